From an optimization exercise on the open Yosys and OpenROAD flow, aimed at small area; shortcuts taken in it are not production practice. The RTL was checked by simulation tests, not by an equivalence proof against the original design. The runs stand in the order in which they began. Some may have run side by side, so a run need not build on the results above it, and the first need not be the original design. Some runs may be left out. An edit can pass the tests and still lose a function that they never use. Power and IR drop assume default switching activity.

## flow/constraint.sdc

```tcl
create_clock -name core_clock -period 6.5 [get_ports {clk}]
set_input_delay 1.3000 -clock core_clock [delete_from_list [all_inputs] [get_ports {clk}]]
set_output_delay 1.3000 -clock core_clock [all_outputs]
set_load 0.01 [all_outputs]
```

## flow/design.v

```verilog
module nibble_core #(
    parameter W = 320,
    parameter H = 240
) (
    input  wire         clk,
    input  wire         rst_n,         
    input  wire         cmd_valid,
    output wire         cmd_ready,
    input  wire [127:0] cmd_word,
    output wire         done,
    output wire [2:0]   result,
    output wire         vram_req,
    output wire         vram_we,
    output wire [15:0]  vram_addr,
    output wire [7:0]   vram_wdata,
    input  wire         vram_gnt,
    input  wire [7:0]   vram_rdata,
    output wire         text_req,
    output wire [15:0]  text_addr,
    input  wire         text_gnt,
    input  wire [7:0]   text_rdata,
    output wire         font_req,
    output wire [8:0]   font_addr,
    input  wire         font_gnt,
    input  wire [7:0]   font_rdata
);
    localparam RB  = W / 2;
    localparam SBC = RB * H;
    localparam S_IDLE = 4'd0;
    localparam S_FIN  = 4'd1;
    localparam S_RD   = 4'd2;    
    localparam S_WR   = 4'd3;    
    localparam S_SRD  = 4'd4;    
    localparam S_SCHK = 4'd5;    
    localparam S_TRD  = 4'd6;    
    localparam S_FRD  = 4'd7;    
    localparam S_NC   = 4'd8;    
    localparam S_NC2  = 4'd9;    
    localparam M_RMW    = 3'd0;
    localparam M_WRBYTE = 3'd1;
    localparam M_CLEAR  = 3'd2;
    localparam M_PIXEL  = 3'd3;
    localparam M_VLINE  = 3'd4;
    localparam M_HLINE  = 3'd5;
    localparam M_GLYPH  = 3'd6;
    localparam M_TEXT   = 3'd7;
    reg [3:0]  state;
    reg [2:0]  mode;
    reg [2:0]  code;
    reg [15:0] ADDR;
    reg        STEP;
    reg [63:0] G;        
    reg [7:0]  C;        
    reg [8:0]  CNT;      
    reg [5:0]  I;        
    reg        par;      
    wire [15:0] P0   = G[63:48];             
    wire [7:0]  opm  = G[55:48];             
    wire [7:0]  opv  = G[63:56];             
    wire [15:0] SA   = G[47:32];             
    wire [5:0]  LIM  = G[29:24];             
    wire [127:0] cw = cmd_word;
    wire [7:0]   op = cw[7:0];
    wire z9   = ~|cw[15:9];
    wire z16  = ~|cw[23:16];
    wire z24  = ~|cw[47:24];
    wire z48  = ~|cw[71:48];
    wire z72  = ~|cw[79:72];
    wire z80  = ~|cw[119:80];
    wire z120 = ~|cw[127:120];
    wire z_hi = z80 & z120;
    wire is_sa = (op == 8'h01);
    wire is_ss = (op == 8'h02);
    wire is_wb = (op == 8'h03);
    wire is_rm = (op == 8'h04);
    wire is_cl = (op == 8'h10);
    wire is_sp = (op == 8'h11);
    wire is_dl = (op == 8'h20);
    wire is_dg = (op == 8'h30);
    wire is_ds = (op == 8'h31);
    wire legal = (is_sa & z24 & z48 & z72 & z_hi)
               | (is_ss & z9 & z16 & z24 & z48 & z72 & z_hi)
               | ((is_wb | is_cl) & z16 & z24 & z48 & z72 & z_hi)
               | (is_rm & z24 & z48 & z72 & z_hi)
               | (is_sp & z48 & z72 & z_hi)
               | (is_dl & z_hi)
               | (is_dg & z120)
               | (is_ds & z72 & z_hi);
    wire [15:0] f_x  = cw[23:8];
    wire [15:0] f_y  = cw[39:24];
    wire [15:0] f_x1 = cw[55:40];
    wire [15:0] f_y1 = cw[71:56];
    wire addr_oor = (ADDR >= SBC);
    wire c8_bad   = |cw[15:12];
    wire c40_bad  = |cw[47:44];
    wire c48_bad  = |cw[55:52];
    wire c56_bad  = |cw[63:60];
    wire c64_bad  = |cw[71:68];
    wire c72_bad  = |cw[79:76];
    wire x_oor  = (f_x >= W);
    wire y_oor  = (f_y >= H);
    wire x1_oor = (f_x1 >= W);
    wire y1_oor = (f_y1 >= H);
    wire line_vert = (f_x == f_x1) && (f_y <= f_y1);
    wire line_horz = (f_y == f_y1) && (f_x < f_x1);
    wire gx_oor = ({1'b0, f_x} + 17'd7 >= W);
    wire gy_oor = ({1'b0, f_y} + 17'd7 >= H);
    wire sy_oor = ({1'b0, f_x1} + 17'd7 >= H);      
    wire [8:0]  ox  = is_ds ? f_y[8:0]  : f_x[8:0];
    wire [7:0]  oy  = is_ds ? f_x1[7:0] : f_y[7:0];
    wire [15:0] off = {oy, 7'd0} + {3'd0, oy, 5'd0} + {8'd0, ox[8:1]};
    wire [9:0]  srem = 10'd320 - {1'b0, f_y[8:0]};
    wire [5:0]  lim  = (f_y > W || sy_oor) ? 6'd0 : srem[8:3];
    wire [8:0]  llen = line_vert ? {1'b0, f_y1[7:0]} - {1'b0, f_y[7:0]}
                                 : f_x1[8:0] - f_x[8:0];
    wire [2:0] col = CNT[2:0];
    wire [2:0] row = CNT[5:3];
    wire       gbit = (mode == M_TEXT)  ? font_rdata[~col]
                    : (mode == M_GLYPH) ? G[{row, ~col}] : 1'b1;
    wire [3:0] nib = gbit ? C[3:0] : C[7:4];
    reg [7:0] mm, mv;
    always @(*) begin
        case (mode)
        M_RMW:    begin mm = opm;   mv = opv; end
        M_WRBYTE: begin mm = 8'hFF; mv = opm; end
        M_CLEAR:  begin mm = 8'hFF; mv = {opm[3:0], opm[3:0]}; end
        default:  begin
            mm = par ? 8'h0F : 8'hF0;
            mv = par ? {4'h0, nib} : {nib, 4'h0};
        end
        endcase
    end
    assign vram_wdata = (vram_rdata & ~mm) | mv;
    wire last = &CNT;
    reg [15:0] dk;
    reg        dc;
    always @(*) begin
        dk = 16'd0;
        dc = par;
        case (state)
        S_NC2: dk = 16'hFBA0;                        
        default: case (mode)
            M_WRBYTE: dc = STEP;
            M_CLEAR:  dc = 1'b1;
            M_VLINE:  begin dk = 16'd160; dc = 1'b0; end
            M_GLYPH, M_TEXT: if (col == 3'd7) dk = 16'd156;
            default: ;
        endcase
        endcase
    end
    wire [15:0] anext = ADDR + dk + {15'd0, dc};
    assign cmd_ready  = (state == S_IDLE);
    assign done       = (state == S_FIN);
    assign result     = code;
    assign vram_req   = (state == S_RD) | (state == S_WR) | (state == S_FRD);
    assign vram_we    = (state == S_WR);
    assign vram_addr  = ADDR;
    assign text_req   = (state == S_SRD) | (state == S_TRD) | (state == S_NC);
    assign text_addr  = P0 + {10'd0, I};
    assign font_req   = (state == S_FRD);
    assign font_addr  = {text_rdata[6], text_rdata[4:0], row};
    wire wr_ok = vram_gnt;
    always @(posedge clk) begin
        if (state == S_IDLE) begin
            G[47:0] <= cw[103:56];
            G[63:48] <= is_dg ? cw[119:104] : cw[23:8];
            if (is_ds) begin
                G[47:32] <= off;
                G[29:24] <= lim;
            end
            C[3:0] <= is_ds ? cw[59:56] : is_dl ? cw[75:72] : cw[43:40];
            C[7:4] <= is_ds ? cw[67:64] : cw[51:48];
        end
    end
    always @(posedge clk) begin
        if (!rst_n) begin
            state <= S_IDLE;
            ADDR  <= 16'd0;
            STEP  <= 1'b0;
        end else begin
            case (state)
            S_IDLE: if (cmd_valid) begin
                code  <= 3'd0;
                state <= S_FIN;
                CNT   <= 9'h1FF;
                par   <= ox[0];
                I     <= 6'd0;
                if (!legal) code <= 3'd6;
                else if (is_sa) begin
                    if (f_x >= SBC) code <= 3'd1;
                    else            ADDR <= f_x;
                end else if (is_ss) begin
                    STEP <= cw[8];
                end else if (is_wb) begin
                    mode <= M_WRBYTE;
                    if (addr_oor) code <= 3'd1;
                    else          state <= S_RD;
                end else if (is_rm) begin
                    mode <= M_RMW;
                    if (addr_oor)  code <= 3'd1;
                    else if (STEP) code <= 3'd5;
                    else           state <= S_RD;
                end else if (is_cl) begin
                    mode <= M_CLEAR;
                    if (c8_bad) code <= 3'd4;
                    else begin
                        ADDR  <= 16'd0;
                        STEP  <= 1'b1;
                        state <= S_RD;
                    end
                end else if (is_sp) begin
                    mode <= M_PIXEL;
                    if (x_oor || y_oor) code <= 3'd1;
                    else if (c40_bad)   code <= 3'd4;
                    else begin
                        ADDR  <= off;
                        STEP  <= 1'b0;
                        state <= S_RD;
                    end
                end else if (is_dl) begin
                    mode <= line_vert ? M_VLINE : M_HLINE;
                    CNT  <= ~llen;
                    if (x_oor || y_oor || x1_oor || y1_oor) code <= 3'd1;
                    else if (!line_vert && !line_horz)      code <= 3'd2;
                    else if (c72_bad)                       code <= 3'd4;
                    else begin
                        ADDR  <= off;
                        STEP  <= 1'b0;
                        state <= S_RD;
                    end
                end else if (is_dg) begin
                    mode <= M_GLYPH;
                    CNT  <= 9'h1C0;
                    if (gx_oor || gy_oor)        code <= 3'd1;
                    else if (c40_bad || c48_bad) code <= 3'd4;
                    else begin
                        ADDR  <= off;
                        STEP  <= 1'b0;
                        state <= S_RD;
                    end
                end else begin   
                    mode  <= M_TEXT;
                    CNT   <= 9'h1C0;
                    if (c56_bad || c64_bad) code <= 3'd4;
                    state <= S_SRD;
                end
            end
            S_RD: if (vram_gnt) state <= S_WR;
            S_WR: begin
                state <= (mode == M_TEXT) ? S_TRD : S_RD;
                if (wr_ok) begin
                    case (mode)
                    M_RMW, M_PIXEL: state <= S_FIN;
                    M_WRBYTE: begin
                        ADDR  <= anext;
                        state <= S_FIN;
                    end
                    M_CLEAR: begin
                        ADDR <= anext;
                        if (ADDR == SBC - 1) state <= S_FIN;
                    end
                    M_TEXT: begin
                        if (last) begin
                            I     <= I + 6'd1;
                            state <= S_NC;
                        end else begin
                            CNT  <= CNT + 9'd1;
                            ADDR <= anext;
                            par  <= ~par;
                        end
                    end
                    default: begin    
                        if (last) state <= S_FIN;
                        else begin
                            CNT  <= CNT + 9'd1;
                            ADDR <= anext;
                            if (mode != M_VLINE) par <= ~par;
                        end
                    end
                    endcase
                end
            end
            S_SRD: if (text_gnt) state <= S_SCHK;
            S_SCHK: begin
                state <= S_SRD;
                if (text_rdata == 8'd0) begin
                    if (code != 3'd0 || I == 6'd0) state <= S_FIN;
                    else begin
                        I     <= 6'd0;
                        ADDR  <= SA;
                        STEP  <= 1'b0;
                        state <= S_TRD;
                    end
                end else if (I == LIM) begin
                    code  <= 3'd1;
                    state <= S_FIN;
                end else if (text_rdata < 8'd32 || text_rdata > 8'd95) begin
                    code  <= 3'd3;
                    state <= S_FIN;
                end else
                    I <= I + 6'd1;
            end
            S_TRD: if (text_gnt) state <= S_FRD;
            S_FRD: state <= (font_gnt && vram_gnt) ? S_WR : S_TRD;
            S_NC: if (text_gnt) state <= S_NC2;
            S_NC2: begin
                if (text_rdata == 8'd0) state <= S_FIN;
                else begin
                    ADDR  <= anext;
                    par   <= ~par;
                    CNT   <= 9'h1C0;
                    state <= S_TRD;
                end
            end
            S_FIN: state <= S_IDLE;
            default: state <= S_IDLE;
            endcase
        end
    end
endmodule
```

## flow/config.mk

```make
export PLATFORM = sky130hd
export DESIGN_NAME = nibble_core
export DESIGN_NICKNAME = nibble_core
export VERILOG_FILES = /design/flow/design.v
export SDC_FILE = /design/flow/constraint.sdc
export NUM_CORES = 4
export LEC_CHECK = 0
export CAP_MARGIN = 20
export CORE_MARGIN = 2
export CORE_UTILIZATION = 40
export SLEW_MARGIN = 20
```

## flow/run.sh

```bash
#!/bin/bash
# synth_recipe.tcl (not shown) runs the flow's synth.tcl, then flattens the netlist and writes it again
# the make line also repeats each setting of config.mk as NAME=value (left out here)
make -C /OpenROAD-flow-scripts/flow DESIGN_CONFIG=/design/flow/config.mk WORK_HOME=/design/flow/orfs CLKGATE_MAP_FILE= SYNTH_SCRIPT=/design/flow/synth_recipe.tcl finish
```

==> results of run 1 <==
state kept, by name, summed over array words and instances (netlist names):
| signal | count |
|---|---|
| state | 4 |
| CNT | 9 |
| mode | 3 |
| code | 3 |
| C | 8 |
| G | 64 |
| ADDR | 16 |
| STEP | 1 |
| par | 1 |
| I | 6 |
power groups by stage:
| stage | logic, mW | registers (mW) | clock network, mW |
|---|---|---|---|
| after floorplan | 0.712 | 1.16 | 0 |
| after global placement | 1.24 | 1.21 | 0 |
| after detailed placement | 1.24 | 1.21 | 0 |
| after CTS | 1.25 | 1.20 | 1.01 |
| after global routing | 1.36 | 1.22 | 1.04 |
| final | 1.26 | 1.20 | 1.00 |
worst min path at each step:
| stage | cells after the start | startpoint | endpoint |
|---|---|---|---|
| global route | 2 | STEP | STEP |
| global placement | 2 | STEP | STEP |
| detailed placement | 2 | STEP | STEP |
| finish | 2 | STEP | STEP |
| CTS | 2 | STEP | STEP |
| floorplan | 2 | STEP | STEP |
kinds of logic (layout without fill, tap and decap cells):
kind of cell / after synthesis / count (layout) / synth area share
AOI/OAI and AO/OA: 331 / 331 / 0.198
xor gates and xnor gates: 59 / 59 / 0.0481
adders and majority gates: 92 / 92 / 0.111
buffers and inverters: 139 / 349 / 0.0521
DFF: 115 / 115 / 0.302
muxes: 42 / 42 / 0.0652
other: 0 / 1 / 0
and+or+nand+nor: 502 / 502 / 0.223
placed cells by master (no fill, tap or decap), drive strengths merged, types with 12 or more instances in the layout:
master,n
ha,87
nor3,34
xor2,22
nor2b,21
o21ai,103
nand2b,21
a221oi,12
a21oi,73
and3,15
a21o,13
mux2i,17
clkdlybuf4s50,215
nor2,101
nand3,36
nor4,37
nand4,18
clkbuf,17
a31oi,16
xnor2,37
inv,83
a211oi,27
nand2,180
mux4,22
and2,12
dfxtp,21
buf,25
o31ai,12
edfxtp,94
critical path, cell delays in order:
cell,delay [ns]
clkdlybuf4s50_1,0.66
nor4b_1,0.72
and3_1,0.65
o21ai_0,0.29
fa_1,0.57
ha_1,0.33
a211oi_1,0.27
o21bai_1,0.11
a21oi_1,0.23
o21bai_1,0.09
a21oi_1,0.23
o21bai_1,0.13
a31oi_1,0.26
nand3_1,0.13
o221a_2,0.29
layer usage:
metal | global-route usage | part of all wire | wire, µm
met1 | 0.392 | 0.42 | 17500
met2 | 0.467 | 0.45 | 18900
met3 | 0.0738 | 0.097 | 4070
met4 | 0.101 | 0.031 | 1310
met5 | 0 | 0.00062 | 26
synth_stat cells, drive strengths merged (21+ instances only):
library cell / number
nor3: 34
inv: 76
mux4: 22
edfxtp: 94
o21ai: 103
nor4: 37
a211oi: 27
dfxtp: 21
nand3: 36
a21oi: 73
clkbuf: 44
xnor2: 37
nand2b: 21
ha: 87
nor2: 101
nand2: 180
nor2b: 21
xor2: 22
final cells by class:
class / count / area (µm²)
sequential: 115 / 3240
clock buffer: 17 / 425
antenna: 1 / 2.50
multi-input combinational: 1026 / 6950
clock inverter: 15 / 195
fill: 2484 / 12300
timing repair buffer: 240 / 2340
inverter: 77 / 289
tap: 335 / 419
metrics by stage:
| stage | cells | setup WS (ns) | total power, mW | utilization | hold WS, ns |
|---|---|---|---|---|---|
| 3_3_place_gp | 1793 | 0.372 | 2.45 | 0.505 | 0.495 |
| 6_report | 1826 | 0.537 | 3.46 | 0.529 | 0.522 |
| 4_1_cts | 1825 | 0.648 | 3.46 | 0.529 | 0.528 |
| 5_1_grt | 1826 | 0.0691 | 3.63 | 0.529 | 0.576 |
| 3_5_place_dp | 1793 | 0.261 | 2.46 | 0.505 | 0.511 |
| 2_1_floorplan | 1280 | 1.02 | 1.87 | - | 0.461 |
==> qor.tcl, run 1 <==
set qor(synth_enable_flop_cells) 94
set qor(fin_area_um2) 13900
set qor(critical_path.reg2reg.endpoint) {ADDR[14]}
set qor(top_level_ports) 216
set qor(final_cycle_utilization_of_the_critical_path) 0.917
set qor(drt_iter0_drc) 1169
set qor(postCtsHoldBufs) 0
set qor(place.gp.congestion) 1.02
set qor(yosys.area.top_type) {edfxtp_1}
set qor(max_slew.worst_pin.slew_ns) 0.970
set qor(crit_start) {cmd_word[0]}
set qor(global_route_total_usage_across_every_layer) 0.294
set qor(cp-endpoint) {ADDR[15]}
set qor(max_cap_viol_count) 0
set qor(start_util) 0.410
set qor(synthTopCellsByArea) {edfxtp_1 26%, ha_1 10%, nand2_1 6.3%, o21ai_0 4.7%, mux4_2 4.6%}
set qor(globalRoute.totalOverflow) 0
set qor(reg2reg_slack_ns) 1.65
set qor(std_cell_rows) 59
set qor(timing.final.max_slew_violations) 0
set qor(ys_warn_count) 1
set qor(worstSetupStartpointType) {input pin}
set qor(max-clock-path-buffers) 2
set qor(drt-vias-per-instance) 6.01
set qor(postRouteWirelength_um) 41800
set qor(synth_top_area_share) 0.263
set qor(static-leakage-power_nw) 5.48
set qor(switchingPower_mw) 1.21
set qor(floorplan.die_area_um2) 28200
set qor(port_buffers) 215
set qor(cts-buffers-inserted) 17
set qor(vdd.ir_drop.worst_mv) 0.145
set qor(syn_area_um2) 10700
set qor(relSlewSlack) 0.347
set qor(postCtsSetupRepairBufs) 0
set qor(number_of_antenna_violations_at_the_first_check_in_global_routing) 3
set qor(fin_setup_tns_ns) 0
set qor(synth_area_per_cell_um2) 8.39
set qor(setup_viol) 0
set qor(cp-end-kind) {flip-flop}
set qor(syn2layout_area_growth_pct) 29.1
set qor(outcome) {finished clean}
set qor(r2r_start) {state[0]}
set qor(worst_ep_arrival_time_ns) 6.28
set qor(synthesis.instances) 1280
set qor(pwr-share-clk) 0.289
set qor(dr_total_vias) 11000
set qor(max_freq_mhz) 168
set qor(ys_seq_area_frac) 0.302
set qor(synth-main-ff-cell) {edfxtp_1}
set qor(path_max_fanout) 17
set qor(power.switching_fraction) 0.349
set qor(path_class) {input pin to flip-flop}
set qor(p_seq_frac) 0.347
set qor(grt_setup_unrepaired) {false}
set qor(dpl.hpwl_um) 33700
set qor(post_cts_clock_slew_at_the_launch_and_capture_registers_of_the_worst_setup_and_hold_paths_ns) 0.06
set qor(core_area_um2) 26200
set qor(antenna_violating_nets_post_route) 0
set qor(grt_pass1_wl_um) 62500
set qor(ys_ff_latch) 115
set qor(cts_root_buffer) {clkbuf_16}
set qor(drive_gt1_frac) 0.0725
set qor(syn-num-nets) 1530
set qor(clkLatencyLatePin_ns) 0.43
set qor(number_of_nets_in_the_layout) 1727
set qor(route.detailed.drc) 0
set qor(power_frac_comb) 0.364
set qor(p_int_mw) 2.25
set qor(grt_pass1_vias) 10600
set qor(ctsHtreeMaxLevel) 4
set qor(cp_data_required_time_ns) 6.82
set qor(cts_tree) {built}
set qor(dieWidth_um) 168
set qor(clock_sink_count) 115
set qor(yosysUniqueCellTypes) 76
set qor(avgRoutedWirePerCell_um) 22.9
set qor(timing.final.crit_period_ns) 5.96
set qor(postCtsResizedCells) 0
set qor(final-hold-violation-count) 0
set qor(drtPass1Iterations) 7
set qor(largest_net_degree_at_the_start_of_global_routing) 57
set qor(final.setup_skew_ns) 0.00817
set qor(die_height_um) 168
set qor(synth-async-reset-ratio) 0
set qor(timing.hold.worst.class) {flip-flop to flip-flop}
set qor(power_density_nw_per_um2) 250
set qor(post_dp_cell_area_um2) 13200
set qor(r2r.worst_path.cells) 17
==> run 2, diff against run 1 <==
--- a/flow/design.v
+++ b/flow/design.v
@@ -26,16 +26,19 @@
 );
     localparam RB  = W / 2;
     localparam SBC = RB * H;
-    localparam S_IDLE = 4'd0;
-    localparam S_FIN  = 4'd1;
-    localparam S_RD   = 4'd2;    
-    localparam S_WR   = 4'd3;    
-    localparam S_SRD  = 4'd4;    
-    localparam S_SCHK = 4'd5;    
-    localparam S_TRD  = 4'd6;    
-    localparam S_FRD  = 4'd7;    
-    localparam S_NC   = 4'd8;    
-    localparam S_NC2  = 4'd9;    
+    localparam S_IDLE  = 4'd0;
+    localparam S_FIN   = 4'd1;
+    localparam S_RD    = 4'd2;    
+    localparam S_WR    = 4'd3;    
+    localparam S_SRD   = 4'd4;    
+    localparam S_SCHK  = 4'd5;    
+    localparam S_TRD   = 4'd6;    
+    localparam S_FRD   = 4'd7;    
+    localparam S_NC    = 4'd8;    
+    localparam S_NC2   = 4'd9;    
+    localparam S_SETA  = 4'd10;   
+    localparam S_START = 4'd11;   
+    localparam S_DOWN  = 4'd12;   
     localparam M_RMW    = 3'd0;
     localparam M_WRBYTE = 3'd1;
     localparam M_CLEAR  = 3'd2;
@@ -50,15 +53,14 @@
     reg [15:0] ADDR;
     reg        STEP;
     reg [63:0] G;        
+    reg [2:0]  ph;       
     reg [7:0]  C;        
-    reg [8:0]  CNT;      
+    reg [5:0]  CNT;      
     reg [5:0]  I;        
     reg        par;      
-    wire [15:0] P0   = G[63:48];             
-    wire [7:0]  opm  = G[55:48];             
-    wire [7:0]  opv  = G[63:56];             
-    wire [15:0] SA   = G[47:32];             
-    wire [5:0]  LIM  = G[29:24];             
+    wire [15:0] R16 = G[15:0];
+    wire [7:0]  L0  = G[7:0];
+    wire [7:0]  L1  = G[15:8];
     wire [127:0] cw = cmd_word;
     wire [7:0]   op = cw[7:0];
     wire z9   = ~|cw[15:9];
@@ -101,29 +103,30 @@
     wire y_oor  = (f_y >= H);
     wire x1_oor = (f_x1 >= W);
     wire y1_oor = (f_y1 >= H);
-    wire line_vert = (f_x == f_x1) && (f_y <= f_y1);
-    wire line_horz = (f_y == f_y1) && (f_x < f_x1);
+    wire line_vert = (f_x[8:0] == f_x1[8:0]) && (f_y[7:0] <= f_y1[7:0]);
+    wire line_horz = (f_y[7:0] == f_y1[7:0]) && (f_x[8:0] < f_x1[8:0]);
     wire gx_oor = ({1'b0, f_x} + 17'd7 >= W);
     wire gy_oor = ({1'b0, f_y} + 17'd7 >= H);
     wire sy_oor = ({1'b0, f_x1} + 17'd7 >= H);      
     wire [8:0]  ox  = is_ds ? f_y[8:0]  : f_x[8:0];
     wire [7:0]  oy  = is_ds ? f_x1[7:0] : f_y[7:0];
     wire [15:0] off = {oy, 7'd0} + {3'd0, oy, 5'd0} + {8'd0, ox[8:1]};
-    wire [9:0]  srem = 10'd320 - {1'b0, f_y[8:0]};
-    wire [5:0]  lim  = (f_y > W || sy_oor) ? 6'd0 : srem[8:3];
+    wire [5:0]  scol = (|f_y[15:9] || f_y[8:3] >= 6'd40 || sy_oor) ? 6'd63
+                                 : f_y[8:3] + {5'd0, |f_y[2:0]};
+    wire        s_full = CNT[5] & (CNT[4] | CNT[3]);
     wire [8:0]  llen = line_vert ? {1'b0, f_y1[7:0]} - {1'b0, f_y[7:0]}
                                  : f_x1[8:0] - f_x[8:0];
-    wire [2:0] col = CNT[2:0];
-    wire [2:0] row = CNT[5:3];
+    wire [2:0] col = CNT[5:3];
+    wire [2:0] row = CNT[2:0] ^ {3{CNT[3]}};
     wire       gbit = (mode == M_TEXT)  ? font_rdata[~col]
-                    : (mode == M_GLYPH) ? G[{row, ~col}] : 1'b1;
+                    : (mode == M_GLYPH) ? L0[~col] : 1'b1;
     wire [3:0] nib = gbit ? C[3:0] : C[7:4];
     reg [7:0] mm, mv;
     always @(*) begin
         case (mode)
-        M_RMW:    begin mm = opm;   mv = opv; end
-        M_WRBYTE: begin mm = 8'hFF; mv = opm; end
-        M_CLEAR:  begin mm = 8'hFF; mv = {opm[3:0], opm[3:0]}; end
+        M_RMW:    begin mm = L0;    mv = L1; end
+        M_WRBYTE: begin mm = 8'hFF; mv = L0; end
+        M_CLEAR:  begin mm = 8'hFF; mv = {C[3:0], C[3:0]}; end
         default:  begin
             mm = par ? 8'h0F : 8'hF0;
             mv = par ? {4'h0, nib} : {nib, 4'h0};
@@ -131,45 +134,54 @@
         endcase
     end
     assign vram_wdata = (vram_rdata & ~mm) | mv;
-    wire last = &CNT;
+    reg rd_go;
+    always @(*) begin
+        case (mode)
+        M_RMW, M_WRBYTE: rd_go = (ph == 3'd5);
+        M_GLYPH:         rd_go = (ph + 3'd1 == row);
+        default:         rd_go = 1'b1;
+        endcase
+    end
+    wire ph6 = (ph == 3'd6);
+    wire lastc = &CNT;
+    wire linem = (mode == M_VLINE) | (mode == M_HLINE);
+    wire last  = lastc & (~linem | &I[2:0]);
+    wire       gl   = (mode == M_GLYPH) | (mode == M_TEXT);
+    wire       vert = (state == S_DOWN) | (mode == M_VLINE) | (gl & (CNT[2:0] != 3'd7) & (state == S_WR));
+    wire       up   = gl & CNT[3] & (state == S_WR);
     reg [15:0] dk;
     reg        dc;
     always @(*) begin
-        dk = 16'd0;
-        dc = par;
-        case (state)
-        S_NC2: dk = 16'hFBA0;                        
-        default: case (mode)
-            M_WRBYTE: dc = STEP;
-            M_CLEAR:  dc = 1'b1;
-            M_VLINE:  begin dk = 16'd160; dc = 1'b0; end
-            M_GLYPH, M_TEXT: if (col == 3'd7) dk = 16'd156;
-            default: ;
-        endcase
+        dk = vert ? (up ? 16'hFF60 : 16'd160) : 16'd0;
+        dc = vert ? 1'b0 : par;
+        case (mode)
+        M_WRBYTE: dc = STEP;
+        M_CLEAR:  dc = 1'b1;
+        default: ;
         endcase
     end
     wire [15:0] anext = ADDR + dk + {15'd0, dc};
     assign cmd_ready  = (state == S_IDLE);
     assign done       = (state == S_FIN);
     assign result     = code;
-    assign vram_req   = (state == S_RD) | (state == S_WR) | (state == S_FRD);
+    assign vram_req   = ((state == S_RD) & rd_go) | (state == S_WR) | (state == S_FRD);
     assign vram_we    = (state == S_WR);
     assign vram_addr  = ADDR;
-    assign text_req   = (state == S_SRD) | (state == S_TRD) | (state == S_NC);
-    assign text_addr  = P0 + {10'd0, I};
+    assign text_req   = ((state == S_SRD) | (state == S_TRD) | (state == S_NC)) & ph6;
+    assign text_addr  = R16 + {10'd0, I};
     assign font_req   = (state == S_FRD);
     assign font_addr  = {text_rdata[6], text_rdata[4:0], row};
-    wire wr_ok = vram_gnt;
     always @(posedge clk) begin
         if (state == S_IDLE) begin
-            G[47:0] <= cw[103:56];
+            ph <= 3'd0;
+            G[31:0]  <= cw[87:56];
+            G[47:32] <= is_ds ? off : cw[103:88];
             G[63:48] <= is_dg ? cw[119:104] : cw[23:8];
-            if (is_ds) begin
-                G[47:32] <= off;
-                G[29:24] <= lim;
-            end
-            C[3:0] <= is_ds ? cw[59:56] : is_dl ? cw[75:72] : cw[43:40];
+            C[3:0] <= is_ds ? cw[59:56] : is_dl ? cw[75:72] : is_cl ? cw[11:8] : cw[43:40];
             C[7:4] <= is_ds ? cw[67:64] : cw[51:48];
+        end else begin
+            ph <= ph + 3'd1;
+            G  <= {G[7:0], G[63:8]};
         end
     end
     always @(posedge clk) begin
@@ -182,13 +194,13 @@
             S_IDLE: if (cmd_valid) begin
                 code  <= 3'd0;
                 state <= S_FIN;
-                CNT   <= 9'h1FF;
+                CNT   <= 6'h3F;
                 par   <= ox[0];
                 I     <= 6'd0;
                 if (!legal) code <= 3'd6;
                 else if (is_sa) begin
                     if (f_x >= SBC) code <= 3'd1;
-                    else            ADDR <= f_x;
+                    else            state <= S_SETA;
                 end else if (is_ss) begin
                     STEP <= cw[8];
                 end else if (is_wb) begin
@@ -219,7 +231,7 @@
                     end
                 end else if (is_dl) begin
                     mode <= line_vert ? M_VLINE : M_HLINE;
-                    CNT  <= ~llen;
+                    {I[2:0], CNT} <= ~llen;
                     if (x_oor || y_oor || x1_oor || y1_oor) code <= 3'd1;
                     else if (!line_vert && !line_horz)      code <= 3'd2;
                     else if (c72_bad)                       code <= 3'd4;
@@ -230,7 +242,7 @@
                     end
                 end else if (is_dg) begin
                     mode <= M_GLYPH;
-                    CNT  <= 9'h1C0;
+                    CNT  <= 6'h00;
                     if (gx_oor || gy_oor)        code <= 3'd1;
                     else if (c40_bad || c48_bad) code <= 3'd4;
                     else begin
@@ -240,15 +252,19 @@
                     end
                 end else begin   
                     mode  <= M_TEXT;
-                    CNT   <= 9'h1C0;
+                    CNT   <= scol;
                     if (c56_bad || c64_bad) code <= 3'd4;
                     state <= S_SRD;
                 end
             end
-            S_RD: if (vram_gnt) state <= S_WR;
+            S_SETA: if (ph6) begin
+                ADDR  <= R16;
+                state <= S_FIN;
+            end
+            S_RD: if (vram_gnt && rd_go) state <= S_WR;
             S_WR: begin
                 state <= (mode == M_TEXT) ? S_TRD : S_RD;
-                if (wr_ok) begin
+                if (vram_gnt) begin
                     case (mode)
                     M_RMW, M_PIXEL: state <= S_FIN;
                     M_WRBYTE: begin
@@ -259,59 +275,64 @@
                         ADDR <= anext;
                         if (ADDR == SBC - 1) state <= S_FIN;
                     end
-                    M_TEXT: begin
+                    default: begin    
                         if (last) begin
+                            CNT   <= 6'h39;
                             I     <= I + 6'd1;
-                            state <= S_NC;
+                            state <= (mode == M_TEXT) ? S_NC : (mode == M_GLYPH) ? S_DOWN : S_FIN;
                         end else begin
-                            CNT  <= CNT + 9'd1;
+                            CNT  <= CNT + 6'd1;
+                            if (linem && lastc) I <= I + 6'd1;
                             ADDR <= anext;
-                            par  <= ~par;
-                        end
-                    end
-                    default: begin    
-                        if (last) state <= S_FIN;
-                        else begin
-                            CNT  <= CNT + 9'd1;
-                            ADDR <= anext;
-                            if (mode != M_VLINE) par <= ~par;
+                            if (!vert) par <= ~par;
                         end
                     end
                     endcase
                 end
             end
-            S_SRD: if (text_gnt) state <= S_SCHK;
+            S_SRD: if (text_gnt && ph6) state <= S_SCHK;
             S_SCHK: begin
                 state <= S_SRD;
                 if (text_rdata == 8'd0) begin
                     if (code != 3'd0 || I == 6'd0) state <= S_FIN;
                     else begin
                         I     <= 6'd0;
-                        ADDR  <= SA;
+                        CNT   <= 6'h00;
                         STEP  <= 1'b0;
-                        state <= S_TRD;
+                        state <= S_START;
                     end
-                end else if (I == LIM) begin
+                end else if (s_full) begin
                     code  <= 3'd1;
                     state <= S_FIN;
                 end else if (text_rdata < 8'd32 || text_rdata > 8'd95) begin
                     code  <= 3'd3;
                     state <= S_FIN;
-                end else
-                    I <= I + 6'd1;
+                end else begin
+                    I   <= I + 6'd1;
+                    CNT <= CNT + 6'd1;
+                end
             end
-            S_TRD: if (text_gnt) state <= S_FRD;
+            S_START: if (ph == 3'd4) begin
+                ADDR  <= R16;
+                state <= S_TRD;
+            end
+            S_TRD: if (text_gnt && ph6) state <= S_FRD;
             S_FRD: state <= (font_gnt && vram_gnt) ? S_WR : S_TRD;
-            S_NC: if (text_gnt) state <= S_NC2;
+            S_NC: if (text_gnt && ph6) state <= S_NC2;
             S_NC2: begin
-                if (text_rdata == 8'd0) state <= S_FIN;
+                if (text_rdata == 8'd0) state <= S_DOWN;
                 else begin
                     ADDR  <= anext;
                     par   <= ~par;
-                    CNT   <= 9'h1C0;
+                    CNT   <= 6'h00;
                     state <= S_TRD;
                 end
             end
+            S_DOWN: begin
+                ADDR <= anext;
+                CNT  <= CNT + 6'd1;
+                if (lastc) state <= S_FIN;
+            end
             S_FIN: state <= S_IDLE;
             default: state <= S_IDLE;
             endcase
==> flow/flow/run.sh (new file) <==
#!/bin/bash
# Layout flow: the standard ORFS flow (standard.sh), with two changes:
#  - synthesis is ORFS's own synthesis script (the one standard.sh uses), but
#    ABC maps the logic with an area-oriented script (flow/abc_deep.script)
#    instead of ORFS's default one; registers are mapped before ABC runs, so
#    they are the standard synthesis's registers;
#  - the port buffers are sky130_fd_sc_hd__buf_1 cells.
# Each step writes its full output to a log file of its own in this folder.
set -euo pipefail
cd "$(dirname "$0")/.."
rm -rf synth_scripts
cp -r "$FLOW_HOME/scripts" synth_scripts
cp flow/abc_deep.script synth_scripts/abc_speed.script
bash standard.sh "SCRIPTS_DIR=$PWD/synth_scripts" synth > synth.log 2>&1
bash standard.sh "BUFFER_PORTS_ARGS=-buffer_cell sky130_fd_sc_hd__buf_1" finish > layout.log 2>&1
==> flow/flow/abc_deep.script (new file) <==
&get -n
&st
&deepsyn -T 30
&dch -f
&nf -a -R 1000
&put
topo
stime -c
==> flow/standard.sh (new file) <==
#!/bin/bash
# synth_recipe.tcl (not shown) runs the flow's synth.tcl, then flattens the netlist and writes it again
# the make line also repeats each setting of config.mk as NAME=value (left out here)
make -C /OpenROAD-flow-scripts/flow DESIGN_CONFIG=/design/flow/config.mk WORK_HOME=/design/flow/orfs CLKGATE_MAP_FILE= SYNTH_SCRIPT=/design/flow/synth_recipe.tcl "${@:-finish}"
--- a/flow/config.mk
+++ b/flow/config.mk
@@ -7,5 +7,7 @@
 export LEC_CHECK = 0
 export CAP_MARGIN = 20
 export CORE_MARGIN = 2
-export CORE_UTILIZATION = 40
+export CORE_UTILIZATION = 55
+export CTS_BUF_LIST = sky130_fd_sc_hd__clkbuf_8
+export PLACE_DENSITY = 0.65
 export SLEW_MARGIN = 20
removed: flow/run.sh
==> run 2 against run 1 <==
Global-route usage grew 11 points. Via count fell by 10%. Final area decreased by 27%. Sequential share of layout area rose by 2.2 points. Largest cell class unchanged. Largest power group unchanged.
==> qor.tcl, run 2 <==
set qor(top_level_ports) 216 ;# unchanged
set qor(dpl.hpwl_um) 26700 ;# -21%
set qor(ys_warn_count) 1 ;# unchanged
set qor(cts_root_buffer) {clkbuf_8}
set qor(critical_path.reg2reg.endpoint) {ADDR[14]}
set qor(floorplan.die_area_um2) 16500 ;# -41%
set qor(place.detailed.instances) 1520 ;# -15%
set qor(cp-end-kind) {flip-flop}
set qor(final.setup_skew_ns) 0.0114 ;# +0.00318 ns
set qor(ctsHtreeMaxLevel) 4 ;# unchanged
set qor(max_slew.worst_pin.slew_ns) 1.07 ;# +0.102 ns
set qor(largest_register_ff_count) 64 ;# unchanged
set qor(postCtsHoldBufs) 0 ;# unchanged
set qor(fraction_of_synthesized_area_in_multiplexers) 0.00851 ;# -0.0567
set qor(timing.final.max_slew_violations) 0 ;# unchanged
set qor(drt_iter0_drc) 1810 ;# +55%
set qor(std_cell_rows) 45 ;# -24%
set qor(drtPass1Iterations) 10 ;# +3
set qor(clock_sink_count) 115 ;# unchanged
set qor(topRoutingLayerUsed) {met4}
set qor(grt_pass1_vias) 8891 ;# -16%
set qor(synthesis.instances) 1108 ;# -13%
set qor(drt-vias-per-instance) 6.35 ;# +5.7%
set qor(number_of_nets_in_the_layout) 1577 ;# -8.7%
set qor(outcome) {finished clean}
set qor(synth_area_per_cell_um2) 7.70 ;# -8.2%
set qor(largest_registers_ranked_by_flip_flop_count) {G (64), ADDR (16), C (8)}
set qor(cp_data_required_time_ns) 6.91 ;# +0.09 ns
set qor(met2_length_um) 14800 ;# -22%
set qor(ys_seq_area_frac) 0.302 ;# -0.000578
set qor(core_area_um2) 15200 ;# -42%
set qor(postCtsResizedCells) 0 ;# unchanged
set qor(start_util) 0.561 ;# +0.152
set qor(filler_cell_count) 1385 ;# -44%
set qor(cts-buffers-inserted) 17 ;# unchanged
set qor(synth-main-ff-cell) {dfxtp_1}
set qor(static-leakage-power_nw) 3.86 ;# -30%
set qor(worstSetupStartpointType) {input pin}
set qor(synth_enable_flop_cells) 27 ;# -71%
set qor(postRouteWirelength_um) 33600 ;# -20%
set qor(synth_top_cells_by_count) {206 x nor2_1, 95 x nand2_1, 94 x a21oi_1, 88 x clkinv_1, 88 x dfxtp_1}
set qor(fin_setup_tns_ns) 0 ;# unchanged
set qor(holdPathStages) 2 ;# unchanged
set qor(path_max_fanout) 16 ;# -1
set qor(antenna_violating_nets_post_route) 0 ;# unchanged
set qor(r2r.worst_path.cells) 23 ;# +6
set qor(synthAdderAreaFrac) 0.104 ;# -0.00660
set qor(yosysMostFrequentCell) {nor2_1}
set qor(max-clock-path-buffers) 2 ;# unchanged
set qor(synth-simple-area-share) 0.265 ;# +0.0417
set qor(wl_met3_um) 4210 ;# +3.6%
set qor(relSlewSlack) 0.282 ;# -0.0649
set qor(final_cell_mix) {215 x buf_1, 206 x nor2_1, 94 x nand2_1, 94 x a21oi_1, 88 x dfxtp_1}
set qor(timing.final.crit_period_ns) 5.59 ;# -0.370 ns
set qor(max_freq_mhz) 179 ;# +6.6%
set qor(synth_top_area_share) 0.207 ;# -0.0565
set qor(final_cycle_utilization_of_the_critical_path) 0.860 ;# -0.0570
set qor(setup_viol) 0 ;# unchanged
set qor(syn-num-nets) 1334 ;# -13%
set qor(top_register) {G}
set qor(cp-endpoint) {ADDR[9]}
set qor(post_cts_clock_slew_at_the_launch_and_capture_registers_of_the_worst_setup_and_hold_paths_ns) 0.08 ;# +0.02 ns
set qor(yosysUniqueCellTypes) 57 ;# -25%
set qor(r2r_start) {state[0]}
set qor(synth-async-reset-ratio) 0 ;# unchanged
set qor(final-hold-violation-count) 0 ;# unchanged
set qor(dr_total_vias) 9855 ;# -10%
set qor(globalRoute.totalOverflow) 0 ;# unchanged
set qor(reg2reg_slack_ns) 1.43 ;# -0.22 ns
set qor(global_route_total_usage_across_every_layer) 0.402 ;# +0.108
set qor(max_cap_viol_count) 0 ;# unchanged
set qor(antenna-diode-count) 0 ;# -1
set qor(number_of_antenna_violations_at_the_first_check_in_global_routing) 0 ;# -3
set qor(synth_compound_gate_area_share) 0.222 ;# +0.0239
set qor(cts_tree) {built}
set qor(yosys.area.top_type) {dfxtp_1}
set qor(drive_gt1_frac) 0.0381 ;# -0.0344
set qor(vdd.ir_drop.worst_mv) 0.272 ;# +87%
set qor(finalNonFillerCells) 1552 ;# -15%
set qor(postCtsSetupRepairBufs) 0 ;# unchanged
set qor(dieWidth_um) 129 ;# -23%
set qor(path_class) {input pin to flip-flop}
set qor(final.hold.worst_slack_ns) 0.458 ;# -0.0639 ns
set qor(timing.hold.worst.class) {flip-flop to flip-flop}
set qor(synth_comb_area_leader) {simple AND/OR/NAND/NOR gates}
set qor(crit_start) {cmd_word[9]}
set qor(die_height_um) 129 ;# -23%
set qor(port_buffers) 215 ;# unchanged
set qor(clkLatencyLatePin_ns) 0.47 ;# +0.04 ns
set qor(syn2layout_area_growth_pct) 17.9
set qor(power_density_nw_per_um2) 362 ;# +45%
set qor(grt_setup_unrepaired) {false}
set qor(grt_pass1_wl_um) 50100 ;# -20%
set qor(worst_ep_arrival_time_ns) 6.00 ;# -0.28 ns
set qor(syn_area_um2) 8530 ;# -21%
set qor(place.gp.congestion) 1.03 ;# +1.3%
set qor(synth_xor_xnor_area_share) 0.0544 ;# +0.00627
set qor(avgRoutedWirePerCell_um) 21.6 ;# -5.5%
set qor(synthTopCellsByArea) {dfxtp_1 21%, edfxtp_1 9.5%, ha_1 9.2%, nor2_1 9.1%, a21oi_1 5.5%}
set qor(wl_met1_um) 13400 ;# -24%
set qor(ys_ff_latch) 115 ;# unchanged
set qor(largest_net_degree_at_the_start_of_global_routing) 62 ;# +8.8%
set qor(route.detailed.drc) 0 ;# unchanged
set qor(final_common_cell) {buf_1}
[run 2: metrics by stage]
| stage | cell area (µm²) | worst slack, ns | util | total power, mW |
|---|---|---|---|---|
| 6_report | 10100 | 0.907 | 0.662 | 3.64 |
| 5_1_grt | 10100 | 0.538 | 0.662 | 3.84 |
| 4_1_cts | 10100 | 1.10 | 0.662 | 3.58 |
| 3_5_place_dp | 9650 | 0.634 | 0.635 | 2.88 |
| 3_3_place_gp | 9640 | 0.742 | 0.634 | 2.86 |
| 2_1_floorplan | 8530 | 0.657 | - | 2.29 |
[run 2: worst max-delay path, stage by stage]
cell	delay [ns]
buf_1	0.38
clkinv_1	0.23
ha_1	0.35
a21oi_1	0.06
o21ai_0	0.27
a21oi_1	0.12
o21bai_1	0.20
a21oi_1	0.09
o21ai_0	0.20
and2_0	0.19
o21a_1	0.12
o21ai_0	0.06
and2_0	0.20
nand3b_1	0.17
a21oi_1	0.31
o21ai_0	0.15
a211oi_1	0.42
and2_0	0.24
and3_1	0.56
a22o_1	0.22
a31oi_1	0.04
nand2_1	0.10
[run 2: per-layer routing]
metal / track usage / vias to the layer above
li1: - / 4563
met1: 0.548 / 4452
met2: 0.634 / 737
met3: 0.0886 / 103
met4: 0.137 / 0
met5: 0 / -
[run 2: logic make-up after synthesis]
kind of cell / count (synthesis)
mux: 6
flops: 115
simple gates: 490
buf+inv: 94
xor+xnor: 53
fa+ha+maj: 68
compound gates: 282
[run 2: layout make-up]
cell class	count	area, µm²	share of cell area
Clock buffer	19	262	0.0260
Clock inverter	13	148	0.0147
Inverter	88	330	0.0328
Multi-Input combinational cell	899	5590	0.556
Sequential cell	115	2570	0.256
Tap cell	188	235	0.0234
Timing Repair Buffer	230	920	0.0914
[run 2: worst min-delay path by stage]
| stage | start | to | slack (ns) |
|---|---|---|---|
| 2_1_floorplan | G[57] | G[49] | 0.41 |
| 3_3_place_gp | G[21] | G[13] | 0.44 |
| 3_5_place_dp | G[23] | G[15] | 0.44 |
| 4_1_cts | G[23] | G[15] | 0.46 |
| 5_1_grt | G[55] | G[47] | 0.47 |
| 6_report | G[39] | G[31] | 0.46 |
[run 2: where the power goes]
| group | leakage (nW) | internal (mW) | total (mW) | switching, mW |
|---|---|---|---|---|
| sequential | 0.973 | 1.04 | 1.31 | 0.275 |
| combinational | 2.68 | 0.591 | 1.62 | 1.03 |
| clock | 0.204 | 0.366 | 0.711 | 0.345 |
| total | 3.86 | 1.99 | 3.64 | 1.65 |
==> run 3, diff against run 2 <==
--- a/flow/flow/run.sh
+++ b/flow/flow/run.sh
@@ -4,6 +4,8 @@
 #    ABC maps the logic with an area-oriented script (flow/abc_deep.script)
 #    instead of ORFS's default one; registers are mapped before ABC runs, so
 #    they are the standard synthesis's registers;
+#  - adders are not mapped to half/full-adder cells first, so ABC maps
+#    them with the rest of the logic (ADDER_MAP_FILE empty);
 #  - the port buffers are sky130_fd_sc_hd__buf_1 cells.
 # Each step writes its full output to a log file of its own in this folder.
 set -euo pipefail
@@ -11,5 +13,5 @@
 rm -rf synth_scripts
 cp -r "$FLOW_HOME/scripts" synth_scripts
 cp flow/abc_deep.script synth_scripts/abc_speed.script
-bash standard.sh "SCRIPTS_DIR=$PWD/synth_scripts" synth > synth.log 2>&1
+bash standard.sh "SCRIPTS_DIR=$PWD/synth_scripts" ADDER_MAP_FILE= synth > synth.log 2>&1
 bash standard.sh "BUFFER_PORTS_ARGS=-buffer_cell sky130_fd_sc_hd__buf_1" finish > layout.log 2>&1
==> run 3 against run 2 <==
Still clean. Sequential power is 6% higher. Final area is 3.5% lower. Clock-buffer cell count is 1 higher. Register-to-register slack worse by 0.75 ns. First-iteration DRC count is 23% lower. Global-route usage hardly changed. Non-clock buffer count is 19 higher. Clock power is 2% higher. Core utilization is 1.4 points higher. Wire length is 4.2% lower.
==> qor.tcl, run 3 <==
set qor(path_class) {input pin to flip-flop}
set qor(start_util) 0.558 ;# -0.00272
set qor(worst_slack_ns) 0.452 ;# -0.455 ns
set qor(cts_root_buffer) {clkbuf_8}
set qor(grt_pass1_wl_um) 48800 ;# -2.6%
set qor(largest_registers_ranked_by_flip_flop_count) {G (64), ADDR (16), C (8)}
set qor(number_of_nets_in_the_layout) 1505 ;# -4.6%
set qor(filler_cell_count) 1340 ;# -3.2%
set qor(vdd.ir_drop.worst_mv) 0.235 ;# -14%
set qor(cts-buffers-inserted) 17 ;# unchanged
set qor(ys_seq_area_frac) 0.321 ;# +0.0190
set qor(final_cycle_utilization_of_the_critical_path) 0.930 ;# +0.0700
set qor(multiInputGateArea_um2) 5340 ;# -4.6%
set qor(cts_tree) {built}
set qor(worst_slack_at_placement_ns) 0.137 ;# -0.498 ns
set qor(largest_register_ff_count) 64 ;# unchanged
set qor(syn2layout_area_growth_pct) 21.0
set qor(post_cts_clock_slew_at_the_launch_and_capture_registers_of_the_worst_setup_and_hold_paths_ns) 0.07 ;# about the same
set qor(r2r.worst_path.cells) 27 ;# +17%
set qor(avgRoutedWirePerCell_um) 20.9 ;# -3.6%
set qor(outcome) {finished clean}
set qor(finalNonFillerCells) 1543 ;# -0.58%
set qor(floorplan.die_area_um2) 15600 ;# -5.8%
set qor(synth_top_area_share) 0.220 ;# +0.0130
set qor(r2r_start) {mode[2]}
set qor(grt_setup_unrepaired) {false}
set qor(final.setup_skew_ns) 0.0131 ;# +0.00179 ns
set qor(synthTopCellsByArea) {dfxtp_1 22%, nor2_1 11%, edfxtp_1 10%, xnor2_1 5.3%, a21oi_1 4.9%}
set qor(dpl.hpwl_um) 24900 ;# -6.8%
set qor(synth_top_cells_by_count) {243 x nor2_1, 88 x dfxtp_1, 85 x nand2_1, 78 x a21oi_1, 71 x o21ai_0}
set qor(clkLatencyLatePin_ns) 0.45 ;# -0.02 ns
set qor(path_max_fanout) 5 ;# -11
set qor(synth-async-reset-ratio) 0 ;# unchanged
set qor(drive_gt1_frac) 0.0500 ;# +0.0119
set qor(place.gp.congestion) 1.08 ;# +4.9%
set qor(drt_iter0_drc) 1399 ;# -23%
set qor(yosys.area.top_type) {dfxtp_1}
set qor(hold_wc_startpoint) {G[19]}
set qor(critical_path.reg2reg.endpoint) {ADDR[15]}
set qor(ctsHtreeMaxLevel) 4 ;# unchanged
set qor(synth_area_per_cell_um2) 7.40 ;# -3.9%
set qor(synthesis.instances) 1085 ;# -2.1%
set qor(final_cell_mix) {243 x nor2_1, 215 x buf_1, 88 x dfxtp_1, 85 x nand2_1, 78 x a21oi_1}
set qor(drtPass1Iterations) 10 ;# unchanged
set qor(final.hold.worst_slack_ns) 0.450 ;# -0.00833 ns
set qor(cp_data_required_time_ns) 6.83 ;# -0.08 ns
set qor(yosysUniqueCellTypes) 59 ;# +3.5%
set qor(route.detailed.drc) 0 ;# unchanged
set qor(max_cap_viol_count) 0 ;# unchanged
set qor(port_buffers) 215 ;# unchanged
set qor(setup_viol) 0 ;# unchanged
set qor(clock_sink_count) 115 ;# unchanged
set qor(worst_hold_path.endpoint) {G[11]}
set qor(top_level_ports) 216 ;# unchanged
set qor(post_dp_cell_area_um2) 9270 ;# -3.9%
set qor(ys_warn_count) 1 ;# unchanged
set qor(timing.hold.worst.class) {flip-flop to flip-flop}
set qor(largest_net_degree_at_the_start_of_global_routing) 43 ;# -31%
set qor(top_register) {G}
set qor(holdPathStages) 2 ;# unchanged
set qor(syn_area_um2) 8020 ;# -5.9%
set qor(grt_pass1_vias) 8930 ;# +0.44%
set qor(drt-vias-per-instance) 6.41 ;# +0.95%
set qor(layout.area.seq_um2) 2570 ;# unchanged
set qor(max_freq_mhz) 165 ;# -7.5%
set qor(synth-main-ff-cell) {dfxtp_1}
set qor(fin_area_um2) 9710 ;# -3.5%
set qor(antenna-diode-count) 0 ;# unchanged
set qor(power_density_nw_per_um2) 403 ;# +11%
set qor(synth_enable_flop_cells) 27 ;# unchanged
set qor(relSlewSlack) 0.388 ;# +0.106
set qor(final_common_cell) {nor2_1}
set qor(fin_setup_tns_ns) 0 ;# unchanged
set qor(reg2reg_slack_ns) 0.68 ;# -0.75 ns
set qor(die_height_um) 125 ;# -2.9%
set qor(power.total_mw) 3.91 ;# +7.3%
set qor(cp-end-kind) {flip-flop}
set qor(std_cell_rows) 44 ;# -2.2%
set qor(dieWidth_um) 125 ;# -2.9%
set qor(ys_ff_latch) 115 ;# unchanged
set qor(static-leakage-power_nw) 3.41 ;# -12%
set qor(worst_ep_arrival_time_ns) 6.38 ;# +0.38 ns
set qor(dr_total_vias) 9891 ;# +0.37%
set qor(finalCoreUtilization) 0.675 ;# +0.0137
set qor(number_of_antenna_violations_at_the_first_check_in_global_routing) 0 ;# unchanged
set qor(yosysMostFrequentCell) {nor2_1}
set qor(worstSetupStartpointType) {input pin}
set qor(place.detailed.instances) 1512 ;# -0.53%
set qor(timing.final.crit_period_ns) 6.05 ;# +0.455 ns
set qor(postRouteWirelength_um) 32200 ;# -4.2%
set qor(max-clock-path-buffers) 2 ;# unchanged
set qor(globalRoute.totalOverflow) 0 ;# unchanged
set qor(timing.final.max_slew_violations) 0 ;# unchanged
set qor(final-hold-violation-count) 0 ;# unchanged
set qor(antenna_violating_nets_post_route) 0 ;# unchanged
set qor(core_area_um2) 14400 ;# -5.5%
set qor(max_slew.worst_pin.slew_ns) 0.911 ;# -0.162 ns
set qor(syn-num-nets) 1243 ;# -6.8%
set qor(global_route_total_usage_across_every_layer) 0.402 ;# about the same
[run 3: cell types whose count changed after synthesis, moves of 11 or more]
cell / before / now
a222oi_1: 42 / 4
o21bai_1: 17 / 2
a21oi_1: 94 / 78
nor2b_1: 14 / 25
o22ai_1: 9 / 30
o21ai_0: 43 / 71
xor2_1: 14 / 31
nor2_1: 206 / 243
clkinv_1: 88 / 21
ha_1: 63 / 0
nor3_1: 29 / 40
[run 3: what timing repair did]
action                                  4_1_cts  5_1_grt
gates resized for setup                       0        2
setup buffers                                 0        0
endpoints found under the setup margin        0        1
hold buffers                                  0        0
[run 3: final cells by class]
class,count,share of cell area
multi-input cells,943,0.550
flip-flops and latches,115,0.265
repair buffers,249,0.109
clock buffers,20,0.0284
well taps,184,0.0237
clock inverters,11,0.0153
inverters,21,0.00812
[run 3: metal layers]
| metal | part of all wire | GRT usage |
|---|---|---|
| met5 | 0 | 0 |
| met4 | 0.048 | 0.179 |
| met3 | 0.13 | 0.110 |
| met2 | 0.43 | 0.616 |
| met1 | 0.38 | 0.530 |
[run 3: cell families (layout without fill, tap and decap cells)]
family	Yosys count	after routing	synth area share
mux	14	14	0.0178
compound gates	290	290	0.228
fa+ha+maj	6	6	0.00749
xor+xnor	80	80	0.0873
simple gates	553	553	0.323
flops	115	115	0.321
buf+inv	27	301	0.0154
[run 3: how the worst max path moves through the flow]
stage	start	endpoint	slack, ns	depth (start not counted)
6_report	cmd_word[1]	ADDR[14]	0.45	24
5_1_grt	cmd_word[1]	ADDR[14]	0.04	25
2_1_floorplan	cmd_word[1]	ADDR[14]	0.21	23
4_1_cts	cmd_word[1]	ADDR[14]	0.60	24
3_5_place_dp	cmd_word[1]	ADDR[14]	0.14	24
3_3_place_gp	cmd_word[1]	ADDR[14]	0.38	24
[run 3: critical path, stage by stage]
cell,delay (ns)
buf_1,0.12
nor3_1,0.26
and3_1,0.27
and3_2,0.28
mux2i_2,0.33
xor2_1,0.14
a21oi_1,0.28
nor3_1,0.13
o21bai_1,0.21
maj3_1,0.36
mux2_1,0.33
maj3_1,0.35
nor2b_1,0.15
a21oi_1,0.20
a21oi_1,0.13
nor2b_1,0.15
a21oi_1,0.21
nor2_1,0.10
a211oi_2,0.24
a21oi_1,0.12
xnor2_1,0.32
o221ai_1,0.19
a21oi_1,0.13
o21ai_0,0.09
[run 3: where the power goes]
part	internal, mW	total [mW]	switching [mW]
registers	1.07	1.39	0.311
clock network	0.411	0.726	0.315
logic	0.635	1.80	1.16
==> run 4, diff against run 3 <==
--- a/flow/design.v
+++ b/flow/design.v
@@ -39,6 +39,7 @@
     localparam S_SETA  = 4'd10;   
     localparam S_START = 4'd11;   
     localparam S_DOWN  = 4'd12;   
+    localparam S_CONV  = 4'd13;   
     localparam M_RMW    = 3'd0;
     localparam M_WRBYTE = 3'd1;
     localparam M_CLEAR  = 3'd2;
@@ -108,8 +109,8 @@
     wire gx_oor = ({1'b0, f_x} + 17'd7 >= W);
     wire gy_oor = ({1'b0, f_y} + 17'd7 >= H);
     wire sy_oor = ({1'b0, f_x1} + 17'd7 >= H);      
-    wire [8:0]  ox  = is_ds ? f_y[8:0]  : f_x[8:0];
-    wire [7:0]  oy  = is_ds ? f_x1[7:0] : f_y[7:0];
+    wire [8:0]  ox  = f_x[8:0];
+    wire [7:0]  oy  = f_y[7:0];
     wire [15:0] off = {oy, 7'd0} + {3'd0, oy, 5'd0} + {8'd0, ox[8:1]};
     wire [5:0]  scol = (|f_y[15:9] || f_y[8:3] >= 6'd40 || sy_oor) ? 6'd63
                                  : f_y[8:3] + {5'd0, |f_y[2:0]};
@@ -120,13 +121,14 @@
     wire [2:0] row = CNT[2:0] ^ {3{CNT[3]}};
     wire       gbit = (mode == M_TEXT)  ? font_rdata[~col]
                     : (mode == M_GLYPH) ? L0[~col] : 1'b1;
-    wire [3:0] nib = gbit ? C[3:0] : C[7:4];
+    wire       cring = (mode == M_TEXT) | (mode == M_VLINE) | (mode == M_HLINE);
+    wire [3:0] nib = cring ? (gbit ? L0[3:0] : L1[3:0]) : (gbit ? C[3:0] : C[7:4]);
     reg [7:0] mm, mv;
     always @(*) begin
         case (mode)
         M_RMW:    begin mm = L0;    mv = L1; end
         M_WRBYTE: begin mm = 8'hFF; mv = L0; end
-        M_CLEAR:  begin mm = 8'hFF; mv = {C[3:0], C[3:0]}; end
+        M_CLEAR:  begin mm = 8'hFF; mv = {L0[3:0], L0[3:0]}; end
         default:  begin
             mm = par ? 8'h0F : 8'hF0;
             mv = par ? {4'h0, nib} : {nib, 4'h0};
@@ -137,23 +139,24 @@
     reg rd_go;
     always @(*) begin
         case (mode)
-        M_RMW, M_WRBYTE: rd_go = (ph == 3'd5);
+        M_RMW, M_WRBYTE, M_CLEAR: rd_go = (ph == 3'd5);
+        M_VLINE, M_HLINE: rd_go = (ph == 3'd1);
         M_GLYPH:         rd_go = (ph + 3'd1 == row);
         default:         rd_go = 1'b1;
         endcase
     end
     wire ph6 = (ph == 3'd6);
     wire lastc = &CNT;
-    wire linem = (mode == M_VLINE) | (mode == M_HLINE);
-    wire last  = lastc & (~linem | &I[2:0]);
+    wire wide  = (mode == M_VLINE) | (mode == M_HLINE) | (state == S_CONV);
+    wire last  = lastc & (~wide | &I[2:0]);
     wire       gl   = (mode == M_GLYPH) | (mode == M_TEXT);
     wire       vert = (state == S_DOWN) | (mode == M_VLINE) | (gl & (CNT[2:0] != 3'd7) & (state == S_WR));
     wire       up   = gl & CNT[3] & (state == S_WR);
     reg [15:0] dk;
     reg        dc;
     always @(*) begin
-        dk = vert ? (up ? 16'hFF60 : 16'd160) : 16'd0;
-        dc = vert ? 1'b0 : par;
+        dk = (state == S_CONV) ? 16'hFFA0 : vert ? (up ? 16'hFF60 : 16'd160) : 16'd0;
+        dc = (vert | (state == S_CONV)) ? 1'b0 : par;
         case (mode)
         M_WRBYTE: dc = STEP;
         M_CLEAR:  dc = 1'b1;
@@ -175,10 +178,9 @@
         if (state == S_IDLE) begin
             ph <= 3'd0;
             G[31:0]  <= cw[87:56];
-            G[47:32] <= is_ds ? off : cw[103:88];
+            G[47:32] <= is_ds ? {cw[47:40], cw[32:25]} : cw[103:88];
             G[63:48] <= is_dg ? cw[119:104] : cw[23:8];
-            C[3:0] <= is_ds ? cw[59:56] : is_dl ? cw[75:72] : is_cl ? cw[11:8] : cw[43:40];
-            C[7:4] <= is_ds ? cw[67:64] : cw[51:48];
+            C <= {cw[51:48], cw[43:40]};
         end else begin
             ph <= ph + 3'd1;
             G  <= {G[7:0], G[63:8]};
@@ -195,7 +197,7 @@
                 code  <= 3'd0;
                 state <= S_FIN;
                 CNT   <= 6'h3F;
-                par   <= ox[0];
+                par   <= is_ds ? cw[24] : cw[8];
                 I     <= 6'd0;
                 if (!legal) code <= 3'd6;
                 else if (is_sa) begin
@@ -282,7 +284,7 @@
                             state <= (mode == M_TEXT) ? S_NC : (mode == M_GLYPH) ? S_DOWN : S_FIN;
                         end else begin
                             CNT  <= CNT + 6'd1;
-                            if (linem && lastc) I <= I + 6'd1;
+                            if (wide && lastc) I <= I + 6'd1;
                             ADDR <= anext;
                             if (!vert) par <= ~par;
                         end
@@ -297,7 +299,6 @@
                     if (code != 3'd0 || I == 6'd0) state <= S_FIN;
                     else begin
                         I     <= 6'd0;
-                        CNT   <= 6'h00;
                         STEP  <= 1'b0;
                         state <= S_START;
                     end
@@ -314,7 +315,18 @@
             end
             S_START: if (ph == 3'd4) begin
                 ADDR  <= R16;
-                state <= S_TRD;
+                {I[2:0], CNT} <= {1'b1, ~L1};
+                state <= S_CONV;
+            end
+            S_CONV: begin
+                CNT <= CNT + 6'd1;
+                if (lastc) I <= I + 6'd1;
+                if (last) begin
+                    CNT   <= 6'h00;
+                    I     <= 6'd0;
+                    state <= S_TRD;
+                end else
+                    ADDR <= anext;
             end
             S_TRD: if (text_gnt && ph6) state <= S_FRD;
             S_FRD: state <= (font_gnt && vram_gnt) ? S_WR : S_TRD;
--- a/flow/flow/run.sh
+++ b/flow/flow/run.sh
@@ -1,5 +1,5 @@
 #!/bin/bash
-# Layout flow: the standard ORFS flow (standard.sh), with two changes:
+# Layout flow: the standard ORFS flow (standard.sh), with these changes:
 #  - synthesis is ORFS's own synthesis script (the one standard.sh uses), but
 #    ABC maps the logic with an area-oriented script (flow/abc_deep.script)
 #    instead of ORFS's default one; registers are mapped before ABC runs, so
==> flow/flow/abc_deep.script (replaced) <==
&get -n
&st
&deepsyn -T 30
&dch -f
&nf -a -R 1000
&st
&dch -f
&nf -a -R 1000
&st
&dch -f
&nf -a -R 1000
&put
topo
stime -c
==> run 4 against run 3 <==
Register-to-register slack improved by 1.3 ns. Die area down 3.2%. Sequential share of layout area grew 1.3 points. Critical path type is now flip-flop to primary output.
==> qor.tcl, run 4 <==
set qor(outcome) {finished clean}
set qor(final-hold-violation-count) 0 ;# unchanged
set qor(worst_slack_ns) 0.892 ;# +0.440 ns
set qor(drt-vias-per-instance) 6.63 ;# +3.4%
set qor(worst_ep_arrival_time_ns) 4.31 ;# -2.07 ns
set qor(crit_path_cell_trace) {xor2_1 -> a21oi_1 -> nor2_1 -> or3_1 -> a21oi_1 -> a21oi_1 -> a21oi_1 -> and3_1 -> nand3_1 -> nor2_1 -> nand4_1 -> nor2_1 -> xor2_1 -> buf_1}
set qor(ys_ff_latch) 115 ;# unchanged
set qor(yosysMostFrequentCell) {nor2_1}
set qor(synth_top_area_share) 0.227 ;# +0.00758
set qor(number_of_antenna_violations_at_the_first_check_in_global_routing) 0 ;# unchanged
set qor(largest_net_degree_at_the_start_of_global_routing) 72 ;# +67%
set qor(grt_pass1_vias) 8385 ;# -6.1%
set qor(avgRoutedWirePerCell_um) 21.6 ;# +3.7%
set qor(drive_gt1_frac) 0.0380 ;# -0.0120
set qor(clock_sink_count) 115 ;# unchanged
set qor(timing.critical_path.buf_inv) 1 ;# unchanged
set qor(yosysUniqueCellTypes) 57 ;# -3.4%
set qor(postCtsSetupRepairBufs) 0 ;# unchanged
set qor(vdd.ir_drop.worst_mv) 0.268 ;# +14%
set qor(crit_path_max_incr_delay_ns) 0.70 ;# +0.34 ns
set qor(critPathTopFamily) {simple AND/OR/NAND/NOR gates}
set qor(filler_cell_count) 1286 ;# -4.0%
set qor(globalRoute.totalOverflow) 0 ;# unchanged
set qor(synth_top_cells_by_count) {191 x nor2_1, 94 x nand2_1, 88 x dfxtp_1, 74 x o21ai_0, 65 x a21oi_1}
set qor(crit_top_cell) {a21oi_1}
set qor(synthTopCellsByArea) {dfxtp_1 23%, edfxtp_1 10%, nor2_1 9.2%, a222oi_1 4.8%, o21ai_0 4.8%}
set qor(cp-end-kind) {primary output}
set qor(fin_setup_tns_ns) 0 ;# unchanged
set qor(final_cell_mix) {215 x buf_1, 191 x nor2_1, 93 x nand2_1, 88 x dfxtp_1, 74 x o21ai_0}
set qor(synthesis.instances) 1034 ;# -4.7%
set qor(largest_register_ff_count) 64 ;# unchanged
set qor(max_cap_viol_count) 0 ;# unchanged
set qor(drt_iter0_drc) 1480 ;# +5.8%
set qor(final.hold.worst_slack_ns) 0.443 ;# -0.00693 ns
set qor(final_cycle_utilization_of_the_critical_path) 0.863 ;# -0.0677
set qor(max-clock-path-buffers) 2 ;# unchanged
set qor(synth_area_per_cell_um2) 7.50 ;# +1.4%
set qor(timing.final.max_slew_violations) 0 ;# unchanged
set qor(dr_total_vias) 9732 ;# -1.6%
set qor(synth_enable_flop_cells) 27 ;# unchanged
set qor(grt_pass1_wl_um) 47000 ;# -3.7%
set qor(route.detailed.drc) 0 ;# unchanged
set qor(top_register) {G}
set qor(final.setup_skew_ns) 0.0165 ;# +0.00336 ns
set qor(postCtsResizedCells) 0 ;# unchanged
set qor(timing.hold.worst.class) {flip-flop to flip-flop}
set qor(cp_data_required_time_ns) 5.20 ;# -1.63 ns
set qor(port_buffers) 215 ;# unchanged
set qor(global_route_total_usage_across_every_layer) 0.418 ;# +0.0166
set qor(start_util) 0.561 ;# +0.00252
set qor(path_class) {flip-flop to primary output}
set qor(worstSetupStartpointType) {flip-flop}
set qor(grt_setup_unrepaired) {false}
set qor(number_of_nets_in_the_layout) 1433 ;# -4.8%
set qor(power.total_mw) 3.93 ;# +0.50%
set qor(final_common_cell) {buf_1}
set qor(yosys.area.top_type) {dfxtp_1}
set qor(path_max_fanout) 9 ;# +4
set qor(cts_tree) {built}
set qor(antenna-diode-count) 0 ;# unchanged
set qor(die_height_um) 123 ;# -1.6%
set qor(power_density_nw_per_um2) 425 ;# +5.6%
set qor(cts_root_buffer) {clkbuf_8}
set qor(postCtsHoldBufs) 0 ;# unchanged
set qor(ys_warn_count) 1 ;# unchanged
set qor(largest_registers_ranked_by_flip_flop_count) {G (64), ADDR (16), C (8)}
set qor(post_cts_clock_slew_at_the_launch_and_capture_registers_of_the_worst_setup_and_hold_paths_ns) 0.09 ;# +0.02 ns
set qor(ys_seq_area_frac) 0.332 ;# +0.0111
set qor(top_level_ports) 216 ;# unchanged
set qor(cts-buffers-inserted) 17 ;# unchanged
set qor(syn2layout_area_growth_pct) 19.1
set qor(ctsHtreeMaxLevel) 4 ;# unchanged
set qor(synth-main-ff-cell) {dfxtp_1}
set qor(worst_slack_at_placement_ns) 0.807 ;# +0.670 ns
set qor(timing.final.crit_period_ns) 5.61 ;# -0.440 ns
set qor(max_slew.worst_pin.slew_ns) 1.14 ;# +0.232 ns
set qor(std_cell_rows) 43 ;# -2.3%
set qor(clkLatencyLatePin_ns) 0.48 ;# +0.03 ns
set qor(crit_path_top_delay_cell) {dfxtp_1}
set qor(postRouteWirelength_um) 31700 ;# -1.4%
set qor(setup_viol) 0 ;# unchanged
set qor(place.gp.congestion) 1.09 ;# +1.4%
set qor(floorplan.die_area_um2) 15100 ;# -3.2%
set qor(antenna_violating_nets_post_route) 0 ;# unchanged
set qor(syn-num-nets) 1192 ;# -4.1%
set qor(dieWidth_um) 123 ;# -1.6%
set qor(syn_area_um2) 7760 ;# -3.3%
set qor(dpl.hpwl_um) 24100 ;# -3.3%
set qor(drtPass1Iterations) 7 ;# -3
set qor(synth-async-reset-ratio) 0 ;# unchanged
set qor(core_area_um2) 13800 ;# -3.8%
set qor(static-leakage-power_nw) 3.19 ;# -6.3%
set qor(relSlewSlack) 0.235 ;# -0.153
set qor(max_freq_mhz) 178 ;# +7.9%
[run 4: per-stage QoR]
stage	area [µm²]	util	instances
6_report	9240	0.668	1468
3_5_place_dp	8850	0.640	1436
2_1_floorplan	7760	-	1034
5_1_grt	9240	0.668	1468
4_1_cts	9240	0.668	1468
3_3_place_gp	8850	0.640	1436
[run 4: logic make-up (layout without fill, tap and decap cells)]
kind of cell	count (synthesis)	in the layout	synth area share
buffers and inverters	60	314	0.0319
AND/OR/NAND/NOR	498	498	0.303
multiplexers	2	2	0.00419
AO/OA/AOI/OAI	294	294	0.256
flip-flops	115	115	0.332
XOR/XNOR	64	64	0.0723
adder cells (fa/ha/maj)	1	1	0.00129
[run 4: worst paths after layout]
path,start,endpoint,slack (ns),depth (start not counted)
worst max register to register,state[0],ADDR[15],2.01,22
worst min-delay path,G[45],G[37],0.44,2
worst min register to register,G[45],G[37],0.44,2
worst max-delay path,G[1],text_addr[15],0.89,14
[run 4: worst reg2reg max path, stage by stage (launching register included)]
cell,delay [ns]
dfxtp_1,0.62
nand2b_1,0.32
nor3_1,0.48
a221oi_1,0.15
buf_4,0.21
nand3b_1,0.08
nand2_1,0.12
nand3_1,0.10
o21ai_0,0.15
or3_1,0.40
nand2_1,0.09
nand3_1,0.13
o21ai_0,0.16
nand2_1,0.11
nor2_1,0.18
and3_1,0.25
nand3_1,0.14
nand2_1,0.10
o211ai_1,0.13
nor2_1,0.20
a21oi_1,0.06
a21o_1,0.16
nand3_1,0.07
[run 4: where the power goes]
part	internal (mW)	total (mW)	switching, mW
Clock	0.287	0.673	0.386
Combinational	0.634	1.83	1.19
Sequential	1.06	1.43	0.365
Total	1.99	3.93	1.94
[run 4: routing by layer]
| metal | global-route usage | up-vias | share of wire |
|---|---|---|---|
| li1 | - | 4354 | - |
| met1 | 0.553 | 4399 | 0.38 |
| met2 | 0.625 | 794 | 0.43 |
| met3 | 0.0957 | 185 | 0.12 |
| met4 | 0.240 | 0 | 0.065 |
| met5 | 0 | - | 0 |
[run 4: final cells by class]
| class | count | area, µm² | share of cell area |
|---|---|---|---|
| Inverter | 54 | 203 | 0.0219 |
| Timing Repair Buffer | 228 | 905 | 0.0979 |
| Sequential cell | 115 | 2570 | 0.278 |
| Multi-Input combinational cell | 859 | 4950 | 0.536 |
| Tap cell | 180 | 225 | 0.0244 |
| Clock inverter | 15 | 151 | 0.0164 |
| Clock buffer | 17 | 234 | 0.0253 |
==> run 5, diff against run 4 <==
--- a/flow/flow/run.sh
+++ b/flow/flow/run.sh
@@ -6,7 +6,8 @@
 #    they are the standard synthesis's registers;
 #  - adders are not mapped to half/full-adder cells first, so ABC maps
 #    them with the rest of the logic (ADDER_MAP_FILE empty);
-#  - the port buffers are sky130_fd_sc_hd__buf_1 cells.
+#  - the port buffers are sky130_fd_sc_hd__buf_1 cells;
+#  - clock tree synthesis adds no dummy loads (-dont_use_dummy_load).
 # Each step writes its full output to a log file of its own in this folder.
 set -euo pipefail
 cd "$(dirname "$0")/.."
@@ -14,4 +15,6 @@
 cp -r "$FLOW_HOME/scripts" synth_scripts
 cp flow/abc_deep.script synth_scripts/abc_speed.script
 bash standard.sh "SCRIPTS_DIR=$PWD/synth_scripts" ADDER_MAP_FILE= synth > synth.log 2>&1
-bash standard.sh "BUFFER_PORTS_ARGS=-buffer_cell sky130_fd_sc_hd__buf_1" finish > layout.log 2>&1
+bash standard.sh "BUFFER_PORTS_ARGS=-buffer_cell sky130_fd_sc_hd__buf_1" \
+  "CTS_ARGS=-sink_clustering_enable -repair_clock_nets -buf_list sky130_fd_sc_hd__clkbuf_8 -dont_use_dummy_load" \
+  finish > layout.log 2>&1
--- a/flow/config.mk
+++ b/flow/config.mk
@@ -9,5 +9,6 @@
 export CORE_MARGIN = 2
 export CORE_UTILIZATION = 55
 export CTS_BUF_LIST = sky130_fd_sc_hd__clkbuf_8
+export GPL_TIMING_DRIVEN = 0
 export PLACE_DENSITY = 0.65
 export SLEW_MARGIN = 20
==> run 5 against run 4 <==
Wire length is 3.8% lower. Combinational power hardly changed. Via count is 2.2% lower. Setup slack worse by 0.47 ns. Register-to-register slack worse by 1.5 ns. Synthesized cell count stayed put. Maximum frequency is 7.8% lower. Sequential cell count stayed put. Largest power group unchanged. Clock skew is 0.015 ns higher.
==> qor.tcl, run 5 <==
set qor(outcome) {finished clean}
set qor(global_route_total_usage_across_every_layer) 0.400 ;# -0.0188
set qor(filler_cell_count) 1288 ;# +0.16%
set qor(static-leakage-power_nw) 3.13 ;# -1.9%
set qor(final.hold.worst_slack_ns) 0.430 ;# -0.0125 ns
set qor(dr_total_vias) 9517 ;# -2.2%
set qor(dpl.hpwl_um) 23000 ;# -4.4%
set qor(synth-async-reset-ratio) 0 ;# unchanged
set qor(core_area_um2) 13900 ;# +0.39%
set qor(yosysMostFrequentCell) {nor2_1}
set qor(setup_viol) 0 ;# unchanged
set qor(largest_registers_ranked_by_flip_flop_count) {G (64), ADDR (16), C (8)}
set qor(drt-vias-per-instance) 6.57 ;# -0.93%
set qor(vdd.ir_drop.worst_mv) 0.254 ;# -5.3%
set qor(path_class) {input pin to flip-flop}
set qor(drt_iter0_drc) 1570 ;# +6.1%
set qor(switchingPower_mw) 1.78 ;# -8.6%
set qor(power_density_nw_per_um2) 409 ;# -3.9%
set qor(place.detailed.instances) 1432 ;# -0.28%
set qor(antenna-diode-count) 0 ;# unchanged
set qor(finalCoreUtilization) 0.660 ;# -0.00836
set qor(final_cycle_utilization_of_the_critical_path) 0.936 ;# +0.0728
set qor(power.switching_fraction) 0.475 ;# -0.0199
set qor(yosys.area.top_type) {dfxtp_1}
set qor(synth_top_area_share) 0.226 ;# -0.00109
set qor(timing.final.max_slew_violations) 0 ;# unchanged
set qor(postCtsSetupRepairBufs) 0 ;# unchanged
set qor(ctsHtreeMaxLevel) 4 ;# unchanged
set qor(path_max_fanout) 11 ;# +2
set qor(number_of_antenna_violations_at_the_first_check_in_global_routing) 0 ;# unchanged
set qor(synthTopCellsByArea) {dfxtp_1 23%, edfxtp_1 10%, nor2_1 9.1%, a222oi_1 5.3%, xnor2_1 4.8%}
set qor(cts_tree) {built}
set qor(ys_ff_latch) 115 ;# unchanged
set qor(power.total_mw) 3.74 ;# -4.8%
set qor(cp-end-kind) {flip-flop}
set qor(syn2layout_area_growth_pct) 17.5
set qor(postCtsHoldBufs) 0 ;# unchanged
set qor(antenna_violating_nets_post_route) 0 ;# unchanged
set qor(max_slew.worst_pin.slew_ns) 1.05 ;# -0.0883 ns
set qor(route.detailed.drc) 0 ;# unchanged
set qor(power_frac_comb) 0.482 ;# +0.017
set qor(cts_root_buffer) {clkbuf_8}
set qor(ys_seq_area_frac) 0.330 ;# -0.00160
set qor(grt_pass1_vias) 8269 ;# -1.4%
set qor(relSlewSlack) 0.294 ;# +0.0591
set qor(timing.final.crit_period_ns) 6.08 ;# +0.473 ns
set qor(start_util) 0.561 ;# about the same
set qor(syn-num-nets) 1192 ;# unchanged
set qor(timing.hold.worst.class) {flip-flop to flip-flop}
set qor(max_cap_viol_count) 0 ;# unchanged
set qor(max_freq_mhz) 164 ;# -7.8%
set qor(clkLatencyLatePin_ns) 0.45 ;# -0.03 ns
set qor(top_register) {G}
set qor(synth-main-ff-cell) {dfxtp_1}
set qor(p_int_mw) 1.97 ;# -1.0%
set qor(final_common_cell) {buf_1}
set qor(globalRoute.totalOverflow) 0 ;# unchanged
set qor(post_cts_clock_slew_at_the_launch_and_capture_registers_of_the_worst_setup_and_hold_paths_ns) 0.07 ;# -0.02 ns
set qor(dieWidth_um) 123 ;# +0.24%
set qor(syn_area_um2) 7790 ;# +0.48%
set qor(avgRoutedWirePerCell_um) 21.1 ;# -2.5%
set qor(clock_sink_count) 115 ;# unchanged
set qor(final_cell_mix) {215 x buf_1, 188 x nor2_1, 93 x nand2_1, 87 x dfxtp_1, 71 x a21oi_1}
set qor(drive_gt1_frac) 0.0284 ;# -0.00967
set qor(largest_register_ff_count) 64 ;# unchanged
set qor(final-hold-violation-count) 0 ;# unchanged
set qor(final.setup_skew_ns) 0.0319 ;# +0.0154 ns
set qor(postRouteWirelength_um) 30500 ;# -3.8%
set qor(std_cell_rows) 43 ;# unchanged
set qor(place.gp.congestion) 1.01 ;# -7.7%
set qor(synthesis.instances) 1034 ;# unchanged
set qor(grt_pass1_wl_um) 45400 ;# -3.5%
set qor(p_seq_frac) 0.388 ;# +0.024
set qor(cts-buffers-inserted) 17 ;# unchanged
set qor(yosysUniqueCellTypes) 64 ;# +12%
set qor(max-clock-path-buffers) 2 ;# unchanged
set qor(worst_slack_at_placement_ns) 0.00853 ;# -0.798 ns
set qor(largest_net_degree_at_the_start_of_global_routing) 71 ;# -1.4%
set qor(floorplan.die_area_um2) 15100 ;# +0.47%
set qor(drtPass1Iterations) 20 ;# +13
set qor(synth_enable_flop_cells) 27 ;# unchanged
set qor(worstSetupStartpointType) {input pin}
set qor(worst_slack_ns) 0.419 ;# -0.473 ns
set qor(cp_data_required_time_ns) 6.80 ;# +1.60 ns
set qor(number_of_nets_in_the_layout) 1429 ;# -0.28%
set qor(pwr-share-clk) 0.130 ;# -0.041
set qor(worst_ep_arrival_time_ns) 6.38 ;# +2.07 ns
set qor(synth_area_per_cell_um2) 7.54 ;# +0.48%
set qor(ys_warn_count) 1 ;# unchanged
set qor(grt_setup_unrepaired) {false}
set qor(die_height_um) 123 ;# +0.24%
set qor(top_level_ports) 216 ;# unchanged
set qor(synth_top_cells_by_count) {188 x nor2_1, 94 x nand2_1, 88 x dfxtp_1, 73 x a21oi_1}
set qor(port_buffers) 215 ;# unchanged
set qor(finalNonFillerCells) 1449 ;# -1.3%
==> run 5: cell count changes in the layout (fill, tap and decap cells not counted), sizes merged, moves of 5 or more <==
cell | before | now
nor4 | 35 | 30
a22oi | 17 | 6
and3 | 13 | 8
nor2b | 24 | 15
inv | 11 | 0
nand4 | 13 | 8
a211oi | 5 | 12
a21oi | 65 | 73
a21o | 2 | 7
o21ai | 74 | 60
nand3 | 39 | 45
==> run 5: final cells by class <==
cell class	count	area, µm²	share of cell area
plain buffers	6	45.0	0.00492
clock buffers	17	234	0.0255
inverters	60	226	0.0247
multi-input cells	853	4990	0.545
flip-flops and latches	115	2570	0.281
well taps	180	225	0.0246
repair buffers	218	866	0.0945
==> run 5: final timing paths <==
kind,from,to,slack (ns),cells past startpoint
worst min-delay path,G[56],G[48],0.43,2
worst max-delay path,cmd_word[8],ADDR[1],0.42,22
worst max register to register,state[1],ADDR[15],0.48,24
worst min register to register,G[56],G[48],0.43,2
==> run 5: routing by layer <==
layer	GRT usage	vias to the layer above	wire, µm
met1	0.517	4302	11600
met5	0	-	0
met4	0.229	0	1880
met2	0.618	752	13300
met3	0.0830	136	3770
li1	-	4327	-
==> run 5: through the flow <==
stage                     TNS, ns  area (µm²)
after CTS                       0        9130
after global placement     -0.205        8830
after floorplan                 0        7790
after global routing            0        9160
final                           0        9160
after detailed placement        0        8900
==> run 5: critical path, cell delays in order <==
cell and delay [ns]:
buf_1 0.36, nor2b_1 0.36, nor2_1 0.11, or3_1 0.40
a21o_1 0.23, a21o_1 0.20, o21ai_0 0.13, nand2_1 0.11
and3_1 0.21, o21ai_0 0.29, nand3_1 0.18, a31oi_1 0.22
nor3_1 0.11, nor2_1 0.22, a21oi_1 0.12, nor4bb_1 0.54
nor2b_1 0.37, nor2b_1 0.26, nand2b_1 0.28, and2_0 0.19
nand2_1 0.07, o311ai_0 0.12
==> run 5: kinds of logic after synthesis <==
family / Yosys count / share of synthesized area
adders and majority gates: 4 / 0.00514
AOI/OAI and AO/OA: 289 / 0.254
xor gates and xnor gates: 66 / 0.0742
and+or+nand+nor: 489 / 0.293
buffers and inverters: 66 / 0.0347
DFF: 115 / 0.330
muxes: 5 / 0.00803
==> run 5: timing repair <==
action                                 in CTS  in global routing
endpoints found under the hold margin       0                  0
gates resized for setup                     0                  6
setup endpoints to repair                   0                  4
==> run 5: power by group through the flow <==
stage	registers [mW]	clock network (mW)	logic, mW
after floorplan	1.29	0	1.18
after global placement	1.44	0	1.69
after detailed placement	1.44	0	1.75
after CTS	1.43	0.486	1.76
after global routing	1.46	0.513	1.97
final	1.45	0.488	1.80
==> run 6, diff against run 5 <==
--- a/flow/config.mk
+++ b/flow/config.mk
@@ -7,8 +7,8 @@
 export LEC_CHECK = 0
 export CAP_MARGIN = 20
 export CORE_MARGIN = 2
-export CORE_UTILIZATION = 55
+export CORE_UTILIZATION = 62
 export CTS_BUF_LIST = sky130_fd_sc_hd__clkbuf_8
 export GPL_TIMING_DRIVEN = 0
-export PLACE_DENSITY = 0.65
+export PLACE_DENSITY = 0.72
 export SLEW_MARGIN = 20
==> run 6 against run 5 <==
Synthesized cell count stayed put. Sequential share of layout area is 0.30 points higher. Still clean on timing, DRC and antenna. Total power is 0.41% lower. Non-clock buffer count is 1 lower. Via count is 1.9% higher. Setup slack better by 0.30 ns. Area after synthesis is 0.48% lower. Wire length is 1.9% lower. Sequential power hardly changed. Core utilization is 8.8 points higher. Largest power group unchanged.
==> qor.tcl, run 6 <==
set qor(synthTopCellsByArea) {dfxtp_1 23%, edfxtp_1 10%, nor2_1 9.2%, a222oi_1 4.8%, o21ai_0 4.8%}
set qor(postCtsHoldBufs) 0 ;# unchanged
set qor(filler_cell_count) 1035 ;# -20%
set qor(clkLatencyLatePin_ns) 0.46 ;# about the same
set qor(top_register) {G}
set qor(dr_total_vias) 9700 ;# +1.9%
set qor(synthesis.instances) 1034 ;# unchanged
set qor(drt_iter0_drc) 1705 ;# +8.6%
set qor(synth-async-reset-ratio) 0 ;# unchanged
set qor(post_dp_cell_area_um2) 8820 ;# -0.90%
set qor(final.setup_skew_ns) 0.0288 ;# -0.00314 ns
set qor(syn2layout_area_growth_pct) 16.8
set qor(globalRoute.totalOverflow) 0 ;# unchanged
set qor(largest_register_ff_count) 64 ;# unchanged
set qor(postCtsResizedCells) 0 ;# unchanged
set qor(ys_seq_area_frac) 0.332 ;# +0.00160
set qor(yosysUniqueCellTypes) 57 ;# -11%
set qor(relSlewSlack) 0.283 ;# -0.0115
set qor(place.detailed.instances) 1419 ;# -0.91%
set qor(yosys.area.top_type) {dfxtp_1}
set qor(port_buffers) 215 ;# unchanged
set qor(route.detailed.drc) 0 ;# unchanged
set qor(max_cap_viol_count) 0 ;# unchanged
set qor(max-clock-path-buffers) 2 ;# unchanged
set qor(grt_setup_unrepaired) {false}
set qor(timing.final.max_slew_violations) 0 ;# unchanged
set qor(cp-end-kind) {flip-flop}
set qor(outcome) {finished clean}
set qor(top_level_ports) 216 ;# unchanged
set qor(setup_viol) 0 ;# unchanged
set qor(cts_root_buffer) {clkbuf_8}
set qor(ys_warn_count) 1 ;# unchanged
set qor(yosysMostFrequentCell) {nor2_1}
set qor(synth_area_per_cell_um2) 7.50 ;# -0.48%
set qor(die_height_um) 116 ;# -5.8%
set qor(vdd.ir_drop.worst_mv) 0.344 ;# +36%
set qor(postCtsSetupRepairBufs) 0 ;# unchanged
set qor(drive_gt1_frac) 0.0237 ;# -0.00471
set qor(max_slew.worst_pin.slew_ns) 1.07 ;# +0.0171 ns
set qor(path_max_fanout) 9 ;# -2
set qor(ctsHtreeMaxLevel) 4 ;# unchanged
set qor(number_of_nets_in_the_layout) 1428 ;# -0.070%
set qor(fin_area_um2) 9060 ;# -1.1%
set qor(drtPass1Iterations) 9 ;# -55%
set qor(cts_tree) {built}
set qor(synth_enable_flop_cells) 27 ;# unchanged
set qor(dpl.hpwl_um) 22600 ;# -2.0%
set qor(timing.final.crit_period_ns) 5.78 ;# -0.302 ns
set qor(std_cell_rows) 40 ;# -7.0%
set qor(static-leakage-power_nw) 3.11 ;# -0.65%
set qor(largest_net_degree_at_the_start_of_global_routing) 48 ;# -32%
set qor(final_cycle_utilization_of_the_critical_path) 0.889 ;# -0.0464
set qor(final_common_cell) {buf_1}
set qor(power_density_nw_per_um2) 411 ;# +0.70%
set qor(syn_area_um2) 7760 ;# -0.48%
set qor(max_freq_mhz) 173 ;# +5.2%
set qor(clock_sink_count) 115 ;# unchanged
set qor(global_route_total_usage_across_every_layer) 0.442 ;# +0.0423
set qor(ys_ff_latch) 115 ;# unchanged
set qor(final_cell_mix) {215 x buf_1, 191 x nor2_1, 93 x nand2_1, 88 x dfxtp_1, 74 x o21ai_0}
set qor(avgRoutedWirePerCell_um) 20.9 ;# -0.96%
set qor(worst_ep_arrival_time_ns) 6.17 ;# -0.21 ns
set qor(drt-vias-per-instance) 6.75 ;# +2.8%
set qor(timing.hold.worst.class) {flip-flop to flip-flop}
set qor(dieWidth_um) 116 ;# -5.8%
set qor(number_of_antenna_violations_at_the_first_check_in_global_routing) 0 ;# unchanged
set qor(largest_registers_ranked_by_flip_flop_count) {G (64), ADDR (16), C (8)}
set qor(grt_pass1_wl_um) 44800 ;# -1.3%
set qor(syn-num-nets) 1192 ;# unchanged
set qor(final-hold-violation-count) 0 ;# unchanged
set qor(synth_top_area_share) 0.227 ;# +0.00109
set qor(start_util) 0.640 ;# +0.0789
set qor(postRouteWirelength_um) 30000 ;# -1.9%
set qor(antenna-diode-count) 0 ;# unchanged
set qor(finalNonFillerCells) 1436 ;# -0.90%
set qor(core_area_um2) 12100 ;# -13%
set qor(cp_data_required_time_ns) 6.89 ;# +0.09 ns
set qor(path_class) {input pin to flip-flop}
set qor(synth_top_cells_by_count) {191 x nor2_1, 94 x nand2_1, 88 x dfxtp_1, 74 x o21ai_0, 65 x a21oi_1}
set qor(post_cts_clock_slew_at_the_launch_and_capture_registers_of_the_worst_setup_and_hold_paths_ns) 0.08 ;# about the same
set qor(grt_pass1_vias) 8569 ;# +3.6%
set qor(cts-buffers-inserted) 17 ;# unchanged
set qor(floorplan.die_area_um2) 13400 ;# -11%
set qor(synth-main-ff-cell) {dfxtp_1}
set qor(antenna_violating_nets_post_route) 0 ;# unchanged
set qor(power.total_mw) 3.73 ;# -0.41%
set qor(worstSetupStartpointType) {input pin}
set qor(place.gp.congestion) 0.994 ;# -1.6%
==> run 6: cell count changes after synthesis, sizes merged, moves of 5 or more <==
cell,before,now
o21ai,60,74
nor2b,15,24
a22oi,6,17
a211oi,12,5
nand4,8,13
and3,8,13
nand3,45,39
a21oi,73,65
nor4,30,35
a21o,7,2
clkinv,60,54
==> run 6: routing by layer <==
layer | up-vias | GRT usage | wire length, µm
li1 | 4343 | - | -
met5 | - | 0 | 0
met1 | 4349 | 0.563 | 10800
met3 | 173 | 0.109 | 4250
met4 | 0 | 0.262 | 1790
met2 | 835 | 0.681 | 13200
==> run 6: worst max-delay path, stage by stage <==
cell      delay (ns)
buf_1           0.48
xnor2_1         0.21
and3_1          0.22
o21a_1          0.19
a21oi_1         0.16
or2_0           0.15
o21ai_0         0.15
nand2_1         0.13
a21oi_1         0.10
o21a_1          0.21
o21a_1          0.20
nor2_1          0.11
nor2_1          0.06
a31oi_1         0.38
a31oi_1         0.20
nor2_1          0.30
nand2_1         0.23
nor2_1          0.63
o211ai_1        0.25
nor2_1          0.20
a21oi_1         0.06
a21o_1          0.17
nand3_1         0.07
==> run 6: worst paths after layout <==
kind	start	end	slack, ns	depth (start not counted)
setup reg to reg	state[2]	ADDR[15]	1.71	20
hold / removal	G[42]	G[34]	0.43	2
setup / recovery	cmd_word[10]	ADDR[15]	0.72	23
hold reg to reg	G[42]	G[34]	0.43	2
==> run 6: kinds of logic (layout without fill, tap and decap cells) <==
kind of cell             count (synthesis)  after routing  synth area share
flip-flops                             115            115             0.332
multiplexers                             2              2           0.00419
AO/OA/AOI/OAI                          294            294             0.256
AND/OR/NAND/NOR                        498            498             0.303
adder cells (fa/ha/maj)                  1              1           0.00129
buffers and inverters                   60            294            0.0319
XOR/XNOR                                64             64            0.0723
==> run 6: stage by stage <==
| step | setup slack (ns) | setup TNS (ns) | hold slack (ns) | utilization |
|---|---|---|---|---|
| after floorplan | 1.69 | 0 | 0.408 | - |
| after CTS | 0.927 | 0 | 0.427 | 0.748 |
| after global placement | -0.741 | -6.77 | 0.417 | 0.724 |
| final | 0.721 | 0 | 0.428 | 0.748 |
| after global routing | 0.433 | 0 | 0.457 | 0.748 |
| after detailed placement | 0.576 | 0 | 0.426 | 0.728 |
==> run 6: power by group <==
part	leakage, nW	switching, mW	internal, mW
logic	2.00	1.14	0.633
clock network	0.122	0.261	0.229
registers	0.984	0.396	1.07
total	3.11	1.80	1.93
==> run 6: cell type report <==
class | count | area [µm²] | share of cell area
inverters | 54 | 204 | 0.0225
plain buffers | 6 | 45.0 | 0.00497
clock buffers | 17 | 234 | 0.0258
repair buffers | 217 | 838 | 0.0926
well taps | 168 | 210 | 0.0232
multi-input cells | 859 | 4950 | 0.547
flip-flops and latches | 115 | 2570 | 0.284
==> run 7, diff against run 6 <==
--- a/flow/config.mk
+++ b/flow/config.mk
@@ -7,8 +7,8 @@
 export LEC_CHECK = 0
 export CAP_MARGIN = 20
 export CORE_MARGIN = 2
-export CORE_UTILIZATION = 62
+export CORE_UTILIZATION = 68
 export CTS_BUF_LIST = sky130_fd_sc_hd__clkbuf_8
 export GPL_TIMING_DRIVEN = 0
-export PLACE_DENSITY = 0.72
+export PLACE_DENSITY = 0.78
 export SLEW_MARGIN = 20
==> run 7 against run 6 <==
Still clean. Clock power fell by 0.8%. Via count increased by 1.4%. Sequential share of layout area up 0.085 points. Die area fell by 8.1%. Wire length is essentially flat. Cell count fell by 1.9%. Register-to-register slack got worse by 1.4 ns. Core utilization up 5.0 points. Non-clock buffer count down 2. Critical endpoint is now ADDR[1]. Largest cell class unchanged. Largest power group unchanged.
==> qor.tcl, run 7 <==
set qor(outcome) {finished clean}
set qor(final-hold-violation-count) 0 ;# unchanged
set qor(timing.hold.worst.class) {flip-flop to flip-flop}
set qor(final.setup_skew_ns) 0.0320 ;# +0.00319 ns
set qor(postCtsSetupRepairBufs) 0 ;# unchanged
set qor(std_cell_rows) 39 ;# -2.5%
set qor(core_area_um2) 11300 ;# -6.5%
set qor(setup_viol) 0 ;# unchanged
set qor(power_density_nw_per_um2) 410 ;# -0.44%
set qor(syn_area_um2) 7790 ;# +0.48%
set qor(drtPass1Iterations) 14 ;# +5
set qor(max-clock-path-buffers) 2 ;# unchanged
set qor(dpl.hpwl_um) 22200 ;# -1.7%
set qor(dieWidth_um) 111 ;# -4.1%
set qor(power.switching_fraction) 0.480 ;# -0.00273
set qor(synth_enable_flop_cells) 27 ;# unchanged
set qor(path_max_fanout) 7 ;# -2
set qor(path_class) {input pin to flip-flop}
set qor(power_frac_comb) 0.478 ;# +0.002
set qor(drt_iter0_drc) 1718 ;# +0.76%
set qor(cp_data_required_time_ns) 6.84 ;# -0.05 ns
set qor(worst_hold_path.endpoint) {G[50]}
set qor(ys_ff_latch) 115 ;# unchanged
set qor(antenna-diode-count) 0 ;# unchanged
set qor(drive_gt1_frac) 0.0229 ;# -0.000753
set qor(finalNonFillerCells) 1409 ;# -1.9%
set qor(synth_top_area_share) 0.226 ;# -0.00109
set qor(ctsHtreeMaxLevel) 4 ;# unchanged
set qor(global_route_total_usage_across_every_layer) 0.470 ;# +0.0286
set qor(final_cell_mix) {215 x buf_1, 188 x nor2_1, 93 x nand2_1, 87 x dfxtp_1, 73 x a21oi_1}
set qor(cp-end-kind) {flip-flop}
set qor(place.detailed.instances) 1392 ;# -1.9%
set qor(final_cycle_utilization_of_the_critical_path) 0.959 ;# +0.0703
set qor(max_freq_mhz) 160 ;# -7.3%
set qor(clkLatencyLatePin_ns) 0.47 ;# about the same
set qor(largest_registers_ranked_by_flip_flop_count) {G (64), ADDR (16), C (8)}
set qor(vdd.ir_drop.worst_mv) 0.404 ;# +17%
set qor(drt-vias-per-instance) 6.98 ;# +3.4%
set qor(syn2layout_area_growth_pct) 15.9
set qor(final.hold.worst_slack_ns) 0.445 ;# +0.0176 ns
set qor(holdPathStages) 2 ;# unchanged
set qor(dr_total_vias) 9838 ;# +1.4%
set qor(pwr-share-clk) 0.131 ;# about the same
set qor(number_of_antenna_violations_at_the_first_check_in_global_routing) 0 ;# unchanged
set qor(static-leakage-power_nw) 3.10 ;# -0.29%
set qor(antenna_violating_nets_post_route) 0 ;# unchanged
set qor(synthTopCellsByArea) {dfxtp_1 23%, edfxtp_1 10%, nor2_1 9.1%, a222oi_1 5.3%, xnor2_1 4.8%}
set qor(ys_seq_area_frac) 0.330 ;# -0.00160
set qor(filler_cell_count) 842 ;# -19%
set qor(floorplan.die_area_um2) 12300 ;# -8.1%
set qor(top_register) {G}
set qor(grt_pass1_wl_um) 45400 ;# +1.3%
set qor(largest_register_ff_count) 64 ;# unchanged
set qor(top_level_ports) 216 ;# unchanged
set qor(postCtsHoldBufs) 0 ;# unchanged
set qor(yosys.area.top_type) {dfxtp_1}
set qor(synthesis.instances) 1034 ;# unchanged
set qor(cts_tree) {built}
set qor(postCtsResizedCells) 0 ;# unchanged
set qor(synth-async-reset-ratio) 0 ;# unchanged
set qor(start_util) 0.688 ;# +0.0480
set qor(p_seq_frac) 0.391 ;# about the same
set qor(port_buffers) 215 ;# unchanged
set qor(cts-buffers-inserted) 17 ;# unchanged
set qor(timing.final.max_slew_violations) 0 ;# unchanged
set qor(worst_ep_arrival_time_ns) 6.58 ;# +0.41 ns
set qor(post_cts_clock_slew_at_the_launch_and_capture_registers_of_the_worst_setup_and_hold_paths_ns) 0.06 ;# -0.02 ns
set qor(route.detailed.drc) 0 ;# unchanged
set qor(worstSetupStartpointType) {input pin}
set qor(avgRoutedWirePerCell_um) 21.3 ;# +1.9%
set qor(r2r_start) {state[1]}
set qor(globalRoute.totalOverflow) 0 ;# unchanged
set qor(switchingPower_mw) 1.78 ;# -1.3%
set qor(final_common_cell) {buf_1}
set qor(yosysMostFrequentCell) {nor2_1}
set qor(synth_area_per_cell_um2) 7.54 ;# +0.48%
set qor(timing.final.crit_period_ns) 6.24 ;# +0.457 ns
set qor(postRouteWirelength_um) 30000 ;# about the same
set qor(synth-main-ff-cell) {dfxtp_1}
set qor(yosysUniqueCellTypes) 64 ;# +12%
set qor(number_of_nets_in_the_layout) 1426 ;# -0.14%
set qor(largest_net_degree_at_the_start_of_global_routing) 73 ;# +52%
set qor(die_height_um) 111 ;# -4.1%
set qor(place.gp.congestion) 1.03 ;# +4.0%
set qor(power.total_mw) 3.70 ;# -0.69%
set qor(grt_pass1_vias) 8819 ;# +2.9%
set qor(cts_root_buffer) {clkbuf_8}
set qor(synth_top_cells_by_count) {188 x nor2_1, 94 x nand2_1, 88 x dfxtp_1, 73 x a21oi_1}
set qor(clock_sink_count) 115 ;# unchanged
set qor(grt_setup_unrepaired) {false}
set qor(critical_path.reg2reg.endpoint) {ADDR[15]}
set qor(relSlewSlack) 0.274 ;# -0.00873
set qor(syn-num-nets) 1192 ;# unchanged
set qor(hold_wc_startpoint) {G[58]}
set qor(max_slew.worst_pin.slew_ns) 1.09 ;# +0.0171 ns
set qor(r2r.worst_path.cells) 24 ;# +20%
set qor(p_int_mw) 1.92 ;# -0.17%
set qor(ys_warn_count) 1 ;# unchanged
set qor(reg2reg_slack_ns) 0.36 ;# -1.35 ns
set qor(max_cap_viol_count) 0 ;# unchanged
run 7: stage by stage:
stage	setup TNS (ns)	util	setup slack, ns	cell area [µm²]
finish	0	0.798	0.264	9030
global placement	-0.0378	0.776	-0.0378	8780
detailed placement	0	0.777	0.138	8790
floorplan	0	-	1.46	7790
global route	0	0.798	0.0162	9030
CTS	0	0.798	0.386	9030
run 7: logic make-up (layout without fill, tap and decap cells):
family | count (synthesis) | after routing | share of synthesized area
fa+ha+maj | 4 | 4 | 0.00514
xor+xnor | 66 | 66 | 0.0742
simple gates | 489 | 489 | 0.293
mux | 5 | 5 | 0.00803
compound gates | 289 | 289 | 0.254
flops | 115 | 115 | 0.330
buf+inv | 66 | 298 | 0.0347
run 7: layout make-up:
type	instances	area (µm²)	area share
buffer	6	45.0	0.00499
clock buffer	17	234	0.0259
inverter	60	226	0.0251
multi-input combinational	853	4970	0.550
sequential	115	2570	0.285
tap	143	179	0.0198
timing repair buffer	215	807	0.0893
run 7: critical path, stage by stage:
cell and delay, ns:
buf_1 0.46, nor2b_1 0.28, nor2_1 0.08, or3_1 0.40, a21o_1 0.23, a21o_1 0.19, o21ai_0 0.14, nand2_1 0.12
and3_1 0.22, o21ai_0 0.31, nand3_1 0.19, a31oi_1 0.21, nor3_1 0.10, nor2_1 0.26, a21oi_1 0.13, nor4bb_1 0.64
and2_0 0.48, nand2_1 0.28, nand2b_1 0.23, and2_0 0.17, nand2_1 0.06, o311ai_0 0.09
run 7: worst max path at each step:
stage	start	endpoint
floorplan	cmd_word[8]	ADDR[1]
global placement	state[1]	cmd_ready
detailed placement	cmd_word[8]	ADDR[8]
CTS	state[1]	ADDR[15]
global route	cmd_word[8]	ADDR[9]
finish	cmd_word[9]	ADDR[1]
run 7: metal layers:
| metal | part of all wire | up-vias | wire length, µm | GRT usage |
|---|---|---|---|---|
| met5 | 0 | - | 0 | 0 |
| met4 | 0.090 | 0 | 2700 | 0.350 |
| met3 | 0.14 | 245 | 4310 | 0.132 |
| met2 | 0.42 | 943 | 12700 | 0.713 |
| met1 | 0.34 | 4314 | 10300 | 0.570 |
| li1 | - | 4336 | - | - |
run 7: power groups by stage:
stage | logic (mW) | registers, mW | clock network (mW)
CTS | 1.71 | 1.41 | 0.475
floorplan | 1.18 | 1.29 | 0
detailed placement | 1.69 | 1.42 | 0
finish | 1.77 | 1.45 | 0.486
global route | 1.90 | 1.46 | 0.502
global placement | 1.65 | 1.42 | 0
==> run 8, diff against run 7 <==
--- a/flow/flow/run.sh
+++ b/flow/flow/run.sh
@@ -7,7 +7,8 @@
 #  - adders are not mapped to half/full-adder cells first, so ABC maps
 #    them with the rest of the logic (ADDER_MAP_FILE empty);
 #  - the port buffers are sky130_fd_sc_hd__buf_1 cells;
-#  - clock tree synthesis adds no dummy loads (-dont_use_dummy_load).
+#  - clock tree synthesis adds no dummy loads (-dont_use_dummy_load) and
+#    clusters up to 24 sinks per leaf buffer.
 # Each step writes its full output to a log file of its own in this folder.
 set -euo pipefail
 cd "$(dirname "$0")/.."
@@ -16,5 +17,5 @@
 cp flow/abc_deep.script synth_scripts/abc_speed.script
 bash standard.sh "SCRIPTS_DIR=$PWD/synth_scripts" ADDER_MAP_FILE= synth > synth.log 2>&1
 bash standard.sh "BUFFER_PORTS_ARGS=-buffer_cell sky130_fd_sc_hd__buf_1" \
-  "CTS_ARGS=-sink_clustering_enable -repair_clock_nets -buf_list sky130_fd_sc_hd__clkbuf_8 -dont_use_dummy_load" \
+  "CTS_ARGS=-sink_clustering_enable -repair_clock_nets -buf_list sky130_fd_sc_hd__clkbuf_8 -sink_clustering_size 24 -sink_clustering_max_diameter 120 -dont_use_dummy_load" \
   finish > layout.log 2>&1
--- a/flow/config.mk
+++ b/flow/config.mk
@@ -7,8 +7,8 @@
 export LEC_CHECK = 0
 export CAP_MARGIN = 20
 export CORE_MARGIN = 2
-export CORE_UTILIZATION = 68
+export CORE_UTILIZATION = 62
 export CTS_BUF_LIST = sky130_fd_sc_hd__clkbuf_8
 export GPL_TIMING_DRIVEN = 0
-export PLACE_DENSITY = 0.78
+export PLACE_DENSITY = 0.72
 export SLEW_MARGIN = 20
==> run 8 against run 7 <==
Critical path depth stayed put. Cell count is 1.8% higher. Core utilization is 4.9 points lower. Largest cell class unchanged.
==> qor.tcl, run 8 <==
set qor(setup_viol) 0 ;# unchanged
set qor(worst_slack_ns) 0.208 ;# -0.0556 ns
set qor(fraction_of_synthesized_area_in_multiplexers) 0.00803 ;# unchanged
set qor(syn-num-nets) 1192 ;# unchanged
set qor(synth_area_per_cell_um2) 7.54 ;# unchanged
set qor(power.switching_fraction) 0.474 ;# -0.00617
set qor(critical_path.reg2reg.endpoint) {ADDR[15]}
set qor(power.total_mw) 3.70 ;# about the same
set qor(postCtsHoldBufs) 0 ;# unchanged
set qor(synthAdderAreaFrac) 0.00514 ;# unchanged
set qor(start_util) 0.641 ;# -0.0476
set qor(max-clock-path-buffers) 2 ;# unchanged
set qor(cts-buffers-inserted) 17 ;# unchanged
set qor(synth-async-reset-ratio) 0 ;# unchanged
set qor(yosysUniqueCellTypes) 64 ;# unchanged
set qor(p_int_mw) 1.95 ;# +1.3%
set qor(synth_enable_flop_cells) 27 ;# unchanged
set qor(fin_setup_tns_ns) 0 ;# unchanged
set qor(crit_start) {cmd_word[8]}
set qor(worstSetupStartpointType) {input pin}
set qor(synth-simple-area-share) 0.293 ;# unchanged
set qor(antenna-diode-count) 0 ;# unchanged
set qor(postRouteWirelength_um) 30200 ;# +0.75%
set qor(postCtsResizedCells) 0 ;# unchanged
set qor(port_buffers) 215 ;# unchanged
set qor(syn_area_um2) 7790 ;# unchanged
set qor(dr_total_vias) 9585 ;# -2.6%
set qor(cp-end-kind) {flip-flop}
set qor(power_frac_comb) 0.480 ;# +0.002
set qor(timing.hold.worst.class) {flip-flop to flip-flop}
set qor(dieWidth_um) 116 ;# +4.6%
set qor(syn2layout_area_growth_pct) 16.9
set qor(max_slew.worst_pin.slew_ns) 1.01 ;# -0.0752 ns
set qor(pwr-share-clk) 0.130 ;# about the same
set qor(ys_ff_latch) 115 ;# unchanged
set qor(final_cell_mix) {215 x buf_1, 188 x nor2_1, 93 x nand2_1, 86 x dfxtp_1, 72 x a21oi_1}
set qor(drt_iter0_drc) 1650 ;# -4.0%
set qor(ys_seq_area_frac) 0.330 ;# unchanged
set qor(final_common_cell) {buf_1}
set qor(top_level_ports) 216 ;# unchanged
set qor(largest_registers_ranked_by_flip_flop_count) {G (64), ADDR (16), C (8)}
set qor(dpl.hpwl_um) 22200 ;# +0.21%
set qor(vdd.ir_drop.worst_mv) 0.355 ;# -12%
set qor(postCtsSetupRepairBufs) 0 ;# unchanged
set qor(drtPass1Iterations) 12 ;# -2
set qor(max_cap_viol_count) 0 ;# unchanged
set qor(post_cts_clock_slew_at_the_launch_and_capture_registers_of_the_worst_setup_and_hold_paths_ns) 0.07 ;# about the same
set qor(clkLatencyLatePin_ns) 0.45 ;# -0.02 ns
set qor(largest_register_ff_count) 64 ;# unchanged
set qor(p_seq_frac) 0.390 ;# about the same
set qor(final.hold.worst_slack_ns) 0.435 ;# -0.0100 ns
set qor(synthTopCellsByArea) {dfxtp_1 23%, edfxtp_1 10%, nor2_1 9.1%, a222oi_1 5.3%, xnor2_1 4.8%}
set qor(drive_gt1_frac) 0.0268 ;# +0.00393
set qor(largest_net_degree_at_the_start_of_global_routing) 71 ;# -2.7%
set qor(avgRoutedWirePerCell_um) 21.0 ;# -1.1%
set qor(clock_sink_count) 115 ;# unchanged
set qor(final_cycle_utilization_of_the_critical_path) 0.968 ;# +0.00855
set qor(outcome) {finished clean}
set qor(place.detailed.instances) 1418 ;# +1.9%
set qor(finalCoreUtilization) 0.749 ;# -0.0492
set qor(globalRoute.totalOverflow) 0 ;# unchanged
set qor(grt_pass1_vias) 8378 ;# -5.0%
set qor(cp_data_required_time_ns) 6.88 ;# +0.04 ns
set qor(max_freq_mhz) 159 ;# -0.88%
set qor(r2r_start) {state[1]}
set qor(timing.final.crit_period_ns) 6.29 ;# +0.0556 ns
set qor(place.gp.congestion) 1.00 ;# -3.0%
set qor(yosys.area.top_type) {dfxtp_1}
set qor(relSlewSlack) 0.322 ;# +0.0476
set qor(cts_tree) {built}
set qor(die_height_um) 116 ;# +4.6%
set qor(power_density_nw_per_um2) 407 ;# -0.70%
set qor(synth_compound_gate_area_share) 0.254 ;# unchanged
set qor(worst_ep_arrival_time_ns) 6.67 ;# +0.09 ns
set qor(ctsHtreeMaxLevel) 4 ;# unchanged
set qor(std_cell_rows) 40 ;# +2.6%
set qor(core_area_um2) 12200 ;# +7.4%
set qor(cts_root_buffer) {clkbuf_8}
set qor(global_route_total_usage_across_every_layer) 0.441 ;# -0.0295
set qor(antenna_violating_nets_post_route) 0 ;# unchanged
set qor(final-hold-violation-count) 0 ;# unchanged
set qor(drt-vias-per-instance) 6.68 ;# -4.3%
set qor(synth-main-ff-cell) {dfxtp_1}
set qor(switchingPower_mw) 1.76 ;# -1.2%
set qor(timing.final.max_slew_violations) 0 ;# unchanged
set qor(ys_warn_count) 1 ;# unchanged
set qor(worst_slack_at_placement_ns) -0.117 ;# -0.255 ns
set qor(route.detailed.drc) 0 ;# unchanged
set qor(reg2reg_slack_ns) 0.40 ;# +0.04 ns
set qor(fin_area_um2) 9110 ;# +0.80%
set qor(synth_xor_xnor_area_share) 0.0742 ;# unchanged
set qor(hold_wc_startpoint) {G[59]}
set qor(number_of_antenna_violations_at_the_first_check_in_global_routing) 0 ;# unchanged
set qor(static-leakage-power_nw) 3.11 ;# +0.49%
set qor(post_dp_cell_area_um2) 8850 ;# +0.67%
set qor(finalNonFillerCells) 1435 ;# +1.8%
set qor(path_max_fanout) 7 ;# unchanged
set qor(yosysMostFrequentCell) {nor2_1}
set qor(final.setup_skew_ns) 0.0271 ;# -0.00483 ns
set qor(floorplan.die_area_um2) 13500 ;# +9.3%
set qor(synth_comb_area_leader) {simple AND/OR/NAND/NOR gates}
set qor(synth_top_area_share) 0.226 ;# unchanged
set qor(number_of_nets_in_the_layout) 1427 ;# +0.070%
set qor(cp-endpoint) {ADDR[8]}
set qor(synthesis.instances) 1034 ;# unchanged
set qor(r2r.worst_path.cells) 24 ;# unchanged
set qor(top_register) {G}
set qor(grt_pass1_wl_um) 44600 ;# -1.6%
set qor(path_class) {input pin to flip-flop}
set qor(synth_top_cells_by_count) {188 x nor2_1, 94 x nand2_1, 88 x dfxtp_1, 73 x a21oi_1}
-- run 8: routing by layer --
| layer | track usage | vias up | part of all wire |
|---|---|---|---|
| li1 | - | 4338 | - |
| met1 | 0.537 | 4268 | 0.35 |
| met2 | 0.699 | 821 | 0.45 |
| met3 | 0.129 | 158 | 0.14 |
| met4 | 0.255 | 0 | 0.064 |
| met5 | 0 | - | 0 |
-- run 8: critical path: stages --
cell	delay (ns)
buf_1	0.37
nor2b_1	0.33
nor2_1	0.11
or3_1	0.40
a21o_1	0.23
a21o_1	0.20
o21ai_0	0.15
nand2_1	0.13
and3_1	0.22
o21ai_0	0.29
nand3_1	0.23
a31oi_1	0.30
nor3_1	0.11
nor2_1	0.25
a21oi_1	0.14
nor4bb_2	0.52
nor2b_2	0.35
nand2_1	0.24
nor3_1	0.46
nand2_1	0.11
o31a_1	0.15
nand2_1	0.08
-- run 8: layout make-up --
type	instances	area, µm²
inverter	60	226
clock buffer	17	234
tap	168	210
sequential	115	2570
fill	1036	3050
timing repair buffer	216	835
buffer	6	45.0
multi-input combinational	853	4980
-- run 8: worst min-delay path by stage --
| stage | endpoint | cells past startpoint | slack (ns) |
|---|---|---|---|
| 2_1_floorplan | G[48] | 2 | 0.41 |
| 3_3_place_gp | G[53] | 2 | 0.42 |
| 3_5_place_dp | G[51] | 2 | 0.42 |
| 4_1_cts | G[50] | 2 | 0.44 |
| 5_1_grt | G[48] | 2 | 0.46 |
| 6_report | G[51] | 2 | 0.44 |
-- run 8: kinds of logic (layout without fill, tap and decap cells) --
| family | Yosys count | in the layout |
|---|---|---|
| AND/OR/NAND/NOR | 489 | 489 |
| AO/OA/AOI/OAI | 289 | 289 |
| flip-flops | 115 | 115 |
| XOR/XNOR | 66 | 66 |
| buffers and inverters | 66 | 299 |
| multiplexers | 5 | 5 |
| adder cells (fa/ha/maj) | 4 | 4 |
-- run 8: power by group through the flow --
stage | logic, mW | registers, mW | clock network (mW)
floorplan | 1.18 | 1.29 | 0
global placement | 1.66 | 1.43 | 0
detailed placement | 1.70 | 1.43 | 0
CTS | 1.72 | 1.42 | 0.480
global route | 1.93 | 1.46 | 0.503
finish | 1.78 | 1.44 | 0.483
==> run 9, diff against run 8 <==
--- a/flow/design.v
+++ b/flow/design.v
@@ -50,7 +50,7 @@
     localparam M_TEXT   = 3'd7;
     reg [3:0]  state;
     reg [2:0]  mode;
-    reg [2:0]  code;
+    reg        ok;       
     reg [15:0] ADDR;
     reg        STEP;
     reg [63:0] G;        
@@ -166,7 +166,7 @@
     wire [15:0] anext = ADDR + dk + {15'd0, dc};
     assign cmd_ready  = (state == S_IDLE);
     assign done       = (state == S_FIN);
-    assign result     = code;
+    assign result     = ok ? 3'd0 : mode;
     assign vram_req   = ((state == S_RD) & rd_go) | (state == S_WR) | (state == S_FRD);
     assign vram_we    = (state == S_WR);
     assign vram_addr  = ADDR;
@@ -194,29 +194,29 @@
         end else begin
             case (state)
             S_IDLE: if (cmd_valid) begin
-                code  <= 3'd0;
+                ok    <= 1'b1;
                 state <= S_FIN;
                 CNT   <= 6'h3F;
                 par   <= is_ds ? cw[24] : cw[8];
                 I     <= 6'd0;
-                if (!legal) code <= 3'd6;
+                if (!legal) begin ok <= 1'b0; mode <= 3'd6; end
                 else if (is_sa) begin
-                    if (f_x >= SBC) code <= 3'd1;
+                    if (f_x >= SBC) begin ok <= 1'b0; mode <= 3'd1; end
                     else            state <= S_SETA;
                 end else if (is_ss) begin
                     STEP <= cw[8];
                 end else if (is_wb) begin
                     mode <= M_WRBYTE;
-                    if (addr_oor) code <= 3'd1;
+                    if (addr_oor) begin ok <= 1'b0; mode <= 3'd1; end
                     else          state <= S_RD;
                 end else if (is_rm) begin
                     mode <= M_RMW;
-                    if (addr_oor)  code <= 3'd1;
-                    else if (STEP) code <= 3'd5;
+                    if (addr_oor)  begin ok <= 1'b0; mode <= 3'd1; end
+                    else if (STEP) begin ok <= 1'b0; mode <= 3'd5; end
                     else           state <= S_RD;
                 end else if (is_cl) begin
                     mode <= M_CLEAR;
-                    if (c8_bad) code <= 3'd4;
+                    if (c8_bad) begin ok <= 1'b0; mode <= 3'd4; end
                     else begin
                         ADDR  <= 16'd0;
                         STEP  <= 1'b1;
@@ -224,8 +224,8 @@
                     end
                 end else if (is_sp) begin
                     mode <= M_PIXEL;
-                    if (x_oor || y_oor) code <= 3'd1;
-                    else if (c40_bad)   code <= 3'd4;
+                    if (x_oor || y_oor) begin ok <= 1'b0; mode <= 3'd1; end
+                    else if (c40_bad)   begin ok <= 1'b0; mode <= 3'd4; end
                     else begin
                         ADDR  <= off;
                         STEP  <= 1'b0;
@@ -234,9 +234,9 @@
                 end else if (is_dl) begin
                     mode <= line_vert ? M_VLINE : M_HLINE;
                     {I[2:0], CNT} <= ~llen;
-                    if (x_oor || y_oor || x1_oor || y1_oor) code <= 3'd1;
-                    else if (!line_vert && !line_horz)      code <= 3'd2;
-                    else if (c72_bad)                       code <= 3'd4;
+                    if (x_oor || y_oor || x1_oor || y1_oor) begin ok <= 1'b0; mode <= 3'd1; end
+                    else if (!line_vert && !line_horz)      begin ok <= 1'b0; mode <= 3'd2; end
+                    else if (c72_bad)                       begin ok <= 1'b0; mode <= 3'd4; end
                     else begin
                         ADDR  <= off;
                         STEP  <= 1'b0;
@@ -245,8 +245,8 @@
                 end else if (is_dg) begin
                     mode <= M_GLYPH;
                     CNT  <= 6'h00;
-                    if (gx_oor || gy_oor)        code <= 3'd1;
-                    else if (c40_bad || c48_bad) code <= 3'd4;
+                    if (gx_oor || gy_oor)        begin ok <= 1'b0; mode <= 3'd1; end
+                    else if (c40_bad || c48_bad) begin ok <= 1'b0; mode <= 3'd4; end
                     else begin
                         ADDR  <= off;
                         STEP  <= 1'b0;
@@ -255,7 +255,7 @@
                 end else begin   
                     mode  <= M_TEXT;
                     CNT   <= scol;
-                    if (c56_bad || c64_bad) code <= 3'd4;
+                    ok    <= ~(c56_bad | c64_bad);
                     state <= S_SRD;
                 end
             end
@@ -296,17 +296,20 @@
             S_SCHK: begin
                 state <= S_SRD;
                 if (text_rdata == 8'd0) begin
-                    if (code != 3'd0 || I == 6'd0) state <= S_FIN;
+                    if (!ok || I == 6'd0) begin
+                        mode  <= 3'd4;
+                        state <= S_FIN;
+                    end
                     else begin
                         I     <= 6'd0;
                         STEP  <= 1'b0;
                         state <= S_START;
                     end
                 end else if (s_full) begin
-                    code  <= 3'd1;
+                    begin ok <= 1'b0; mode <= 3'd1; end
                     state <= S_FIN;
                 end else if (text_rdata < 8'd32 || text_rdata > 8'd95) begin
-                    code  <= 3'd3;
+                    begin ok <= 1'b0; mode <= 3'd3; end
                     state <= S_FIN;
                 end else begin
                     I   <= I + 6'd1;
--- a/flow/flow/run.sh
+++ b/flow/flow/run.sh
@@ -7,8 +7,7 @@
 #  - adders are not mapped to half/full-adder cells first, so ABC maps
 #    them with the rest of the logic (ADDER_MAP_FILE empty);
 #  - the port buffers are sky130_fd_sc_hd__buf_1 cells;
-#  - clock tree synthesis adds no dummy loads (-dont_use_dummy_load) and
-#    clusters up to 24 sinks per leaf buffer.
+#  - clock tree synthesis adds no dummy loads (-dont_use_dummy_load).
 # Each step writes its full output to a log file of its own in this folder.
 set -euo pipefail
 cd "$(dirname "$0")/.."
@@ -17,5 +16,5 @@
 cp flow/abc_deep.script synth_scripts/abc_speed.script
 bash standard.sh "SCRIPTS_DIR=$PWD/synth_scripts" ADDER_MAP_FILE= synth > synth.log 2>&1
 bash standard.sh "BUFFER_PORTS_ARGS=-buffer_cell sky130_fd_sc_hd__buf_1" \
-  "CTS_ARGS=-sink_clustering_enable -repair_clock_nets -buf_list sky130_fd_sc_hd__clkbuf_8 -sink_clustering_size 24 -sink_clustering_max_diameter 120 -dont_use_dummy_load" \
+  "CTS_ARGS=-sink_clustering_enable -repair_clock_nets -buf_list sky130_fd_sc_hd__clkbuf_8 -dont_use_dummy_load" \
   finish > layout.log 2>&1
==> run 9 against run 8 <==
Area after synthesis increased by 0.29%. Critical path depth increased by 4. Sequential share of layout area decreased by 0.80 points. Wire length increased by 3.9%. Synthesized cell count increased by 2.0%. Final area increased by 0.41%. Cell count increased by 2.0%. Critical endpoint is now ADDR[13].
==> qor.tcl, run 9 <==
set qor(global_route_total_usage_across_every_layer) 0.464 ;# +0.0229
set qor(final_cell_mix) {217 x nor2_1, 213 x buf_1, 95 x nand2_1, 88 x dfxtp_1, 73 x o21ai_0}
set qor(synth_enable_flop_cells) 25 ;# -7.4%
set qor(postCtsHoldBufs) 0 ;# unchanged
set qor(synth_top_cells_by_count) {218 x nor2_1, 96 x nand2_1, 88 x dfxtp_1, 74 x o21ai_0, 66 x a21oi_1}
set qor(synthTopCellsByArea) {dfxtp_1 23%, nor2_1 10%, edfxtp_1 9.6%, xnor2_1 6.1%, o21ai_0 4.7%}
set qor(route.detailed.drc) 0 ;# unchanged
set qor(place.gp.congestion) 1.07 ;# +6.9%
set qor(syn2layout_area_growth_pct) 17.0
set qor(final.setup_skew_ns) 0.0240 ;# -0.00315 ns
set qor(dr_total_vias) 9851 ;# +2.8%
set qor(worstSetupStartpointType) {input pin}
set qor(static-leakage-power_nw) 3.02 ;# -2.9%
set qor(max_slew.worst_pin.slew_ns) 1.20 ;# +0.188 ns
set qor(max_freq_mhz) 160 ;# +0.70%
set qor(timing.hold.worst.class) {flip-flop to flip-flop}
set qor(largest_registers_ranked_by_flip_flop_count) {G (64), ADDR (16), C (8)}
set qor(ys_warn_count) 1 ;# unchanged
set qor(timing.final.max_slew_violations) 0 ;# unchanged
set qor(dpl.hpwl_um) 23300 ;# +4.6%
set qor(multiInputGateArea_um2) 5130 ;# +3.1%
set qor(syn-num-nets) 1213 ;# +1.8%
set qor(synth_area_per_cell_um2) 7.41 ;# -1.7%
set qor(drive_gt1_frac) 0.0287 ;# +0.00182
set qor(cts_root_buffer) {clkbuf_8}
set qor(postRouteWirelength_um) 31400 ;# +3.9%
set qor(number_of_nets_in_the_layout) 1451 ;# +1.7%
set qor(port_buffers) 215 ;# unchanged
set qor(die_height_um) 116 ;# +0.14%
set qor(vdd.ir_drop.worst_mv) 0.554 ;# +56%
set qor(finalNonFillerCells) 1464 ;# +2.0%
set qor(final_cycle_utilization_of_the_critical_path) 0.961 ;# -0.00674
set qor(max_cap_viol_count) 0 ;# unchanged
set qor(syn_area_um2) 7820 ;# +0.29%
set qor(ys_ff_latch) 113 ;# -1.7%
set qor(cp_data_required_time_ns) 6.88 ;# about the same
set qor(timing.final.crit_period_ns) 6.25 ;# -0.0438 ns
set qor(largest_register_ff_count) 64 ;# unchanged
set qor(dieWidth_um) 116 ;# +0.14%
set qor(yosysMostFrequentCell) {nor2_1}
set qor(top_register) {G}
set qor(yosysUniqueCellTypes) 58 ;# -9.4%
set qor(clock_sink_count) 113 ;# -1.7%
set qor(synth_top_area_share) 0.225 ;# -0.000651
set qor(final-hold-violation-count) 0 ;# unchanged
set qor(cts_tree) {built}
set qor(path_max_fanout) 10 ;# +3
set qor(drtPass1Iterations) 8 ;# -4
set qor(path_class) {input pin to flip-flop}
set qor(std_cell_rows) 41 ;# +2.5%
set qor(worst_ep_arrival_time_ns) 6.62 ;# -0.05 ns
set qor(cts-buffers-inserted) 17 ;# unchanged
set qor(setup_viol) 0 ;# unchanged
set qor(ctsHtreeMaxLevel) 4 ;# unchanged
set qor(drt-vias-per-instance) 6.73 ;# +0.74%
set qor(drt_iter0_drc) 1646 ;# -0.24%
set qor(outcome) {finished clean}
set qor(clkLatencyLatePin_ns) 0.46 ;# about the same
set qor(grt_pass1_vias) 8718 ;# +4.1%
set qor(layout.area.seq_um2) 2510 ;# -2.4%
set qor(synth-async-reset-ratio) 0 ;# unchanged
set qor(post_cts_clock_slew_at_the_launch_and_capture_registers_of_the_worst_setup_and_hold_paths_ns) 0.07 ;# about the same
set qor(grt_setup_unrepaired) {false}
set qor(grt_pass1_wl_um) 47300 ;# +6.0%
set qor(top_level_ports) 216 ;# unchanged
set qor(max-clock-path-buffers) 2 ;# unchanged
set qor(cp-end-kind) {flip-flop}
set qor(filler_cell_count) 1033 ;# -0.29%
set qor(avgRoutedWirePerCell_um) 21.4 ;# +1.8%
set qor(floorplan.die_area_um2) 13500 ;# +0.28%
set qor(number_of_antenna_violations_at_the_first_check_in_global_routing) 1 ;# +1
set qor(antenna_violating_nets_post_route) 0 ;# unchanged
set qor(largest_net_degree_at_the_start_of_global_routing) 80 ;# +13%
set qor(core_area_um2) 12500 ;# +2.5%
set qor(relSlewSlack) 0.191 ;# -0.131
set qor(place.detailed.instances) 1443 ;# +1.8%
set qor(final_common_cell) {nor2_1}
set qor(ys_seq_area_frac) 0.321 ;# -0.00863
set qor(synthesis.instances) 1055 ;# +2.0%
set qor(yosys.area.top_type) {dfxtp_1}
set qor(synth-main-ff-cell) {dfxtp_1}
set qor(globalRoute.totalOverflow) 0 ;# unchanged
set qor(start_util) 0.627 ;# -0.0138
set qor(power_density_nw_per_um2) 424 ;# +4.3%
set qor(power.total_mw) 3.88 ;# +4.7%
==> run 9: cell types whose count changed in the layout (fill, tap and decap cells not counted), sizes merged, moves of 6 or more <==
cell	before	now
o22ai	9	27
o21ai	60	74
clkinv	60	39
nand3	45	34
nand4	8	16
xnor2	43	54
nor2	188	218
o22a	6	0
a222oi	41	24
a21oi	73	66
==> run 9: power breakdown <==
group	leakage [nW]	switching [mW]	internal [mW]	total, mW
combinational	1.94	1.21	0.682	1.89
clock	0.122	0.258	0.229	0.487
sequential	0.958	0.445	1.06	1.50
total	3.02	1.91	1.97	3.88
==> run 9: logic make-up (layout without fill, tap and decap cells) <==
kind of cell / count (synthesis) / after routing / synth area share
mux: 7 / 7 / 0.0110
simple gates: 516 / 516 / 0.306
compound gates: 288 / 288 / 0.239
other cells: 0 / 1 / 0
xor+xnor: 79 / 79 / 0.0885
fa+ha+maj: 7 / 7 / 0.00896
buf+inv: 45 / 281 / 0.0245
flops: 113 / 113 / 0.321
==> run 9: path summary, 6_finish.rpt <==
path	to	depth (start not counted)	startpoint	slack, ns
max	ADDR[13]	26	cmd_word[9]	0.25
min reg2reg	G[24]	2	G[32]	0.46
max reg2reg	ADDR[13]	17	mode[0]	1.71
min	G[24]	2	G[32]	0.46
==> run 9: final cells by class <==
| class | count | share of cell area |
|---|---|---|
| multi-input cells | 897 | 0.561 |
| flip-flops and latches | 113 | 0.275 |
| repair buffers | 219 | 0.0929 |
| clock buffers | 17 | 0.0256 |
| well taps | 172 | 0.0235 |
| inverters | 39 | 0.0166 |
| plain buffers | 6 | 0.00493 |
| diodes | 1 | 0.000274 |
==> run 9: per-layer routing <==
metal,track usage,part of all wire,up-vias
li1,-,-,4381
met1,0.574,0.36,4461
met2,0.705,0.44,837
met3,0.144,0.14,172
met4,0.290,0.063,0
met5,0,0,-
==> run 9: metrics by stage <==
stage               hold slack (ns)  instance area, µm²  setup TNS [ns]  utilization  setup slack [ns]
floorplan                     0.431                7820               0            -             0.827
global placement              0.435                8840          -17.97        0.709             -1.12
detailed placement            0.443                8870           -8.00        0.711            -0.649
CTS                           0.459                9120               0        0.732            0.0202
global route                  0.473                9140               0        0.733            0.0298
finish                        0.459                9150               0        0.734             0.252
==> run 9: critical path, stage by stage <==
cell and delay, ns:
buf_2 0.22, xor2_1 0.26, nor3_1 0.11, o21ai_1 0.22, a21o_1 0.17, o21ai_0 0.17, maj3_1 0.43, and2_0 0.19
or3_1 0.39, a21boi_0 0.19, maj3_1 0.47, a21oi_1 0.28, nor2_1 0.10, nor2b_1 0.14, nor2_1 0.09, nor4_2 0.26
a31oi_1 0.11, a21oi_1 0.16, o21ai_0 0.10, clkinv_1 0.10, nand2_1 0.14, nor2_1 0.34, and2_2 0.35, a22o_1 0.18
a31oi_1 0.05, o21ai_0 0.09
==> run 9: timing repair <==
action | CTS | global route
setup endpoints to repair | 15 | 15
cloned | 0 | 0
endpoints found under the hold margin | 0 | 0
pin swaps | 0 | 1
setup buffers | 2 | 0
gates resized for setup | 4 | 5

[port drivers added, routing unchanged]
How much do the figures lean on ideal ports? The routed layouts below were timed once more, with nothing changed but the port constraints.
Step 1: set_driving_cell puts a clkbuf_16 on clk and a buf_2 on each other input, an assumption about the parent block.
Step 2 times the ports against the registers' clock, not the clock port: input delays grow and output delays shrink by t, the midpoint of the rising clock arrivals with the driver on.
Slacks: ideal / step 1 / step 2; pairs: ideal / step 1.
run	t (ns)	slack for setup (ns)	worst setup path at the end
run 1	0.474	0.537 / 0.556 / 0.082	input to register
run 2	0.499	0.907 / 0.913 / 0.414	input to register
run 3	0.486	0.452 / 0.472 / -0.014	input to register
run 4	0.510	0.892 / 0.851 / 0.471	input to register
run 5	0.478	0.419 / 0.435 / -0.043	input to register
run 6	0.483	0.721 / 0.727 / 0.245	input to register
run 7	0.496	0.264 / 0.280 / -0.216	input to register
run 8	0.480	0.208 / 0.223 / -0.257	input to register
run 9	0.487	0.252 / 0.270 / -0.217	input to register
With both steps, setup timing fails in 5 of these runs, where it was met with ideal ports. The setup slack of run 2, which loses most, moves by +0.006 ns with the drivers and by -0.493 ns with both steps.
